This is an optimization exercise on Yosys and OpenROAD, whose aim is small area, a short achievable clock period and few clock cycles per item, not a production implementation.
Only simulation tests tie the RTL to the original design; equivalence was not proved.
Runs are listed by start time; runs that overlapped did not see each other's results, and the first one shown may already differ from the original design.
The series may have gaps, and a smaller design here may also do less where the tests do not look.
No activity file was given, so power comes from the tool's default toggle rates.

### flow/run.sh
#!/bin/bash
# synth_recipe.tcl (not shown) runs the flow's synth.tcl, then flattens the netlist and writes it again
# the make line also repeats each setting of config.mk as NAME=value (left out here)
make -C /OpenROAD-flow-scripts/flow DESIGN_CONFIG=/design/flow/config.mk WORK_HOME=/design/flow/orfs CLKGATE_MAP_FILE= SYNTH_SCRIPT=/design/flow/synth_recipe.tcl finish
### flow/constraint.sdc
create_clock -name core_clock -period 6.0 [get_ports {clk}]
set_input_delay 1.2000 -clock core_clock [delete_from_list [all_inputs] [get_ports {clk}]]
set_output_delay 1.2000 -clock core_clock [all_outputs]
set_load 0.01 [all_outputs]
### flow/design.v
module mdb_decode (
    input  wire        clk,
    input  wire        rst,             
    input  wire        start,           
    input  wire [7:0]  count,           
    input  wire        start_level,     
    output wire        ready,
    input  wire        pulse_valid,
    input  wire [15:0] pulse_dur,       
    output wire        pulse_ready,
    output reg         done,
    output reg  [3:0]  result,
    output reg  [7:0]  bitlen,
    output reg         found,
    output reg  [7:0]  start_idx,
    output reg  [3:0]  bytelen,
    output reg  [79:0] bytes,           
    output reg         csum_ok,
    output reg  [71:0] frame,           
    output reg         frame_valid,
    output reg  [7:0]  stat_maxtimings,
    output reg  [11:0] stat_preamble,
    output reg  [11:0] stat_csumok,
    output reg  [11:0] stat_csumfail,
    output reg         ovf_bit,
    output reg         ovf_byte
);
    localparam [3:0] R_OK            = 4'd0;
    localparam [3:0] R_NO_PREAMBLE   = 4'd1;
    localparam [3:0] R_CHECKSUM_FAIL = 4'd2;
    localparam [3:0] R_BIT_OVERFLOW  = 4'd3;
    localparam [3:0] R_BYTE_OVERFLOW = 4'd4;
    localparam [15:0] T_MIN  = 16'd20;
    localparam [15:0] T_LONG = 16'd80;
    localparam [7:0]  BIT_CAP  = 8'd200;
    localparam [3:0]  BYTE_CAP = 4'd10;
    localparam [11:0] CNT_MAX  = 12'hFFF;
    localparam [15:0] PREAMBLE = 16'b1001010101010101;
    localparam [15:0] CLOCK_MASK = 16'hAAAA;
    localparam [2:0] S_IDLE   = 3'd0;
    localparam [2:0] S_INGEST = 3'd1;
    localparam [2:0] S_SEARCH = 3'd2;
    localparam [2:0] S_MANDEC = 3'd3;
    localparam [2:0] S_CSUM   = 3'd4;
    reg [2:0]   state;
    reg [7:0]   pulses_left;
    reg         level;
    reg         bit_ovf;
    reg [199:0] bitbuf;                
    reg [7:0]   cand;                  
    reg [8:0]   pos;                   
    assign ready       = (state == S_IDLE);
    assign pulse_ready = (state == S_INGEST);
    wire       is_short = (pulse_dur >= T_MIN) && (pulse_dur < T_LONG);
    wire       is_long  = (pulse_dur >= T_LONG);
    wire [1:0] reps     = is_long ? 2'd2 : (is_short ? 2'd1 : 2'd0);
    wire       room1 = (bitlen < BIT_CAP);
    wire       room2 = (bitlen < BIT_CAP - 8'd1);
    reg [199:0] bitbuf_app;
    reg [7:0]   bitlen_app;
    reg         ovf_app;
    always @(*) begin
        bitbuf_app = bitbuf;
        bitlen_app = bitlen;
        ovf_app    = 1'b0;
        if (reps != 2'd0) begin
            if (room1) begin
                bitbuf_app[bitlen] = level;
                bitlen_app = bitlen + 8'd1;
            end else begin
                ovf_app = 1'b1;
            end
        end
        if (reps == 2'd2) begin
            if (room2) begin
                bitbuf_app[bitlen + 8'd1] = level;
                bitlen_app = bitlen + 8'd2;
            end else begin
                ovf_app = 1'b1;
            end
        end
    end
    wire [15:0] cand_window = bitbuf[cand +: 16];
    wire [8:0]  cand_end    = {1'b0, cand} + 9'd16;
    wire [15:0] grp     = bitbuf[pos +: 16];
    wire [8:0]  grp_end = pos + 9'd16;
    reg  [7:0]  grp_byte;
    integer k;
    always @(*) begin
        for (k = 0; k < 8; k = k + 1)
            grp_byte[7 - k] = ~grp[2 * k] | grp[2 * k + 1];
    end
    wire [7:0] xor8 = bytes[79:72] ^ bytes[71:64] ^ bytes[63:56] ^ bytes[55:48]
                    ^ bytes[47:40] ^ bytes[39:32] ^ bytes[31:24] ^ bytes[23:16];
    wire       csum_pass = (bytelen >= 4'd9) && (xor8 == bytes[15:8]);
    always @(posedge clk) begin
        if (rst) begin
            state           <= S_IDLE;
            pulses_left     <= 8'd0;
            level           <= 1'b0;
            bit_ovf         <= 1'b0;
            cand            <= 8'd0;
            pos             <= 9'd0;
            done            <= 1'b0;
            result          <= R_OK;
            bitlen          <= 8'd0;
            found           <= 1'b0;
            start_idx       <= 8'd0;
            bytelen         <= 4'd0;
            bytes           <= 80'd0;
            csum_ok         <= 1'b0;
            frame           <= 72'd0;
            frame_valid     <= 1'b0;
            stat_maxtimings <= 8'd0;
            stat_preamble   <= 12'd0;
            stat_csumok     <= 12'd0;
            stat_csumfail   <= 12'd0;
            ovf_bit         <= 1'b0;
            ovf_byte        <= 1'b0;
        end else begin
            done <= 1'b0;
            case (state)
                S_IDLE: begin
                    if (start) begin
                        if (count > stat_maxtimings)
                            stat_maxtimings <= count;
                        result      <= R_OK;
                        bitlen      <= 8'd0;
                        found       <= 1'b0;
                        start_idx   <= 8'd0;
                        bytelen     <= 4'd0;
                        bytes       <= 80'd0;
                        csum_ok     <= 1'b0;
                        frame       <= 72'd0;
                        frame_valid <= 1'b0;
                        level       <= start_level;
                        bit_ovf     <= 1'b0;
                        pulses_left <= count;
                        cand        <= 8'd0;
                        state       <= (count == 8'd0) ? S_SEARCH : S_INGEST;
                    end
                end
                S_INGEST: begin
                    if (pulse_valid) begin
                        if (!bit_ovf) begin
                            bitbuf  <= bitbuf_app;
                            bitlen  <= bitlen_app;
                            bit_ovf <= ovf_app;
                        end
                        level       <= ~level;
                        pulses_left <= pulses_left - 8'd1;
                        if (pulses_left == 8'd1) begin
                            if (bit_ovf || ovf_app) begin
                                result  <= R_BIT_OVERFLOW;
                                ovf_bit <= 1'b1;
                                done    <= 1'b1;
                                state   <= S_IDLE;
                            end else begin
                                state   <= S_SEARCH;
                            end
                        end
                    end
                end
                S_SEARCH: begin
                    if (cand_end > {1'b0, bitlen}) begin
                        result <= R_NO_PREAMBLE;
                        done   <= 1'b1;
                        state  <= S_IDLE;
                    end else if (cand_window == PREAMBLE) begin
                        found     <= 1'b1;
                        start_idx <= cand_end[7:0];
                        pos       <= cand_end;
                        if (stat_preamble != CNT_MAX)
                            stat_preamble <= stat_preamble + 12'd1;
                        state     <= S_MANDEC;
                    end else begin
                        cand <= cand + 8'd1;
                    end
                end
                S_MANDEC: begin
                    if (grp_end <= {1'b0, bitlen}) begin
                        if (bytelen == BYTE_CAP) begin
                            result   <= R_BYTE_OVERFLOW;
                            ovf_byte <= 1'b1;
                            done     <= 1'b1;
                            state    <= S_IDLE;
                        end else begin
                            bytes[79 - 8 * bytelen -: 8] <= grp_byte;
                            bytelen <= bytelen + 4'd1;
                            pos     <= grp_end;
                        end
                    end else begin
                        state <= S_CSUM;
                    end
                end
                S_CSUM: begin
                    if (csum_pass) begin
                        csum_ok     <= 1'b1;
                        frame       <= bytes[79:8];
                        frame_valid <= 1'b1;
                        result      <= R_OK;
                        if (stat_csumok != CNT_MAX)
                            stat_csumok <= stat_csumok + 12'd1;
                    end else begin
                        result <= R_CHECKSUM_FAIL;
                        if (stat_csumfail != CNT_MAX)
                            stat_csumfail <= stat_csumfail + 12'd1;
                    end
                    done  <= 1'b1;
                    state <= S_IDLE;
                end
                default: state <= S_IDLE;
            endcase
        end
    end
endmodule
### flow/config.mk
export PLATFORM = sky130hd
export DESIGN_NAME = mdb_decode
export DESIGN_NICKNAME = mdb_decode
export VERILOG_FILES = /design/flow/design.v
export SDC_FILE = /design/flow/constraint.sdc
export NUM_CORES = 4
export LEC_CHECK = 0
export CAP_MARGIN = 20
export CORE_MARGIN = 2
export CORE_UTILIZATION = 40
export SLEW_MARGIN = 20
==> reports/results.tsv, run 1 <==
stage	metric	value	unit
outcome	status	timing/DRC/antenna clean	
synthesis	number of synthesized flops with an enable pin	200	
min_path	worst min-delay path category	register to register	
critical_path	Worst path top cell family by delay	compound AO/OA/AOI/OAI gates	
placement	IO Port Bufs	253	
drt	DR WL/cell	30.9	um
placement	Post-DP HPWL	138000	um
synthesis	Synth Warn #	1	
drt	WL final	192000	um
final_layout	Final Util	0.456	
drt	DR iter-0 viols	6575	
critical_path	crit end category	register	
drt	via count	42900	
clock_tree	cts hold-fix bufs	0	
global_route	vias in the first global route	38700	
critical_path	R2R Path Start	cand[1]	
final_layout	Final Non-Filler Cells	6204	
global_route	largest net degree at the start of global routing	132	
critical_path	crit path max-delay cell type	dfxtp_4	
final_layout	commonest non-fill, non-tap cell in the layout	nand2_1	
critical_path	Setup Crit Path Kind	register to register	
clock_tree	CTS Sinks	454	
clock_tree	clk root buf	clkbuf_16	
pwr	Power Total	7750	uW
global_route	GRT Overall Usage	0.340	
critical_path	reg2reg setup slack	0.88	ns
sta	Slew @ Worst Pin	1.22	ns
critical_path	worst-path cell chain	inv_1 > a2111oi_0 > or4_1 > o21ai_0 > o22a_1 > o32ai_1 > nor2_1 > o31ai_4 > nand2_4 > nor4_1 > mux2_2	
clock_tree	Worst-path clk slew	0.06	ns
sta	RSZ-0062 raised after global routing	no	
clock_tree	CTS resizes	0	
synthesis	Synth cell types	108	
global_route	initial antenna violation count	8	
floorplanning	Core Footprint	105000	um^2
floorplanning	IO Pins	257	
clock_tree	clock latency at the later pin of the worst-skew pair	0.73	ns
min_path	Worst Hold Launch	result[0]	
global_route	global-route wire length before repair	276000	um
sta	Rel. slew slack	0.182	
sta	Period minus WS final	5.12	ns
sta	Setup Skew	0.0545	ns
critical_path	crit-path max FO	41	
drt	vias per cell	6.91	
final_layout	commonest non-fill, non-tap cells in the layout	nand2_1, nor2_1, mux2i_1	
pwr	Max IR drop VDD	0.253	mV
drt	Routed Antenna Nets	0	
clock_tree	clk buf depth	3	
pwr	PD cells	161	nW/um^2
critical_path	startpoint types	register	
synthesis	Yosys reg bits	454	
floorplanning	die height	330	um
critical_path	CP max stage delay	0.81	ns
final_layout	layout cell share with drive strength beyond 1	0.163	
sta	Fmax achieved	0.195	GHz
pwr	Leak Pwr	0.0162	uW
floorplanning	number of core rows	119	
sta	fin crit share	0.853	
synthesis	average size of a mapped cell	8.99	um^2
synthesis	net count after synthesis	4803	
sta	Final Hold Fails	0	
sta	setup_tns	0	ns
critical_path	number of buffer and inverter stages on the critical path	1	
final_layout	# nets final	4842	
placement	gp weighted congestion	1.07	
placement	Placed Instances	6091	
drt	DRC	0	
sta	Pins Over Slew Limit	0	
drt	drt pass-1 iters	8	
final_layout	Area growth, synth to finish	13.1	%
synthesis	Synth async-reset ratio	0	
flow_run	max-cap violation count	0	
synthesis	ys flop type	dfxtp_1	
floorplanning	Initial Utilization	0.403	
clock_tree	CTS tree	built	
critical_path	WP data arrival	5.73	ns
critical_path	crit path launch	cand[1]	
sta	final setup vio count	0	
critical_path	Critical Path RT	6.62	ns
floorplanning	Die W	330	um
floorplanning	Die ar.	109000	um^2
clock_tree	CTS H-Tree Depth	2	
clock_tree	post-CTS setup buffers	0	
final_layout	Fillers	10000	
clock_tree	CTS Buf Count	56	
synthesis	Post-Syn Area	42500	um^2
synthesis	Cells after Synth	4720	
global_route	gr ovfl total	0	
synthesis	register area share after synthesis	0.261	
==> tightest hold or removal path, cell delays in order (launching register included) <==
cell and delay, ns:
dfxtp_1 0.31, nand2_1 0.05, a21oi_1 0.05
==> state kept, by name, summed over array words and instances, names as in the netlist <==
name             cells
csum_ok              1
bitlen               8
start_idx            8
bitbuf             200
ovf_bit              1
result               3
done                 1
bytelen              4
frame               72
stat_csumfail       12
level                1
stat_csumok         12
bit_ovf              1
cand                 8
stat_preamble       12
pos                  9
bytes               80
found                1
pulses_left          8
state                3
ovf_byte             1
stat_maxtimings      8
==> worst paths after layout <==
check,endpoint,depth (start not counted)
worst max-delay path,stat_preamble[5],11
worst min-delay path,result[0],2
worst max register to register,stat_preamble[5],11
worst min register to register,result[0],2
==> per-layer routing <==
metal,wire (um),vias to the layer above,track usage,part of all wire
li1,-,18400,-,-
met1,74100,21000,0.454,0.39
met2,82400,2937,0.501,0.43
met3,23400,601,0.0951,0.12
met4,11700,4,0.178,0.061
met5,27,-,0,0.00014
==> synth_stat cells (54+ instances only) <==
| cell | n | area [um^2] |
|---|---|---|
| mux4_2 | 242 | 5450 |
| inv_1 | 64 | 240 |
| mux2_2 | 204 | 2300 |
| a21o_1 | 170 | 1280 |
| clkbuf_1 | 242 | 908 |
| a31oi_1 | 84 | 526 |
| xnor2_1 | 62 | 543 |
| a22o_1 | 84 | 736 |
| edfxtp_1 | 200 | 6010 |
| a21oi_1 | 277 | 1390 |
| buf_2 | 89 | 445 |
| nand2_1 | 492 | 1850 |
| nand3_1 | 163 | 816 |
| o21ai_0 | 189 | 946 |
| a22oi_1 | 203 | 1520 |
| mux2i_1 | 306 | 3060 |
| dfxtp_1 | 254 | 5080 |
| nor2_1 | 333 | 1250 |
| ha_1 | 54 | 676 |
| nor3_1 | 148 | 741 |
==> logic make-up after synthesis <==
| family | Yosys count | share of synthesized area |
|---|---|---|
| other | 1 | 0.0000883 |
| xor gates and xnor gates | 107 | 0.0243 |
| DFF | 454 | 0.261 |
| adders and majority gates | 54 | 0.0159 |
| muxes | 757 | 0.257 |
| and+or+nand+nor | 1450 | 0.159 |
| buffers and inverters | 509 | 0.0569 |
| AOI/OAI and AO/OA | 1388 | 0.226 |
==> cell type report <==
cell class                      instances  area [um^2]  share of cell area
Multi-Input combinational cell       3757        29100               0.606
Clock inverter                         24          250             0.00521
Inverter                               74          280             0.00583
Timing Repair Buffer                  416         3930              0.0818
Sequential cell                       454        11100               0.231
Clock buffer                           78         1590              0.0331
Tap cell                             1391         1740              0.0362
Antenna cell                           10         25.0            0.000521
==> power by group <==
group	total (uW)	leakage (uW)	switching [uW]	internal, uW
clock network	3490	0.000903	1580	1910
logic	887	0.0116	581	306
registers	3370	0.00370	102	3270
total	7750	0.0162	2260	5490
==> metrics by stage <==
| stage | instance area (um^2) | setup WS [ns] | hold slack, ns |
|---|---|---|---|
| after CTS | 48000 | 1.02 | 0.461 |
| after detailed placement | 46100 | 1.02 | 0.454 |
| after global placement | 46100 | 1.07 | 0.447 |
| final | 48000 | 0.882 | 0.459 |
| after floorplan | 42500 | 0.749 | 0.450 |
| after global routing | 48000 | 0.689 | 0.484 |
Testbench counts, summed over its fixed seeds: cycles 249,814, items 1,600.
==> run 2, diff against run 1 <==
==> flow/design.v (replaced) <==
module mdb_decode (
    input  wire        clk,
    input  wire        rst,             
    input  wire        start,           
    input  wire [7:0]  count,           
    input  wire        start_level,     
    output wire        ready,
    input  wire        pulse_valid,
    input  wire [15:0] pulse_dur,       
    output wire        pulse_ready,
    output reg         done,
    output wire [3:0]  result,
    output reg  [7:0]  bitlen,
    output reg         found,
    output reg  [7:0]  start_idx,
    output reg  [3:0]  bytelen,
    output reg  [79:0] bytes,           
    output wire        csum_ok,
    output wire [71:0] frame,           
    output wire        frame_valid,
    output reg  [7:0]  stat_maxtimings,
    output reg  [11:0] stat_preamble,
    output reg  [11:0] stat_csumok,
    output reg  [11:0] stat_csumfail,
    output reg         ovf_bit,
    output reg         ovf_byte
);
    localparam [7:0]  BIT_CAP  = 8'd200;
    localparam [11:0] CNT_MAX  = 12'hFFF;
    reg        idle;           
    reg        ing;            
    reg  [7:0] pulses_left;
    reg        acc1;           
    reg        zero1;          
    reg        vld1;           
    reg        fin1;           
    reg        s1, l1;         
    reg        level;          
    assign ready       = idle;
    assign pulse_ready = ing;
    wire accept = start & idle;
    wire take   = pulse_valid & ing;
    wire is_long  = (pulse_dur >= 16'd80);
    wire is_short = (pulse_dur >= 16'd20) & ~is_long;
    reg        ovf;            
    reg        yovf;           
    reg  [3:0] m;              
    reg        p;              
    reg        pend;           
    reg  [2:0] bitcnt;         
    reg  [6:0] acc;            
    reg  [7:0] xacc;           
    reg        csum;
    function [4:0] kstep;      
        input [3:0] cm;
        input       b;
        begin
            if (cm == 4'd15)      kstep = b ? 5'b10000 : 5'd0;
            else if (cm == 4'd14) kstep = b ? 5'd13 : 5'd15;
            else if (b == ~cm[0]) kstep = {1'b0, cm + 4'd1};
            else                  kstep = {4'd0, b};
        end
    endfunction
    wire clr   = acc1;
    wire act   = vld1 & ~ovf;
    wire full  = (bitlen == BIT_CAP);
    wire at199 = (bitlen == BIT_CAP - 8'd1);
    wire b1    = act & (s1 | l1) & ~full;
    wire b2    = act & l1 & ~full & ~at199;
    wire ovf_now = act & (((s1 | l1) & full) | (l1 & at199));
    wire [7:0] bitlen_n = bitlen + {6'd0, b2, b1 & ~b2};
    wire [4:0] ka = kstep(m, level);
    wire [4:0] kb = kstep(ka[3:0], level);
    wire       found_now = b1 & ~found & ka[4];
    wire [3:0] m_n = (~b1 | found) ? m : (b2 & ~ka[4]) ? kb[3:0] : ka[3:0];
    wire dec_on = found & ~yovf;
    wire d1 = b1 & dec_on;
    wire d2 = b2 & (dec_on | found_now);
    wire e  = d1 & (p | d2);
    wire ev = ~(p & pend) | level;
    wire p_n = d1 ? (d2 ? p : ~p) : (d2 | p);
    wire gdone = e & (bitcnt == 3'd7);
    wire yovf_now = gdone & (bytelen == 4'd10);
    wire wbyte = gdone & (bytelen != 4'd10);
    wire xupd = e & (bytelen <= 4'd8);
    wire [7:0] xacc_n = xupd ? {xacc[6:0], xacc[7] ^ ev} : xacc;
    wire [7:0] nbyte = {acc, ev};
    wire fin     = fin1;
    wire ovf_f   = ovf | ovf_now;
    wire found_f = (found | found_now) & ~ovf_f;
    wire yovf_f  = yovf | yovf_now;
    wire bl9_f   = (bytelen >= 4'd9) | (wbyte & (bytelen == 4'd8));
    wire csum_f  = found_f & ~yovf_f & bl9_f & (xacc_n == 8'd0);
    wire fail_f  = found_f & ~yovf_f & ~csum_f;
    assign result      = {1'b0, found & yovf, ovf | (found & ~yovf & ~csum), ~found};
    assign csum_ok     = csum;
    assign frame_valid = csum;
    assign frame       = bytes[79:8] & {72{csum}};
    integer j;
    always @(posedge clk) begin
        if (clr | ovf_now) begin
            bytes     <= 80'd0;
            start_idx <= 8'd0;
            bytelen   <= 4'd0;
        end else begin
            if (found_now)
                start_idx <= bitlen + 8'd1;
            if (wbyte) begin
                for (j = 0; j < 10; j = j + 1)
                    if (bytelen == j)
                        bytes[79 - 8 * j -: 8] <= nbyte;
                bytelen <= bytelen + 4'd1;
            end
        end
        if (clr) begin
            bitlen <= 8'd0;
            m      <= 4'd0;
            p      <= 1'b0;
            bitcnt <= 3'd0;
            xacc   <= 8'd0;
        end else begin
            bitlen <= bitlen_n;
            m      <= m_n;
            p      <= p_n;
            if (e)
                bitcnt <= bitcnt + 3'd1;
            xacc   <= xacc_n;
        end
        if (d1 | d2)
            pend <= level;
        if (e)
            acc <= {acc[5:0], ev};
        if (vld1)
            level <= ~level;
        if (accept) begin
            level       <= start_level;
            pulses_left <= count;
        end else if (take) begin
            pulses_left <= pulses_left - 8'd1;
        end
        s1 <= is_short;
        l1 <= is_long;
        if (fin)
            csum <= csum_f;
        if (rst) begin
            idle            <= 1'b1;
            ing             <= 1'b0;
            acc1            <= 1'b0;
            zero1           <= 1'b0;
            vld1            <= 1'b0;
            fin1            <= 1'b0;
            done            <= 1'b0;
            found           <= 1'b0;
            ovf             <= 1'b0;
            yovf            <= 1'b0;
            stat_maxtimings <= 8'd0;
            stat_preamble   <= 12'd0;
            stat_csumok     <= 12'd0;
            stat_csumfail   <= 12'd0;
            ovf_bit         <= 1'b0;
            ovf_byte        <= 1'b0;
        end else begin
            acc1  <= accept;
            zero1 <= accept & (count == 8'd0);
            vld1  <= take;
            fin1  <= (take & (pulses_left == 8'd1)) | (acc1 & zero1);
            done  <= fin;
            if (accept) begin
                idle <= 1'b0;
                ing  <= (count != 8'd0);
            end
            if (take & (pulses_left == 8'd1))
                ing <= 1'b0;
            if (fin)
                idle <= 1'b1;
            if (clr) begin
                found <= 1'b0;
                ovf   <= 1'b0;
                yovf  <= 1'b0;
                if (pulses_left > stat_maxtimings)
                    stat_maxtimings <= pulses_left;
            end else begin
                if (ovf_now) begin
                    ovf   <= 1'b1;
                    found <= 1'b0;
                end else if (found_now)
                    found <= 1'b1;
                if (yovf_now)
                    yovf <= 1'b1;
            end
            if (fin) begin
                if (found_f && stat_preamble != CNT_MAX)
                    stat_preamble <= stat_preamble + 12'd1;
                if (csum_f && stat_csumok != CNT_MAX)
                    stat_csumok <= stat_csumok + 12'd1;
                if (fail_f && stat_csumfail != CNT_MAX)
                    stat_csumfail <= stat_csumfail + 12'd1;
                if (ovf_f)
                    ovf_bit <= 1'b1;
                if (found_f & yovf_f)
                    ovf_byte <= 1'b1;
            end
        end
    end
endmodule
==> run 2 against run 1 <==
  * Non-clock buffer count is 157 lower
  * Sequential power is about 60% lower
  * Still clean
  * Core utilization is 9.4 points higher
  * Highest routed layer is now met4
  * Cell count is 75% lower
  * Maximum frequency is 39% higher
  * Count of clock-buffer cells in the layout is 60 lower
  * Sequential share of layout area is 9.2 points higher
  * Synthesized area is 78% lower
==> reports/results.tsv, run 2 <==
stage	metric	value	unit	change
outcome	status	timing/DRC/antenna clean		
sta	Slew @ Worst Pin	1.03	ns	-0.191 ns
placement	Placed Instances	1536		-75%
synthesis	top cell type's share of synthesized area	0.379		+0.237
synthesis	register area share after synthesis	0.437		+0.176
floorplanning	number of core rows	55		-54%
synthesis	top-count cell post-synth	dfxtp_1		
pwr	PD cells	215	nW/um^2	+33%
floorplanning	Die W	156	um	-53%
sta	Rel. slew slack	0.313		+0.132
critical_path	startpoint types	register		
sta	final setup vio count	0		unchanged
critical_path	Setup Crit Path Kind	register to output pin		
global_route	GRT Overall Usage	0.211		-0.129
drt	DR WL/cell	16.4	um	-47%
floorplanning	IO Pins	257		unchanged
final_layout	cell area after layout	12500	um^2	-74%
sta	RSZ-0062 raised after global routing	no		
floorplanning	Core Footprint	22600	um^2	-78%
sta	setup_tns	0	ns	unchanged
clock_tree	Worst-path clk slew	0.07	ns	about the same
global_route	global-route wire length before repair	40900	um	-85%
critical_path	Reg-to-Reg End	stat_csumfail[6]		
drt	Top Metal Used	met4		
min_path	worst min-delay path category	register to register		
final_layout	commonest non-fill, non-tap cell in the layout	clkdlybuf4s50_1		
drt	DRC	0		unchanged
global_route	largest net degree at the start of global routing	64		-52%
clock_tree	CTS resizes	0		unchanged
final_layout	Ant. Diodes	0		-10
critical_path	worst-case reg-to-reg path depth	10		-1
synthesis	number of synthesized flops with an enable pin	18		-91%
synthesis	net count after synthesis	1120		-77%
synthesis	Synth async-reset ratio	0		unchanged
pwr	Leak Pwr	0.00475	uW	-71%
global_route	initial antenna violation count	0		-8
drt	WL met2	12200	um	-85%
drt	WL final	25700	um	-87%
critical_path	Critical Path RT	4.80	ns	-1.82 ns
critical_path	Worst path depth	3		-8
clock_tree	CTS Sinks	192		-58%
critical_path	reg2reg setup slack	2.53	ns	+1.65 ns
final_layout	Biggest register	bytes		
sta	Pins Over Slew Limit	0		unchanged
global_route	vias in the first global route	7529		-81%
drt	M1 wire length	11800	um	-84%
floorplanning	Die ar.	24200	um^2	-78%
placement	gp weighted congestion	0.815		-24%
clock_tree	CTS H-Tree Depth	4		+2
critical_path	crit path max-delay cell type	edfxtp_1		
clock_tree	clk buf depth	2		-1
placement	IO Port Bufs	253		unchanged
drt	DR WL met3	1330	um	-94%
final_layout	Area growth, synth to finish	35.4	%	
critical_path	Worst path top cell family by delay	buffers and inverters		
sta	Worst Slack Setup Final	2.32	ns	+1.44 ns
synthesis	Synth Warn #	1		unchanged
drt	Routed Antenna Nets	0		unchanged
critical_path	R2R Path Start	bitlen[0]		
clock_tree	CTS Buf Count	17		-70%
flow_run	max-cap violation count	0		unchanged
drt	via count	8048		-81%
placement	area of placed instances	11900	um^2	-74%
synthesis	ys flop type	dfxtp_1		
final_layout	commonest non-fill, non-tap cells in the layout	clkdlybuf4s50_1, dfxtp_1, nor2_1		
drt	DR iter-0 viols	464		-93%
synthesis	synth top area cells	dfxtp_1, mux2i_1, edfxtp_1		
critical_path	number of buffer and inverter stages on the critical path	2		+1
floorplanning	Initial Utilization	0.406		+0.00316
critical_path	WP data arrival	2.48	ns	-3.25 ns
min_path	hold path cells	2		unchanged
clock_tree	clock latency at the later pin of the worst-skew pair	0.44	ns	-0.29 ns
drt	vias per cell	5.13		-26%
critical_path	crit-path max FO	55		+34%
final_layout	layout cell share with drive strength beyond 1	0.0468		-0.116
synthesis	average size of a mapped cell	8.69	um^2	-3.4%
synthesis	Yosys reg bits	192		-58%
sta	Fmax achieved	0.272	GHz	+39%
synthesis	Cells after Synth	1059		-78%
synthesis	Post-Syn Area	9200	um^2	-78%
critical_path	worst-path cell chain	buf_4 > and2_1 > clkdlybuf4s50_1		
synthesis	Synth area leader	dfxtp_1		
synthesis	top cells by count, synth	dfxtp_1, nor2_1, nand2_1, a21oi_1, and2_1		
clock_tree	clk root buf	clkbuf_16		
sta	fin crit share	0.613		-0.240
critical_path	CP max stage delay	0.76	ns	-0.05 ns
critical_path	crit end category	output pin		
global_route	gr ovfl total	0		unchanged
sta	Setup Skew	0.0108	ns	-0.0436 ns
placement	DP Worst Slack	2.55	ns	+1.53 ns
sta	Final Hold Fails	0		unchanged
clock_tree	CTS tree	built		
clock_tree	cts hold-fix bufs	0		unchanged
floorplanning	die height	156	um	-53%
final_layout	max reg flops	80		-60%
pwr	Max IR drop VDD	0.174	mV	-31%
synthesis	Synth cell types	64		-41%
placement	Post-DP HPWL	18700	um	-86%
drt	drt pass-1 iters	4		-4
final_layout	Final Non-Filler Cells	1568		-75%
clock_tree	post-CTS setup buffers	0		unchanged
min_path	Worst Hold Endpoint	bytes[4]		
min_path	Worst Hold Launch	bytes[4]		
sta	Period minus WS final	3.68	ns	-1.44 ns
final_layout	# nets final	1331		-73%
[run 2: cell count changes after synthesis, moves of 195 or more]
cell,change
a22oi_1,-200
nor2_1,-195
mux2i_1,-244
mux4_2,-242
mux2_2,-199
nand2_1,-385
[run 2: routing by layer]
metal,global-route usage,vias up
met5,0,-
met4,0.0546,0
met3,0.0494,22
met2,0.351,197
met1,0.276,3769
li1,-,4060
[run 2: through the flow]
stage	utilization	total power, uW	hold slack (ns)
floorplan	-	1500	0.424
global placement	0.524	1570	0.436
detailed placement	0.524	1570	0.442
CTS	0.550	2700	0.453
global route	0.550	2780	0.469
finish	0.550	2670	0.450
[run 2: worst max-delay path by stage]
stage	slack, ns	start	to
finish	2.32	csum	frame[31]
detailed placement	2.55	bitlen[0]	stat_csumfail[9]
floorplan	3.08	bitlen[1]	bytes[24]
global route	2.14	csum	frame[31]
global placement	2.56	bitlen[0]	stat_csumok[10]
CTS	2.27	csum	frame[31]
[run 2: cell type report]
type	instances	area [um^2]
flip-flops and latches	192	4020
clock inverters	14	141
clock buffers	18	450
repair buffers	259	2570
fillers	2114	10200
well taps	285	357
multi-input cells	773	4810
inverters	27	101
[run 2: worst register-to-register path, cell delays in order (launching register included)]
cell and delay (ns):
dfxtp_1 0.44, inv_1 0.07, ha_1 0.20, and3b_1 0.24, o21ai_2 0.25, nand2_2 0.17, clkinv_1 0.24, o2111ai_4 0.26
a2111oi_4 1.03, nor4_1 0.17, mux2_2 0.31
[run 2: kinds of logic after synthesis]
group,after synthesis,synth area share
AOI/OAI and AO/OA,164,0.111
muxes,67,0.0736
adders and majority gates,32,0.0443
DFF,192,0.437
xor gates and xnor gates,30,0.0286
and+or+nand+nor,479,0.263
buffers and inverters,94,0.0413
other,1,0.000407
[run 2: power by group]
part           internal (uW)  leakage [uW]  switching [uW]
Combinational           89.3       0.00289             101
Clock                    579      0.000282             555
Sequential              1320       0.00157            33.8
Testbench counts for the RTL of run 2, summed over its fixed seeds: cycles 212,712, items 1,600.
==> run 3, diff against run 2 <==
--- a/flow/design.v
+++ b/flow/design.v
@@ -53,2 +53,4 @@
     reg        csum;
+    reg        csum_good;      
+    reg        xz7;            
     function [4:0] kstep;      
@@ -57,6 +59,20 @@
         begin
-            if (cm == 4'd15)      kstep = b ? 5'b10000 : 5'd0;
-            else if (cm == 4'd14) kstep = b ? 5'd13 : 5'd15;
-            else if (b == ~cm[0]) kstep = {1'b0, cm + 4'd1};
-            else                  kstep = {4'd0, b};
+            case ({cm, b})
+                5'b0000_0: kstep = 5'd0;   5'b0000_1: kstep = 5'd1;
+                5'b0001_0: kstep = 5'd2;   5'b0001_1: kstep = 5'd1;
+                5'b0010_0: kstep = 5'd0;   5'b0010_1: kstep = 5'd3;
+                5'b0011_0: kstep = 5'd4;   5'b0011_1: kstep = 5'd1;
+                5'b0100_0: kstep = 5'd0;   5'b0100_1: kstep = 5'd5;
+                5'b0101_0: kstep = 5'd6;   5'b0101_1: kstep = 5'd1;
+                5'b0110_0: kstep = 5'd0;   5'b0110_1: kstep = 5'd7;
+                5'b0111_0: kstep = 5'd8;   5'b0111_1: kstep = 5'd1;
+                5'b1000_0: kstep = 5'd0;   5'b1000_1: kstep = 5'd9;
+                5'b1001_0: kstep = 5'd10;  5'b1001_1: kstep = 5'd1;
+                5'b1010_0: kstep = 5'd0;   5'b1010_1: kstep = 5'd11;
+                5'b1011_0: kstep = 5'd12;  5'b1011_1: kstep = 5'd1;
+                5'b1100_0: kstep = 5'd0;   5'b1100_1: kstep = 5'd13;
+                5'b1101_0: kstep = 5'd14;  5'b1101_1: kstep = 5'd1;
+                5'b1110_0: kstep = 5'd15;  5'b1110_1: kstep = 5'd13;
+                5'b1111_0: kstep = 5'd0;   default:   kstep = 5'b10000;
+            endcase
         end
@@ -65,4 +81,6 @@
     wire act   = vld1 & ~ovf;
-    wire full  = (bitlen == BIT_CAP);
-    wire at199 = (bitlen == BIT_CAP - 8'd1);
+    reg  full;                 
+    reg  at199;                
+    wire at198 = (bitlen == BIT_CAP - 8'd2);
+    wire at197 = (bitlen == BIT_CAP - 8'd3);
     wire b1    = act & (s1 | l1) & ~full;
@@ -87,2 +105,6 @@
     wire [7:0] nbyte = {acc, ev};
+    wire       bclr    = clr | ovf_now;
+    wire [7:0] nbyte_w = {acc, ev} & {8{~bclr}};
+    wire [7:0] sidx_w  = (bitlen + 8'd1) & {8{~bclr}};
+    wire [3:0] blen_w  = (bytelen + 4'd1) & {4{~bclr}};
     wire fin     = fin1;
@@ -91,4 +113,5 @@
     wire yovf_f  = yovf | yovf_now;
-    wire bl9_f   = (bytelen >= 4'd9) | (wbyte & (bytelen == 4'd8));
-    wire csum_f  = found_f & ~yovf_f & bl9_f & (xacc_n == 8'd0);
+    wire w8      = wbyte & (bytelen == 4'd8);
+    wire good_n  = w8 ? (xz7 & (xacc[7] == ev)) : csum_good;
+    wire csum_f  = found_f & ~yovf_f & good_n;
     wire fail_f  = found_f & ~yovf_f & ~csum_f;
@@ -100,16 +123,9 @@
     always @(posedge clk) begin
-        if (clr | ovf_now) begin
-            bytes     <= 80'd0;
-            start_idx <= 8'd0;
-            bytelen   <= 4'd0;
-        end else begin
-            if (found_now)
-                start_idx <= bitlen + 8'd1;
-            if (wbyte) begin
-                for (j = 0; j < 10; j = j + 1)
-                    if (bytelen == j)
-                        bytes[79 - 8 * j -: 8] <= nbyte;
-                bytelen <= bytelen + 4'd1;
-            end
-        end
+        for (j = 0; j < 10; j = j + 1)
+            if (bclr | (wbyte & (bytelen == j)))
+                bytes[79 - 8 * j -: 8] <= nbyte_w;
+        if (bclr | found_now)
+            start_idx <= sidx_w;
+        if (bclr | wbyte)
+            bytelen <= blen_w;
         if (clr) begin
@@ -120,3 +136,11 @@
             xacc   <= 8'd0;
+            xz7    <= 1'b1;
+            full   <= 1'b0;
+            at199  <= 1'b0;
+            csum_good <= 1'b0;
         end else begin
+            full   <= full | (at199 & b1) | (at198 & b2);
+            at199  <= (at199 & ~b1) | (at198 & b1 & ~b2) | (at197 & b2);
+            xz7    <= (xacc_n[6:0] == 7'd0);
+            csum_good <= good_n;
             bitlen <= bitlen_n;
@@ -142,3 +166,5 @@
         l1 <= is_long;
-        if (fin)
+        if (clr)
+            csum <= 1'b0;
+        else if (fin)
             csum <= csum_f;
==> flow/flow/run.sh (new file) <==
#!/bin/bash
set -uo pipefail
export BUFFER_PORTS_ARGS="-buffer_cell sky130_fd_sc_hd__buf_1"
bash standard.sh finish > standard_flow.log 2>&1
==> flow/standard.sh (new file) <==
#!/bin/bash
# synth_recipe.tcl (not shown) runs the flow's synth.tcl, then flattens the netlist and writes it again
# the make line also repeats each setting of config.mk as NAME=value (left out here)
make -C /OpenROAD-flow-scripts/flow DESIGN_CONFIG=/design/flow/config.mk WORK_HOME=/design/flow/orfs CLKGATE_MAP_FILE= SYNTH_SCRIPT=/design/flow/synth_recipe.tcl "${@:-finish}"
--- a/flow/config.mk
+++ b/flow/config.mk
@@ -7,2 +7,3 @@
 export LEC_CHECK = 0
+export ABC_CLOCK_PERIOD_IN_PS = 2500
 export CAP_MARGIN = 20
@@ -10,2 +11,3 @@
 export CORE_UTILIZATION = 40
+export SETUP_SLACK_MARGIN = 3.4
 export SLEW_MARGIN = 20
removed: flow/run.sh
==> run 3 against run 2 <==
  * Clock skew up 0.0030 ns
  * Sequential cell count rose by 4
  * Still clean on timing, DRC and antenna
  * Final area down 11%
  * Cell count down 10%
  * Total power grew 5.6%
  * Sequential share of layout area rose by 13 points
  * Largest cell class is now registers
  * Highest routed layer unchanged
  * Maximum frequency increased by 46%
  * Synthesized area decreased by 1.6%
  * Critical path type unchanged
==> reports/results.tsv, run 3 <==
stage	metric	value	unit	change
outcome	status	timing/DRC/antenna clean		
critical_path	CP max stage delay	0.41	ns	-0.35 ns
clock_tree	CTS Sinks	196		+2.1%
pwr	PD cells	254	nW/um^2	+19%
global_route	global-route wire length before repair	35000	um	-14%
synthesis	top-count cell post-synth	edfxtp_1		
critical_path	crit-path max FO	9		-84%
sta	Slew @ Worst Pin	0.980	ns	-0.0498 ns
floorplanning	IO Pins	257		unchanged
sta	Fin Hold WS	0.443	ns	-0.00717 ns
placement	Placed Instances	1357		-12%
drt	WL final	22500	um	-12%
floorplanning	Core Footprint	22400	um^2	-0.91%
pwr	Leak Pwr	0.00392	uW	-17%
synthesis	ys flop type	edfxtp_1		
sta	final setup vio count	0		unchanged
critical_path	crit end category	output pin		
flow_run	max-cap violation count	0		unchanged
critical_path	number of buffer and inverter stages on the critical path	2		unchanged
drt	Routed Antenna Nets	0		unchanged
clock_tree	CTS H-Tree Depth	4		unchanged
sta	Fmax achieved	0.396	GHz	+46%
global_route	initial antenna violation count	0		unchanged
critical_path	startpoint types	register		
global_route	gr ovfl total	0		unchanged
clock_tree	CTS Buf Count	17		unchanged
drt	via count	7072		-12%
final_layout	Fillers	2107		-0.33%
final_layout	commonest non-fill, non-tap cell in the layout	buf_1		
final_layout	# nets final	1168		-12%
floorplanning	number of core rows	55		unchanged
sta	Worst Slack Setup Final	3.47	ns	+1.15 ns
critical_path	Worst path top cell family by delay	flip-flops		
synthesis	number of synthesized flops with an enable pin	109		+91
sta	Rel. slew slack	0.347		+0.0332
final_layout	multi-input logic area	3850	um^2	-20%
placement	DP Worst Slack	2.87	ns	+0.321 ns
critical_path	Critical Path RT	4.80	ns	about the same
global_route	GRT Overall Usage	0.188		-0.0231
min_path	worst min-delay path category	register to register		
clock_tree	clock latency at the later pin of the worst-skew pair	0.44	ns	about the same
final_layout	layout cell share with drive strength beyond 1	0.0866		+0.0398
clock_tree	CTS tree	built		
synthesis	top cells by count, synth	edfxtp_1, dfxtp_1, and2_1, nor2_1, nand2_1		
critical_path	worst-path cell chain	buf_12 > and2_1 > buf_1		
synthesis	register area share after synthesis	0.554		+0.117
critical_path	crit path max-delay cell type	dfxtp_4		
sta	Final Hold Fails	0		unchanged
placement	Post-DP HPWL	15600	um	-17%
floorplanning	Die ar.	23800	um^2	-1.6%
final_layout	Ant. Diodes	0		unchanged
synthesis	Synth async-reset ratio	0		unchanged
critical_path	WP data arrival	1.33	ns	-1.15 ns
sta	Setup Skew	0.0139	ns	+0.00305 ns
critical_path	Setup Crit Path Kind	register to output pin		
sta	Pins Over Slew Limit	0		unchanged
synthesis	Yosys reg bits	196		+2.1%
synthesis	average size of a mapped cell	10.5	um^2	+21%
synthesis	Synth cell types	66		+3.1%
global_route	vias in the first global route	6354		-16%
final_layout	Area growth, synth to finish	22.6	%	
sta	fin crit share	0.421		-0.192
synthesis	Cells after Synth	860		-19%
synthesis	Post-Syn Area	9050	um^2	-1.6%
placement	area of placed instances	10200	um^2	-14%
floorplanning	Initial Utilization	0.403		-0.00301
final_layout	FF/Latch Area	5020	um^2	+25%
synthesis	synth top area cells	edfxtp_1, dfxtp_1, and2_1		
drt	DR iter-0 viols	339		-27%
drt	drt pass-1 iters	4		unchanged
synthesis	Synth area leader	edfxtp_1		
sta	setup_tns	0	ns	unchanged
final_layout	max reg flops	80		unchanged
final_layout	Final Non-Filler Cells	1405		-10%
clock_tree	clk buf depth	2		unchanged
placement	IO Port Bufs	253		unchanged
drt	DR WL/cell	16.0	um	-2.3%
drt	vias per cell	5.03		-1.9%
clock_tree	Worst-path clk slew	0.08	ns	about the same
sta	Period minus WS final	2.53	ns	-1.15 ns
drt	DRC	0		unchanged
floorplanning	die height	154	um	-0.81%
global_route	largest net degree at the start of global routing	50		-22%
final_layout	Biggest register	bytes		
final_layout	commonest non-fill, non-tap cells in the layout	buf_1, edfxtp_1, and2_1		
synthesis	Synth Warn #	1		unchanged
sta	RSZ-0062 raised after global routing	yes		
synthesis	net count after synthesis	921		-18%
clock_tree	clk root buf	clkbuf_16		
placement	gp weighted congestion	0.816		+0.12%
final_layout	cell area after layout	11100	um^2	-11%
pwr	Max IR drop VDD	0.186	mV	+7.2%
floorplanning	Die W	154	um	-0.81%
synthesis	top cell type's share of synthesized area	0.362		-0.0169
run 3: worst register-to-register path: stages, from the launching register on:
cell       delay [ns]
edfxtp_1         0.43
inv_1            0.10
ha_2             0.25
nand4bb_4        0.17
nor4b_4          0.25
and4b_2          0.34
o211ai_4         0.17
nor4_2           0.32
mux2_2           0.35
run 3: area by class of cell:
cell class | instances | share of cell area
Clock inverter | 15 | 0.0153
Clock buffer | 17 | 0.0383
Timing Repair Buffer | 273 | 0.104
Sequential cell | 196 | 0.453
Inverter | 32 | 0.0108
Tap cell | 285 | 0.0321
Multi-Input combinational cell | 587 | 0.347
run 3: final timing paths:
kind | start | end | slack [ns] | cells after the start
max | csum | frame[63] | 3.47 | 3
min reg2reg | acc[2] | acc[3] | 0.44 | 0
max reg2reg | bytelen[1] | stat_csumok[6] | 3.52 | 8
min | acc[2] | acc[3] | 0.44 | 0
run 3: logic make-up after synthesis:
kind of cell	count (synthesis)	synth area share
muxes	21	0.0235
and+or+nand+nor	382	0.227
other	1	0.000414
DFF	196	0.554
xor gates and xnor gates	29	0.0281
buffers and inverters	78	0.0368
adders and majority gates	32	0.0451
AOI/OAI and AO/OA	121	0.0852
run 3: where the power goes:
group | switching (uW) | leakage, uW | internal [uW] | total (uW)
sequential | 40.6 | 0.00172 | 1460 | 1500
combinational | 116 | 0.00192 | 66.5 | 183
clock | 574 | 0.000288 | 567 | 1140
run 3: per-layer routing:
layer | global-route usage | up-vias | share of wire
li1 | - | 3560 | -
met1 | 0.231 | 3262 | 0.44
met2 | 0.325 | 228 | 0.49
met3 | 0.0440 | 22 | 0.053
met4 | 0.0635 | 0 | 0.022
met5 | 0 | - | 0
run 3: repair_timing:
action / 4_1_cts / 5_1_grt
setup endpoints to repair: 98 / 115
pin swaps: 2 / 4
gates resized for setup: 17 / 25
setup buffers: 10 / 5
hold buffers: 0 / 0
gates cloned: 0 / 1
hold endpoints to repair: 0 / 0
run 3: metrics by stage:
stage,util,power (uW)
2_1_floorplan,-,1640
6_report,0.495,2820
4_1_cts,0.488,2850
3_3_place_gp,0.454,1700
3_5_place_dp,0.454,1710
5_1_grt,0.495,2950
Testbench counts for the RTL of run 3, summed over its fixed seeds: cycles 212,712, items 1,600.
==> run 4, diff against run 3 <==
--- a/flow/design.v
+++ b/flow/design.v
@@ -33,7 +33,6 @@
     reg        acc1;           
-    reg        zero1;          
-    reg        vld1;           
     reg        fin1;           
     reg        s1, l1;         
-    reg        level;          
+    reg        lv;             
+    wire       level = ~lv;    
     assign ready       = idle;
@@ -53,4 +52,2 @@
     reg        csum;
-    reg        csum_good;      
-    reg        xz7;            
     function [4:0] kstep;      
@@ -80,7 +77,6 @@
     wire clr   = acc1;
-    wire act   = vld1 & ~ovf;
-    reg  full;                 
-    reg  at199;                
-    wire at198 = (bitlen == BIT_CAP - 8'd2);
-    wire at197 = (bitlen == BIT_CAP - 8'd3);
+    wire act   = ~ovf;             
+    wire hi    = bitlen[7] & bitlen[6];            
+    wire full  = hi & bitlen[3];                   
+    wire at199 = hi & bitlen[2] & bitlen[1] & bitlen[0];
     wire b1    = act & (s1 | l1) & ~full;
@@ -96,12 +92,21 @@
     wire d2 = b2 & (dec_on | found_now);
-    wire e  = d1 & (p | d2);
+    wire rdy   = ~ovf & ~full & dec_on;
+    wire eS    = rdy & p;                  
+    wire eL    = rdy & (p | ~at199);       
+    wire bc7   = (bitcnt == 3'd7);
+    wire bl10  = bytelen[3] & bytelen[1];  
+    wire bl8   = bytelen[3] & ~bytelen[1] & ~bytelen[0];
+    wire ble8  = ~bytelen[3] | (~bytelen[1] & ~bytelen[0]);
+    wire e     = (s1 & eS) | (l1 & eL);
+    wire gdone = (s1 & eS & bc7) | (l1 & eL & bc7);
     wire ev = ~(p & pend) | level;
     wire p_n = d1 ? (d2 ? p : ~p) : (d2 | p);
-    wire gdone = e & (bitcnt == 3'd7);
-    wire yovf_now = gdone & (bytelen == 4'd10);
-    wire wbyte = gdone & (bytelen != 4'd10);
-    wire xupd = e & (bytelen <= 4'd8);
+    wire yovf_now = gdone & bl10;
+    wire wbyte = gdone & ~bl10;
+    wire xupd = e & ble8;
     wire [7:0] xacc_n = xupd ? {xacc[6:0], xacc[7] ^ ev} : xacc;
     wire [7:0] nbyte = {acc, ev};
-    wire       bclr    = clr | ovf_now;
+    reg        ovf_d;
+    reg        fin_d;
+    wire       bclr    = clr | ovf_d;
     wire [7:0] nbyte_w = {acc, ev} & {8{~bclr}};
@@ -110,2 +115,3 @@
     wire fin     = fin1;
+    wire fin_out = (fin1 & ~ovf_now) | fin_d;
     wire ovf_f   = ovf | ovf_now;
@@ -113,4 +119,6 @@
     wire yovf_f  = yovf | yovf_now;
-    wire w8      = wbyte & (bytelen == 4'd8);
-    wire good_n  = w8 ? (xz7 & (xacc[7] == ev)) : csum_good;
+    wire w8      = gdone & bl8;
+    wire bl9p    = bytelen[3] & (bytelen[1] | bytelen[0]);    
+    wire good_n  = w8 ? ((xacc[6:0] == 7'd0) & (xacc[7] == ev))
+                      : (bl9p & (xacc == 8'd0));
     wire csum_f  = found_f & ~yovf_f & good_n;
@@ -120,3 +128,10 @@
     assign frame_valid = csum;
-    assign frame       = bytes[79:8] & {72{csum}};
+    mdb_fgate #(.W(18)) fg0 (.clk(clk), .clr(clr), .fin(fin), .csum_f(csum_f),
+                             .d(bytes[25:8]),  .q(frame[17:0]));
+    mdb_fgate #(.W(18)) fg1 (.clk(clk), .clr(clr), .fin(fin), .csum_f(csum_f),
+                             .d(bytes[43:26]), .q(frame[35:18]));
+    mdb_fgate #(.W(18)) fg2 (.clk(clk), .clr(clr), .fin(fin), .csum_f(csum_f),
+                             .d(bytes[61:44]), .q(frame[53:36]));
+    mdb_fgate #(.W(18)) fg3 (.clk(clk), .clr(clr), .fin(fin), .csum_f(csum_f),
+                             .d(bytes[79:62]), .q(frame[71:54]));
     integer j;
@@ -136,11 +151,3 @@
             xacc   <= 8'd0;
-            xz7    <= 1'b1;
-            full   <= 1'b0;
-            at199  <= 1'b0;
-            csum_good <= 1'b0;
         end else begin
-            full   <= full | (at199 & b1) | (at198 & b2);
-            at199  <= (at199 & ~b1) | (at198 & b1 & ~b2) | (at197 & b2);
-            xz7    <= (xacc_n[6:0] == 7'd0);
-            csum_good <= good_n;
             bitlen <= bitlen_n;
@@ -152,2 +159,3 @@
         end
+        ovf_d <= ovf_now;
         if (d1 | d2)
@@ -156,12 +164,11 @@
             acc <= {acc[5:0], ev};
-        if (vld1)
-            level <= ~level;
         if (accept) begin
-            level       <= start_level;
+            lv          <= start_level;
             pulses_left <= count;
         end else if (take) begin
+            lv          <= ~lv;
             pulses_left <= pulses_left - 8'd1;
         end
-        s1 <= is_short;
-        l1 <= is_long;
+        s1 <= is_short & take;
+        l1 <= is_long & take;
         if (clr)
@@ -174,4 +181,3 @@
             acc1            <= 1'b0;
-            zero1           <= 1'b0;
-            vld1            <= 1'b0;
+            fin_d           <= 1'b0;
             fin1            <= 1'b0;
@@ -189,6 +195,5 @@
             acc1  <= accept;
-            zero1 <= accept & (count == 8'd0);
-            vld1  <= take;
-            fin1  <= (take & (pulses_left == 8'd1)) | (acc1 & zero1);
-            done  <= fin;
+            fin1  <= (take & (pulses_left == 8'd1)) | (acc1 & ~ing);
+            fin_d <= fin1 & ovf_now;
+            done  <= fin_out;
             if (accept) begin
@@ -199,3 +204,3 @@
                 ing <= 1'b0;
-            if (fin)
+            if (fin_out)
                 idle <= 1'b1;
@@ -231 +236,18 @@
 endmodule
+module mdb_fgate #(parameter W = 18) (
+    input  wire         clk,
+    input  wire         clr,
+    input  wire         fin,
+    input  wire         csum_f,
+    input  wire [W-1:0] d,
+    output wire [W-1:0] q
+);
+    reg v;
+    always @(posedge clk) begin
+        if (clr)
+            v <= 1'b0;
+        else if (fin)
+            v <= csum_f;
+    end
+    assign q = d & {W{v}};
+endmodule
--- a/flow/config.mk
+++ b/flow/config.mk
@@ -7,3 +7,2 @@
 export LEC_CHECK = 0
-export ABC_CLOCK_PERIOD_IN_PS = 2500
 export CAP_MARGIN = 20
@@ -11,3 +10,5 @@
 export CORE_UTILIZATION = 40
-export SETUP_SLACK_MARGIN = 3.4
+export SETUP_SLACK_MARGIN = 3.5
 export SLEW_MARGIN = 20
+export SYNTH_HIERARCHICAL = 1
+export SYNTH_MINIMUM_KEEP_SIZE = 0
==> run 4 against run 3 <==
  * Synthesized cell count down 3.1%
  * Sequential cell count unchanged
  * Critical endpoint is now stat_csumfail[7]
  * Highest routed layer unchanged
  * Final area up 0.61%
  * Non-clock buffer count up 3
  * First-iteration DRC count up 7.1%
==> reports/results.tsv, run 4 <==
stage	metric	value	unit	change
synthesis	area share of fa/ha/maj cells after synthesis	0.0424		-0.00271
floorplanning	Core Footprint	22400	um^2	unchanged
critical_path	crit end category	register		
synthesis	top-count cell post-synth	edfxtp_1		
sta	RSZ-0062 raised after global routing	yes		
pwr	PD cells	262	nW/um^2	+2.9%
synthesis	register area share after synthesis	0.555		+0.000767
sta	final setup vio count	0		unchanged
final_layout	Final Non-Filler Cells	1401		-0.28%
global_route	initial antenna violation count	0		unchanged
critical_path	startpoint types	register		
pwr	Comb power frac	0.089		+0.024
placement	gp weighted congestion	0.784		-3.9%
drt	Top Metal Used	met4		
synthesis	multiplexer area fraction after synthesis	0.0313		+0.00778
drt	WL final	23200	um	+3.0%
sta	Fmax achieved	0.404	GHz	+2.1%
final_layout	Fillers	2107		unchanged
sta	Pins Over Slew Limit	0		unchanged
critical_path	Critical Path RT	6.32	ns	+1.52 ns
pwr	Pint	2150	uW	+2.8%
clock_tree	CTS H-Tree Depth	4		unchanged
synthesis	Cells after Synth	833		-3.1%
final_layout	Ant. Diodes	0		unchanged
drt	DRC	0		unchanged
pwr	Flop pwr share	0.529		-0.002
clock_tree	CTS Buf Count	17		unchanged
critical_path	crit path launch	bitcnt[1]		
synthesis	Synth cell types	60		-9.1%
final_layout	# nets final	1162		-0.51%
global_route	largest net degree at the start of global routing	66		+32%
sta	Setup Skew	0.0154	ns	+0.00148 ns
synthesis	Synth async-reset ratio	0		unchanged
clock_tree	CTS Sinks	196		unchanged
sta	Period minus WS final	2.47	ns	-0.0531 ns
clock_tree	cts hold-fix bufs	0		unchanged
final_layout	Biggest register	bytes		
synthesis	Synth area leader	edfxtp_1		
clock_tree	CTS tree	built		
floorplanning	Die W	154	um	about the same
pwr	Psw	771	uW	+5.6%
synthesis	number of synthesized flops with an enable pin	109		unchanged
critical_path	end of the critical path	stat_csumfail[7]		
synthesis	top cells by count, synth	edfxtp_1, dfxtp_1, nor2_1, and2_2, nand2_1		
sta	Slew @ Worst Pin	0.753	ns	-0.227 ns
drt	Routed Antenna Nets	0		unchanged
critical_path	Reg-to-Reg End	stat_csumfail[7]		
drt	drt pass-1 iters	5		+1
placement	Placed Instances	1347		-0.74%
synthesis	Simple-Gate Fraction of Synth Area	0.227		+0.000314
drt	M1 wire length	10100	um	+3.0%
final_layout	commonest non-fill, non-tap cells in the layout	buf_1, edfxtp_1, dfxtp_1		
clock_tree	clk buf depth	2		unchanged
pwr	Max IR drop VDD	0.180	mV	-3.2%
floorplanning	Initial Utilization	0.403		-0.000558
global_route	global-route wire length before repair	35900	um	+2.5%
synthesis	net count after synthesis	892		-3.1%
synthesis	Post-Syn Area	9040	um^2	-0.14%
drt	via count	7097		+0.35%
pwr	Power Total	2920	uW	+3.5%
critical_path	Setup Crit Path Kind	register to register		
synthesis	XOR/XNOR Fraction of Synth Area	0.0271		-0.000930
critical_path	worst-case reg-to-reg path depth	8		unchanged
sta	Final Hold Fails	0		unchanged
flow_run	max-cap violation count	0		unchanged
global_route	GRT Overall Usage	0.192		+0.00453
critical_path	crit-path max FO	7		-2
placement	IO Port Bufs	253		unchanged
pwr	clock network fraction of total power	0.381		-0.023
min_path	worst min-delay path category	register to register		
clock_tree	clock latency at the later pin of the worst-skew pair	0.43	ns	about the same
floorplanning	Die ar.	23800	um^2	-0.14%
final_layout	Final Util	0.498		+0.00301
synthesis	Compound-Gate Fraction of Synth Area	0.0855		+0.000395
drt	vias per cell	5.07		+0.64%
placement	Post-DP HPWL	16700	um	+7.5%
sta	fin crit share	0.412		-0.00885
clock_tree	Worst-path clk slew	0.08	ns	about the same
final_layout	commonest non-fill, non-tap cell in the layout	buf_1		
floorplanning	number of core rows	55		unchanged
pwr	Leak Pwr	0.00401	uW	+2.2%
drt	WL met2	11300	um	+2.9%
sta	Rel. slew slack	0.495		+0.148
synthesis	top cell type's share of synthesized area	0.362		+0.000501
pwr	switching share of power	0.264		+0.00524
synthesis	average size of a mapped cell	10.9	um^2	+3.1%
drt	DR WL/cell	16.5	um	+3.3%
synthesis	Yosys reg bits	196		unchanged
sta	setup_tns	0	ns	unchanged
clock_tree	clk root buf	clkbuf_16		
drt	DR WL met3	1380	um	+15%
critical_path	R2R Path Start	bitcnt[1]		
outcome	status	timing/DRC/antenna clean		
synthesis	synth top area cells	edfxtp_1, dfxtp_1, and2_2		
drt	DR iter-0 viols	363		+7.1%
global_route	gr ovfl total	0		unchanged
synthesis	ys flop type	edfxtp_1		
global_route	vias in the first global route	6611		+4.0%
floorplanning	die height	154	um	about the same
synthesis	main combinational cell family by area after synthesis	simple AND/OR/NAND/NOR gates		
final_layout	Area growth, synth to finish	23.5	%	
final_layout	max reg flops	80		unchanged
synthesis	Synth Warn #	8		+7
final_layout	layout cell share with drive strength beyond 1	0.147		+0.0603
critical_path	WP data arrival	2.80	ns	+1.47 ns
floorplanning	IO Pins	257		unchanged
critical_path	reg2reg setup slack	3.53	ns	about the same
run 4: cell types whose count changed in the layout (fill, tap and decap cells not counted), sizes merged, moves of 5 or more:
cell	before	now
xnor2	13	8
nand2b	12	20
or3	14	20
nor4	13	6
nand2	68	51
buf	269	275
and2	82	90
a21oi	48	43
nor2	78	70
o21ai	25	34
mux2i	19	26
run 4: power by group through the flow:
| stage | clock, uW | combinational, uW | sequential [uW] |
|---|---|---|---|
| after floorplan | 0 | 165 | 1570 |
| after global placement | 0 | 246 | 1580 |
| after detailed placement | 0 | 249 | 1580 |
| after CTS | 1150 | 258 | 1550 |
| after global routing | 1210 | 295 | 1560 |
| final | 1110 | 261 | 1550 |
run 4: worst min-delay path by stage:
| stage | start | to | depth (start not counted) |
|---|---|---|---|
| 2_1_floorplan | fin_d | idle | 2 |
| 3_3_place_gp | acc[1] | acc[2] | 0 |
| 3_5_place_dp | acc[3] | acc[4] | 0 |
| 4_1_cts | acc[4] | acc[5] | 0 |
| 5_1_grt | acc[1] | acc[2] | 0 |
| 6_report | acc[4] | acc[5] | 0 |
run 4: cells by family (layout without fill, tap and decap cells):
logic type      count (synthesis)  in the layout
compound gates                126            126
xor+xnor                       28             28
fa+ha+maj                      30             30
buf+inv                        61            342
other cells                     1              1
mux                            28             28
simple gates                  363            365
flops                         196            196
run 4: layer usage:
layer | vias to the layer above | GRT usage
met1 | 3308 | 0.242
met5 | - | 0
li1 | 3525 | -
met4 | 0 | 0.0560
met2 | 241 | 0.330
met3 | 23 | 0.0462
run 4: layout make-up:
cell class	count	area, um^2	area share
sequential	196	5050	0.452
multi-input combinational	578	3930	0.352
timing repair buffer	276	1120	0.101
clock inverter	15	149	0.0133
tap	285	357	0.0319
inverter	34	131	0.0118
clock buffer	17	425	0.0381
run 4: critical path, stage by stage, from the launching register on:
cell and delay [ns]:
dfxtp_1 0.38, ha_4 0.16, ha_4 0.13, nor4bb_1 0.26
and4_2 0.31, a21oi_4 0.11, or3_4 0.39, nor4_1 0.27
mux2_2 0.36
run 4: per-stage QoR:
| stage | hold WS [ns] | instance area [um^2] | worst slack (ns) |
|---|---|---|---|
| 2_1_floorplan | 0.396 | 9040 | 3.53 |
| 3_3_place_gp | 0.418 | 10200 | 3.03 |
| 3_5_place_dp | 0.429 | 10200 | 2.97 |
| 4_1_cts | 0.445 | 11000 | 3.48 |
| 5_1_grt | 0.466 | 11200 | 3.46 |
| 6_report | 0.437 | 11200 | 3.53 |
run 4: repair_timing:
item                                    4_1_cts  5_1_grt
endpoints found under the setup margin      135      120
resized for setup                            31       20
setup buffers                                 9       11
pin swaps                                     4        4
gates cloned                                  2        0
Testbench counts for the RTL of run 4, summed over its fixed seeds: cycles 212,719, items 1,600.
==> run 5, diff against run 4 <==
--- a/flow/design.v
+++ b/flow/design.v
@@ -11,3 +11,3 @@
     output reg         done,
-    output wire [3:0]  result,
+    output reg  [3:0]  result,
     output reg  [7:0]  bitlen,
@@ -109,3 +109,2 @@
     reg        ovf_d;
-    reg        fin_d;
     wire       bclr    = clr | ovf_d;
@@ -114,14 +113,11 @@
     wire [3:0] blen_w  = (bytelen + 4'd1) & {4{~bclr}};
-    wire fin     = fin1;
-    wire fin_out = (fin1 & ~ovf_now) | fin_d;
-    wire ovf_f   = ovf | ovf_now;
-    wire found_f = (found | found_now) & ~ovf_f;
-    wire yovf_f  = yovf | yovf_now;
-    wire w8      = gdone & bl8;
+    reg  fin2;
+    wire fin     = fin2;
+    wire fin_out = fin2;
+    wire ovf_f   = ovf;
+    wire found_f = found;
+    wire yovf_f  = yovf;
     wire bl9p    = bytelen[3] & (bytelen[1] | bytelen[0]);    
-    wire good_n  = w8 ? ((xacc[6:0] == 7'd0) & (xacc[7] == ev))
-                      : (bl9p & (xacc == 8'd0));
-    wire csum_f  = found_f & ~yovf_f & good_n;
-    wire fail_f  = found_f & ~yovf_f & ~csum_f;
-    assign result      = {1'b0, found & yovf, ovf | (found & ~yovf & ~csum), ~found};
+    wire csum_f  = found & ~yovf & bl9p & (xacc == 8'd0);
+    wire fail_f  = found & ~yovf & ~csum_f;
     assign csum_ok     = csum;
@@ -177,2 +173,4 @@
             csum <= csum_f;
+        if (fin)
+            result <= {1'b0, found & yovf, ovf | fail_f, ~found};
         if (rst) begin
@@ -181,3 +179,3 @@
             acc1            <= 1'b0;
-            fin_d           <= 1'b0;
+            fin2            <= 1'b0;
             fin1            <= 1'b0;
@@ -196,3 +194,3 @@
             fin1  <= (take & (pulses_left == 8'd1)) | (acc1 & ~ing);
-            fin_d <= fin1 & ovf_now;
+            fin2  <= fin1;
             done  <= fin_out;
--- a/flow/config.mk
+++ b/flow/config.mk
@@ -9,3 +9,3 @@
 export CORE_MARGIN = 2
-export CORE_UTILIZATION = 40
+export CORE_UTILIZATION = 55
 export SETUP_SLACK_MARGIN = 3.5
==> run 5 against run 4 <==
  * Still clean
  * Worst setup slack improved by 0.041 ns
  * Sequential cell count rose by 3
  * Global-route usage rose by 3.1 points
  * Maximum frequency rose by 1.7%
  * Combinational power fell by 6%
  * Die area fell by 27%
  * Count of clock-buffer cells in the layout rose by 1
  * Worst hold slack improved by 0.0050 ns
  * Sequential power barely moved
  * Core utilization rose by 17 points
  * Register-to-register slack improved by 0.14 ns
  * Clock skew fell by 0.0046 ns
  * Largest power group unchanged
==> reports/results.tsv, run 5 <==
stage	metric	value	unit	change
pwr	Psw	728	uW	-5.6%
critical_path	crit-path max FO	2		-5
synthesis	ys flop type	edfxtp_1		
sta	Slew @ Worst Pin	0.732	ns	-0.0205 ns
final_layout	Area growth, synth to finish	18.4	%	
pwr	Flop pwr share	0.538		+0.009
synthesis	Synth cell types	69		+15%
floorplanning	Initial Utilization	0.565		+0.162
clock_tree	Worst-path clk slew	0.07	ns	about the same
synthesis	top-count cell post-synth	edfxtp_1		
critical_path	Critical Path RT	4.80	ns	-1.52 ns
pwr	Power Total	2900	uW	-0.59%
synthesis	Yosys reg bits	199		+1.5%
final_layout	commonest non-fill, non-tap cells in the layout	buf_1, edfxtp_1, nor2_1		
floorplanning	Die W	132	um	-14%
pwr	Leak Pwr	0.00384	uW	-4.1%
floorplanning	die height	132	um	-14%
drt	via count	6597		-7.0%
clock_tree	CTS Buf Count	17		unchanged
synthesis	Synth Warn #	8		unchanged
synthesis	synth top area cells	edfxtp_1, dfxtp_1, and2_2		
synthesis	net count after synthesis	850		-4.7%
floorplanning	Core Footprint	15900	um^2	-29%
placement	gp weighted congestion	0.847		+8.0%
synthesis	Post-Syn Area	9010	um^2	-0.36%
min_path	hold path cells	0		unchanged
global_route	global-route wire length before repair	31100	um	-13%
pwr	switching share of power	0.251		-0.0134
global_route	initial antenna violation count	0		unchanged
final_layout	layout cell share with drive strength beyond 1	0.117		-0.0299
critical_path	R2R Path Start	bytelen[1]		
clock_tree	clock latency at the later pin of the worst-skew pair	0.43	ns	about the same
min_path	Worst Hold Launch	acc[2]		
drt	vias per cell	5.21		+2.8%
sta	final setup vio count	0		unchanged
clock_tree	CTS Sinks	199		+1.5%
clock_tree	cts hold-fix bufs	0		unchanged
pwr	Comb power frac	0.084		-0.005
min_path	worst min-delay path category	register to register		
sta	Pins Over Slew Limit	0		unchanged
synthesis	Synth area leader	edfxtp_1		
drt	DR iter-0 viols	373		+2.8%
critical_path	Setup Crit Path Kind	register to output pin		
min_path	Worst Hold Endpoint	acc[3]		
sta	Rel. slew slack	0.510		+0.0152
pwr	Pint	2180	uW	+1.2%
critical_path	Reg-to-Reg End	stat_csumfail[7]		
clock_tree	CTS H-Tree Depth	4		unchanged
final_layout	max reg flops	80		unchanged
synthesis	top cell type's share of synthesized area	0.373		+0.0113
global_route	vias in the first global route	5899		-11%
drt	Routed Antenna Nets	0		unchanged
final_layout	commonest non-fill, non-tap cell in the layout	buf_1		
placement	Post-DP HPWL	14200	um	-15%
sta	RSZ-0062 raised after global routing	no		
clock_tree	clk buf depth	2		unchanged
synthesis	Cells after Synth	791		-5.0%
synthesis	average size of a mapped cell	11.4	um^2	+4.9%
critical_path	crit end category	output pin		
synthesis	top cells by count, synth	edfxtp_1, nor2_1, dfxtp_1, and2_2, and2_1		
final_layout	Ant. Diodes	0		unchanged
sta	Fmax achieved	0.411	GHz	+1.7%
clock_tree	clk root buf	clkbuf_16		
outcome	status	timing/DRC/antenna clean		
drt	DRC	0		unchanged
final_layout	# nets final	1097		-5.6%
critical_path	worst-case reg-to-reg path depth	8		unchanged
critical_path	reg2reg setup slack	3.67	ns	+0.14 ns
pwr	PD cells	272	nW/um^2	+4.0%
global_route	largest net degree at the start of global routing	64		-3.0%
critical_path	WP data arrival	1.23	ns	-1.57 ns
floorplanning	number of core rows	46		-16%
global_route	gr ovfl total	0		unchanged
sta	Final Hold Fails	0		unchanged
sta	setup_tns	0	ns	unchanged
synthesis	number of synthesized flops with an enable pin	112		+2.8%
global_route	GRT Overall Usage	0.224		+0.0313
drt	drt pass-1 iters	4		-1
sta	Period minus WS final	2.43	ns	-0.0408 ns
drt	DR WL/cell	15.6	um	-5.6%
final_layout	Biggest register	bytes		
flow_run	max-cap violation count	0		unchanged
clock_tree	CTS tree	built		
sta	Setup Skew	0.0108	ns	-0.00459 ns
pwr	clock network fraction of total power	0.378		-0.003
sta	fin crit share	0.406		-0.00680
drt	WL final	19800	um	-15%
pwr	Max IR drop VDD	0.183	mV	+1.2%
placement	IO Port Bufs	253		unchanged
floorplanning	Die ar.	17400	um^2	-27%
critical_path	startpoint types	register		
floorplanning	IO Pins	257		unchanged
synthesis	Synth async-reset ratio	0		unchanged
synthesis	register area share after synthesis	0.567		+0.0120
==> run 5: layer usage <==
metal / global-route usage / routed length [um]
met5: 0 / 0
met4: 0.0652 / 261
met3: 0.0461 / 972
met2: 0.379 / 9730
met1: 0.291 / 8830
==> run 5: layout make-up <==
cell class	count	area (um^2)
fillers	1310	5280
well taps	216	270
clock buffers	18	429
flip-flops and latches	199	5120
multi-input cells	534	3610
inverters	29	109
clock inverters	14	143
repair buffers	257	981
==> run 5: how the worst max path moves through the flow <==
| stage | slack (ns) | cells after the start | endpoint | start |
|---|---|---|---|---|
| after floorplan | 3.71 | 7 | bytes[0] | bitlen[3] |
| after global placement | 3.20 | 5 | bytes[2] | bitlen[3] |
| after detailed placement | 3.21 | 5 | bytes[2] | bitlen[3] |
| after CTS | 3.50 | 2 | frame[55] | fg3.v |
| after global routing | 3.49 | 6 | bytes[21] | found |
| final | 3.57 | 2 | frame[20] | bytes[28] |
==> run 5: critical path, stage by stage, from the launching register on <==
cell      delay (ns)
edfxtp_1        0.45
and2_2          0.23
buf_1           0.12
==> run 5: power groups by stage <==
stage,Combinational (uW),Sequential (uW),Clock (uW)
after detailed placement,244,1590,0
after global placement,241,1590,0
after CTS,246,1560,1120
after floorplan,179,1580,0
after global routing,276,1570,1170
final,245,1560,1100
==> run 5: repair_timing <==
action | 4_1_cts | 5_1_grt
setup buffers | 0 | 1
gates resized for setup | 9 | 6
hold endpoints to repair | 0 | 0
endpoints found under the setup margin | 144 | 109
==> run 5: through the flow <==
stage               hold slack [ns]   util  area (um^2)  setup WS [ns]  instances
floorplan                     0.414      -         9010           3.71        791
global placement              0.417  0.631        10100           3.20       1234
detailed placement            0.428  0.631        10100           3.21       1234
CTS                           0.445  0.668        10600           3.50       1266
global route                  0.451  0.669        10700           3.49       1267
finish                        0.442  0.669        10700           3.57       1267
==> run 5: cell families (layout without fill, tap and decap cells) <==
family | after synthesis | count (layout) | share of synthesized area
AO/OA/AOI/OAI | 95 | 95 | 0.0697
XOR/XNOR | 45 | 45 | 0.0438
adder cells (fa/ha/maj) | 30 | 30 | 0.0425
buffers and inverters | 58 | 318 | 0.0331
flip-flops | 199 | 199 | 0.567
multiplexers | 27 | 27 | 0.0300
other | 1 | 1 | 0.000416
AND/OR/NAND/NOR | 336 | 336 | 0.214
Testbench counts for the RTL of run 5, summed over its fixed seeds: cycles 214,312, items 1,600.
==> run 6, diff against run 5 <==
--- a/flow/design.v
+++ b/flow/design.v
@@ -11,3 +11,3 @@
     output reg         done,
-    output reg  [3:0]  result,
+    output wire [3:0]  result,
     output reg  [7:0]  bitlen,
@@ -45,6 +45,7 @@
     reg        yovf;           
-    reg  [3:0] m;              
-    reg        p;              
+    reg  [3:0] st;
+    wire [3:0] m      = st;
+    wire       p      = st[3];
+    wire [2:0] bitcnt = st[2:0];
     reg        pend;           
-    reg  [2:0] bitcnt;         
     reg  [6:0] acc;            
@@ -122,2 +123,3 @@
     wire fail_f  = found & ~yovf & ~csum_f;
+    assign result      = {1'b0, found & yovf, ovf | (found & ~yovf & ~csum), ~found};
     assign csum_ok     = csum;
@@ -143,5 +145,3 @@
             bitlen <= 8'd0;
-            m      <= 4'd0;
-            p      <= 1'b0;
-            bitcnt <= 3'd0;
+            st     <= 4'd0;
             xacc   <= 8'd0;
@@ -149,6 +149,8 @@
             bitlen <= bitlen_n;
-            m      <= m_n;
-            p      <= p_n;
-            if (e)
-                bitcnt <= bitcnt + 3'd1;
+            if (found)
+                st <= {p_n, e ? bitcnt + 3'd1 : bitcnt};
+            else if (found_now)
+                st <= {b2, 3'd0};
+            else
+                st <= m_n;
             xacc   <= xacc_n;
@@ -173,4 +175,2 @@
             csum <= csum_f;
-        if (fin)
-            result <= {1'b0, found & yovf, ovf | fail_f, ~found};
         if (rst) begin
==> run 6 against run 5 <==
  * Synthesized area is 1.3% lower
  * Worst hold slack got worse by 0.00065 ns
  * Register-to-register slack got worse by 0.04 ns
  * Largest cell class unchanged
  * First-iteration DRC count down 20%
  * Clock power hardly changed
  * Still clean on timing, DRC and antenna
  * Count of clock-buffer cells in the layout is 2 higher
  * Largest power group unchanged
  * Synthesized cell count is 0.13% lower
  * Combinational power is 23% higher
  * Non-clock buffer count is 6 higher
==> reports/results.tsv, run 6 <==
stage	metric	value	unit	change
min_path	hold path cells	0		unchanged
clock_tree	cts hold-fix bufs	0		unchanged
final_layout	commonest non-fill, non-tap cells in the layout	buf_1, edfxtp_1, nor2_1		
clock_tree	clk root buf	clkbuf_16		
drt	DRC	0		unchanged
drt	via count	6580		-0.26%
synthesis	multiplexer area fraction after synthesis	0.0272		-0.00283
floorplanning	Die ar.	17200	um^2	-1.3%
pwr	Flop pwr share	0.517		-0.021
synthesis	XOR/XNOR Fraction of Synth Area	0.0463		+0.00257
critical_path	CP max stage delay	0.38	ns	-0.07 ns
synthesis	area share of fa/ha/maj cells after synthesis	0.0459		+0.00340
final_layout	commonest non-fill, non-tap cell in the layout	buf_1		
placement	IO Port Bufs	253		unchanged
synthesis	ys flop type	edfxtp_1		
sta	fin crit share	0.404		-0.00200
clock_tree	CTS Sinks	192		-3.5%
critical_path	crit-path max FO	7		+5
global_route	GRT Overall Usage	0.230		+0.00658
synthesis	Cells after Synth	790		-0.13%
sta	setup_tns	0	ns	unchanged
drt	vias per cell	5.18		-0.57%
final_layout	layout cell share with drive strength beyond 1	0.143		+0.0261
global_route	largest net degree at the start of global routing	64		unchanged
synthesis	Synth async-reset ratio	0		unchanged
final_layout	Biggest register	bytes		
critical_path	reg2reg setup slack	3.63	ns	-0.04 ns
pwr	Power Total	2950	uW	+1.5%
min_path	worst min-delay path category	register to register		
sta	Fmax achieved	0.413	GHz	+0.50%
placement	Post-DP HPWL	13900	um	-2.1%
clock_tree	clk buf depth	2		unchanged
sta	final setup vio count	0		unchanged
floorplanning	IO Pins	257		unchanged
floorplanning	Core Footprint	15800	um^2	-0.72%
sta	Slew @ Worst Pin	0.678	ns	-0.0540 ns
synthesis	top-count cell post-synth	edfxtp_1		
global_route	global-route wire length before repair	31600	um	+1.6%
min_path	Worst Hold Endpoint	acc[4]		
sta	Worst Slack Setup Final	3.58	ns	+0.0120 ns
floorplanning	number of core rows	46		unchanged
synthesis	top cell type's share of synthesized area	0.368		-0.00504
sta	Rel. slew slack	0.546		+0.0361
clock_tree	clock latency at the later pin of the worst-skew pair	0.43	ns	about the same
synthesis	Synth Warn #	8		unchanged
pwr	Leak Pwr	0.00389	uW	+1.2%
pwr	PD cells	275	nW/um^2	+1.1%
pwr	switching share of power	0.250		-0.000811
drt	drt pass-1 iters	4		unchanged
synthesis	net count after synthesis	851		+0.12%
synthesis	Synth area leader	edfxtp_1		
critical_path	WP data arrival	1.22	ns	about the same
global_route	initial antenna violation count	0		unchanged
outcome	status	timing/DRC/antenna clean		
synthesis	main combinational cell family by area after synthesis	simple AND/OR/NAND/NOR gates		
placement	area of placed instances	9960	um^2	-1.0%
drt	DR iter-0 viols	297		-20%
clock_tree	Worst-path clk slew	0.07	ns	about the same
critical_path	R2R Path Start	bitlen[6]		
pwr	Pint	2210	uW	+1.6%
sta	Setup Skew	0.00944	ns	-0.00134 ns
synthesis	Post-Syn Area	8880	um^2	-1.3%
placement	gp weighted congestion	0.819		-3.2%
critical_path	crit path max-delay cell type	dfxtp_4		
flow_run	max-cap violation count	0		unchanged
sta	Pins Over Slew Limit	0		unchanged
synthesis	Simple-Gate Fraction of Synth Area	0.217		+0.00376
synthesis	average size of a mapped cell	11.2	um^2	-1.2%
sta	Period minus WS final	2.42	ns	-0.0120 ns
floorplanning	die height	131	um	-0.66%
floorplanning	Initial Utilization	0.561		-0.00356
global_route	gr ovfl total	0		unchanged
critical_path	Reg-to-Reg End	bytes[28]		
global_route	vias in the first global route	6008		+1.8%
pwr	clock network fraction of total power	0.380		+0.002
synthesis	register area share after synthesis	0.555		-0.0114
synthesis	Yosys reg bits	192		-3.5%
clock_tree	CTS H-Tree Depth	4		unchanged
synthesis	top cells by count, synth	edfxtp_1, nor2_1, dfxtp_1, and2_2, nand2_1		
final_layout	Area growth, synth to finish	20.5	%	
synthesis	Synth cell types	76		+10%
critical_path	Critical Path RT	4.80	ns	about the same
critical_path	crit end category	output pin		
synthesis	synth top area cells	edfxtp_1, dfxtp_1, and2_2		
sta	Final Hold Fails	0		unchanged
placement	DP Worst Slack	3.21	ns	+0.00746 ns
drt	DR WL/cell	15.4	um	-1.7%
clock_tree	CTS Buf Count	17		unchanged
synthesis	Compound-Gate Fraction of Synth Area	0.0767		+0.00701
final_layout	Ant. Diodes	0		unchanged
synthesis	number of synthesized flops with an enable pin	109		-2.7%
drt	Routed Antenna Nets	0		unchanged
drt	WL final	19500	um	-1.3%
floorplanning	Die W	131	um	-0.66%
sta	RSZ-0062 raised after global routing	no		
min_path	Worst Hold Launch	acc[3]		
final_layout	# nets final	1103		+0.55%
critical_path	startpoint types	register		
pwr	Max IR drop VDD	0.201	mV	+10%
clock_tree	CTS tree	built		
final_layout	cell area after layout	10700	um^2	+0.40%
pwr	Comb power frac	0.102		+0.018
final_layout	max reg flops	80		unchanged
critical_path	Setup Crit Path Kind	register to output pin		
critical_path	worst-path cell chain	nand2b_4 > o21bai_1 > buf_2		
critical_path	crit path launch	yovf		
critical_path	worst-case reg-to-reg path depth	7		-1
pwr	Psw	736	uW	+1.1%
==> run 6: changes by cell type in the layout (fill, tap and decap cells not counted), moves of 5 or more <==
cell	change
dfxtp_1	-9
nand2_1	+11
o21ai_0	+6
nor3_1	-6
a21o_1	-8
buf_4	+6
xor2_1	+6
and3_1	+6
nor2_1	-7
a21o_2	+5
a31oi_1	-5
==> run 6: critical path: cells and delay by family, from the launching register on <==
family	cells	cell delay, ns
buf+inv	1	0.16
flops	1	0.38
compound gates	1	0.11
simple gates	1	0.15
==> run 6: through the flow <==
stage,utilization,hold WS (ns),cells
after floorplan,-,0.414,790
after global placement,0.629,0.422,1232
after detailed placement,0.629,0.423,1232
after CTS,0.669,0.444,1265
after global routing,0.677,0.449,1271
final,0.677,0.442,1271
==> run 6: routing by layer <==
layer  vias up  share of wire  GRT usage  wire length [um]
met4         0          0.014     0.0773               272
met1      3114           0.46      0.306              8910
met2       193           0.48      0.374              9290
li1       3254              -          -                 -
met3        19          0.054     0.0540              1060
met5         -              0          0                 0
==> run 6: power by group through the flow <==
stage / sequential [uW] / clock [uW] / combinational [uW]
detailed placement: 1550 / 0 / 286
floorplan: 1540 / 0 / 209
global placement: 1550 / 0 / 282
CTS: 1520 / 1140 / 293
finish: 1520 / 1120 / 302
global route: 1530 / 1200 / 342
==> run 6: repair_timing <==
action | 4_1_cts | 5_1_grt
pin swaps | 0 | 3
gates resized for setup | 15 | 29
setup endpoints to repair | 120 | 132
setup buffers | 1 | 6
==> run 6: worst max-delay path by stage <==
stage	slack, ns	depth (start not counted)	to
floorplan	3.62	10	st[3]
global placement	3.23	9	st[2]
detailed placement	3.21	9	st[2]
CTS	3.45	3	result[1]
global route	3.50	7	bytes[28]
finish	3.58	3	result[1]
==> run 6: kinds of logic (layout without fill, tap and decap cells) <==
| kind of cell | count (synthesis) | count (layout) |
|---|---|---|
| adder cells (fa/ha/maj) | 32 | 32 |
| XOR/XNOR | 47 | 47 |
| other | 1 | 1 |
| AND/OR/NAND/NOR | 336 | 336 |
| multiplexers | 24 | 24 |
| flip-flops | 192 | 192 |
| AO/OA/AOI/OAI | 101 | 101 |
| buffers and inverters | 57 | 322 |
==> run 6: layout make-up <==
class                           instances  area (um^2)
Inverter                               27          104
Timing Repair Buffer                  263         1030
Sequential cell                       192         4960
Tap cell                              216          270
Clock buffer                           20          457
Clock inverter                         12          133
Multi-Input combinational cell        541         3760
Fill cell                            1279         5120
Testbench counts for the RTL of run 6, summed over its fixed seeds: cycles 214,312, items 1,600.
==> run 7, diff against run 6 <==
--- a/flow/design.v
+++ b/flow/design.v
@@ -93,5 +93,4 @@
     wire d2 = b2 & (dec_on | found_now);
-    wire rdy   = ~ovf & ~full & dec_on;
-    wire eS    = rdy & p;                  
-    wire eL    = rdy & (p | ~at199);       
+    wire eS    = dec_on & p;               
+    wire eL    = dec_on;                   
     wire bc7   = (bitcnt == 3'd7);
==> run 7 against run 6 <==
  * First-iteration DRC count rose by 26%
  * Global-route usage rose by 0.19 points
  * Total power rose by 0.80%
  * Count of clock-buffer cells in the layout rose by 2
  * Sequential cell count did not move
  * Largest cell class unchanged
  * Largest power group unchanged
==> reports/results.tsv, run 7 <==
stage	metric	value	unit	change
synthesis	average size of a mapped cell	10.9	um^2	-2.9%
pwr	Leak Pwr	0.00378	uW	-2.7%
synthesis	Synth area leader	edfxtp_1		
final_layout	Fillers	1283		+0.31%
clock_tree	CTS Sinks	192		unchanged
placement	IO Port Bufs	253		unchanged
synthesis	Post-Syn Area	8830	um^2	-0.66%
global_route	largest net degree at the start of global routing	64		unchanged
final_layout	max reg flops	80		unchanged
synthesis	net count after synthesis	869		+2.1%
synthesis	Synth async-reset ratio	0		unchanged
drt	drt pass-1 iters	4		unchanged
drt	WL final	20300	um	+3.8%
sta	Period minus WS final	2.52	ns	+0.0967 ns
critical_path	Critical Path RT	4.80	ns	about the same
global_route	vias in the first global route	5730		-4.6%
drt	Routed Antenna Nets	0		unchanged
critical_path	startpoint types	register		
critical_path	crit-path max FO	6		-1
pwr	Max IR drop VDD	0.185	mV	-7.8%
clock_tree	CTS Buf Count	17		unchanged
sta	RSZ-0062 raised after global routing	yes		
placement	gp weighted congestion	0.855		+4.4%
clock_tree	clk buf depth	2		unchanged
outcome	status	timing/DRC/antenna clean		
global_route	met2 GRT Util	0.384		+0.0105
critical_path	crit end category	output pin		
global_route	met3 Resource Use GR	0.0472		-0.00678
sta	Slew @ Worst Pin	0.618	ns	-0.0599 ns
final_layout	layout cell share with drive strength beyond 1	0.132		-0.0107
global_route	initial antenna violation count	0		unchanged
final_layout	multi-input logic area	3680	um^2	-2.0%
synthesis	synth top area cells	edfxtp_1, dfxtp_1, and2_2		
final_layout	Ant. Diodes	0		unchanged
final_layout	# nets final	1120		+1.5%
sta	Fmax achieved	0.397	GHz	-3.8%
clock_tree	CTS H-Tree Depth	4		unchanged
synthesis	Synth cell types	61		-20%
sta	final setup vio count	0		unchanged
sta	Pins Over Slew Limit	0		unchanged
clock_tree	cts hold-fix bufs	0		unchanged
final_layout	Final Util	0.678		+0.00176
synthesis	top cell type's share of synthesized area	0.371		+0.00245
final_layout	Biggest register	bytes		
clock_tree	clk root buf	clkbuf_16		
synthesis	register area share after synthesis	0.559		+0.00370
critical_path	worst-path cell chain	nand2b_2 > o21ai_1 > buf_2		
placement	Post-DP HPWL	14600	um	+4.5%
critical_path	WP data arrival	1.32	ns	+0.10 ns
synthesis	Cells after Synth	808		+2.3%
min_path	worst min-delay path category	register to register		
final_layout	Area growth, synth to finish	21.2	%	
floorplanning	Initial Utilization	0.560		-0.00168
floorplanning	number of core rows	46		unchanged
global_route	most used routing layer	met2		
synthesis	Yosys reg bits	192		unchanged
floorplanning	Die W	131	um	-0.32%
pwr	PD cells	278	nW/um^2	+0.90%
critical_path	Setup Crit Path Kind	register to output pin		
global_route	global-route wire length before repair	30300	um	-4.2%
floorplanning	Core Footprint	15800	um^2	-0.36%
drt	DR WL/cell	15.7	um	+2.5%
sta	fin crit share	0.420		+0.0161
synthesis	Synth Warn #	8		unchanged
drt	DRC	0		unchanged
final_layout	commonest non-fill, non-tap cell in the layout	buf_1		
critical_path	Worst path top cell family by delay	flip-flops		
sta	Rel. slew slack	0.588		+0.0416
final_layout	commonest non-fill, non-tap cells in the layout	buf_1, edfxtp_1, nor2_1		
critical_path	number of buffer and inverter stages on the critical path	1		unchanged
floorplanning	IO Pins	257		unchanged
flow_run	max-cap violation count	0		unchanged
drt	via count	6770		+2.9%
global_route	gr ovfl total	0		unchanged
synthesis	number of synthesized flops with an enable pin	109		unchanged
sta	setup_tns	0	ns	unchanged
critical_path	crit path max-delay cell type	dfxtp_2		
clock_tree	clock latency at the later pin of the worst-skew pair	0.43	ns	about the same
drt	vias per cell	5.26		+1.5%
floorplanning	Die ar.	17100	um^2	-0.65%
floorplanning	die height	131	um	-0.32%
critical_path	CP max stage delay	0.36	ns	-0.02 ns
global_route	GRT Overall Usage	0.232		+0.00188
synthesis	ys flop type	edfxtp_1		
drt	DR iter-0 viols	375		+26%
sta	Setup Skew	0.0111	ns	+0.00169 ns
sta	Final Hold Fails	0		unchanged
global_route	met1 Use GR	0.306		+0.000347
final_layout	FF/Latch Area	4960	um^2	about the same
clock_tree	CTS tree	built		
synthesis	top cells by count, synth	edfxtp_1, nor2_1, dfxtp_1, and2_2, nand2_1		
synthesis	top-count cell post-synth	edfxtp_1		
clock_tree	Worst-path clk slew	0.07	ns	about the same
==> run 7: cell count changes after synthesis, sizes merged, moves of 5 or more <==
cell and change:
a21o -12, clkbuf +10, nand2 +17, nand3 -5, nand4 +5, nor4 +5
xor2 -5
==> run 7: layout make-up <==
type | count | area share
inverters | 26 | 0.00924
clock inverters | 10 | 0.0105
multi-input cells | 554 | 0.344
clock buffers | 22 | 0.0474
repair buffers | 268 | 0.100
well taps | 216 | 0.0253
flip-flops and latches | 192 | 0.464
==> run 7: kinds of logic (layout without fill, tap and decap cells) <==
| kind of cell | after synthesis | in the layout | share of synthesized area |
|---|---|---|---|
| fa+ha+maj | 32 | 32 | 0.0462 |
| xor+xnor | 45 | 45 | 0.0447 |
| buf+inv | 62 | 326 | 0.0312 |
| other cells | 1 | 1 | 0.000425 |
| flops | 192 | 192 | 0.559 |
| compound gates | 91 | 91 | 0.0655 |
| simple gates | 360 | 360 | 0.224 |
| mux | 25 | 25 | 0.0285 |
==> run 7: path summary, 6_finish.rpt <==
check	start	end	slack [ns]	cells after the start
hold reg to reg	fin1	fin2	0.44	1
hold / removal	fin1	fin2	0.44	1
setup / recovery	yovf	result[1]	3.48	3
setup reg to reg	lv	st[3]	3.63	10
==> run 7: what timing repair did <==
item	CTS	global route
pin swaps	0	0
gates cloned	0	0
hold endpoints to repair	0	0
endpoints found under the setup margin	176	149
resized for setup	17	21
setup buffers	1	10
==> run 7: metal layers <==
metal	vias up	share of wire	wire length, um
met5	-	0	0
met4	0	0.017	341
met3	24	0.057	1150
met2	236	0.48	9810
met1	3173	0.44	8970
li1	3337	-	-
==> run 7: power breakdown <==
group | switching [uW] | internal [uW] | total (uW)
sequential | 74.3 | 1450 | 1530
combinational | 172 | 111 | 282
clock | 491 | 671 | 1160
==> run 7: stage by stage <==
stage | cell area [um^2] | hold WS (ns) | worst slack, ns | power, uW | instances
2_1_floorplan | 8830 | 0.414 | 3.57 | 1730 | 808
3_3_place_gp | 9890 | 0.421 | 3.17 | 1820 | 1244
3_5_place_dp | 9900 | 0.432 | 3.14 | 1830 | 1245
4_1_cts | 10600 | 0.444 | 3.40 | 2990 | 1278
5_1_grt | 10700 | 0.456 | 3.41 | 3090 | 1288
6_report | 10700 | 0.437 | 3.48 | 2970 | 1288
Testbench counts for the RTL of run 7, summed over its fixed seeds: cycles 214,312, items 1,600.
==> run 8, diff against run 7 <==
--- a/flow/design.v
+++ b/flow/design.v
@@ -11,3 +11,3 @@
     output reg         done,
-    output wire [3:0]  result,
+    output reg  [3:0]  result,
     output reg  [7:0]  bitlen,
@@ -122,3 +122,2 @@
     wire fail_f  = found & ~yovf & ~csum_f;
-    assign result      = {1'b0, found & yovf, ovf | (found & ~yovf & ~csum), ~found};
     assign csum_ok     = csum;
@@ -174,2 +173,4 @@
             csum <= csum_f;
+        if (fin)
+            result <= {1'b0, found & yovf, ovf | fail_f, ~found};
         if (rst) begin
==> run 8 against run 7 <==
  * Clock power hardly changed
  * Sequential share of layout area grew 0.37 points
  * Via count fell by 0.81%
  * Core utilization up 0.091 points
  * Die area is 1.6% higher
==> reports/results.tsv, run 8 <==
stage	metric	value	unit	change
outcome	status	timing/DRC/antenna clean		
critical_path	Setup Crit Path Kind	register to output pin		
floorplanning	Die ar.	17300	um^2	+1.6%
global_route	vias in the first global route	6096		+6.4%
drt	WL final	20300	um	+0.28%
synthesis	Synth area leader	edfxtp_1		
placement	IO Port Bufs	253		unchanged
drt	DR iter-0 viols	348		-7.2%
global_route	gr ovfl total	0		unchanged
final_layout	Biggest register	bytes		
synthesis	register area share after synthesis	0.560		+0.00107
critical_path	startpoint types	register		
drt	vias per cell	5.19		-1.2%
synthesis	top-count cell post-synth	edfxtp_1		
sta	Slew @ Worst Pin	0.731	ns	+0.112 ns
synthesis	Synth Warn #	8		unchanged
drt	DRC	0		unchanged
sta	RSZ-0062 raised after global routing	no		
final_layout	commonest non-fill, non-tap cells in the layout	buf_1, edfxtp_1, nor2_1		
final_layout	# nets final	1125		+0.45%
synthesis	Synth async-reset ratio	0		unchanged
final_layout	Area growth, synth to finish	20.3	%	
pwr	Max IR drop VDD	0.207	mV	+12%
critical_path	worst-path cell chain	buf_1		
floorplanning	die height	132	um	+0.79%
sta	Setup Skew	0.00852	ns	-0.00261 ns
synthesis	average size of a mapped cell	11.0	um^2	+1.0%
clock_tree	clock latency at the later pin of the worst-skew pair	0.43	ns	about the same
floorplanning	Initial Utilization	0.565		+0.00500
sta	fin crit share	0.405		-0.0146
sta	final setup vio count	0		unchanged
sta	Pins Over Slew Limit	0		unchanged
clock_tree	CTS Sinks	195		+1.6%
synthesis	Yosys reg bits	195		+1.6%
min_path	worst min-delay path category	register to register		
placement	DP Worst Slack	3.12	ns	-0.0194 ns
final_layout	commonest non-fill, non-tap cell in the layout	buf_1		
synthesis	Cells after Synth	813		+0.62%
synthesis	number of synthesized flops with an enable pin	112		+2.8%
placement	Post-DP HPWL	14400	um	-1.0%
global_route	global-route wire length before repair	31900	um	+5.1%
pwr	PD cells	277	nW/um^2	-0.38%
critical_path	Critical Path RT	4.80	ns	about the same
placement	area of placed instances	10000	um^2	+1.3%
clock_tree	CTS Buf Count	17		unchanged
global_route	GRT Overall Usage	0.230		-0.00157
final_layout	layout cell share with drive strength beyond 1	0.123		-0.00990
critical_path	crit-path max FO	8		+2
critical_path	crit path max-delay cell type	dfxtp_1		
drt	DR WL/cell	15.7	um	-0.11%
synthesis	net count after synthesis	874		+0.58%
floorplanning	number of core rows	46		unchanged
sta	setup_tns	0	ns	unchanged
final_layout	max reg flops	80		unchanged
final_layout	Final Util	0.679		+0.000913
floorplanning	IO Pins	257		unchanged
synthesis	Post-Syn Area	8970	um^2	+1.6%
sta	Period minus WS final	2.43	ns	-0.0876 ns
synthesis	Synth cell types	59		-3.3%
pwr	Leak Pwr	0.00381	uW	+0.65%
global_route	initial antenna violation count	0		unchanged
clock_tree	Worst-path clk slew	0.07	ns	about the same
synthesis	top cells by count, synth	edfxtp_1, dfxtp_1, nor2_1, nand2_1, and2_2		
floorplanning	Core Footprint	15900	um^2	+0.73%
clock_tree	clk buf depth	2		unchanged
placement	gp weighted congestion	0.848		-0.87%
global_route	largest net degree at the start of global routing	64		unchanged
final_layout	cell area after layout	10800	um^2	+0.87%
drt	via count	6715		-0.81%
floorplanning	Die W	132	um	+0.79%
critical_path	crit end category	output pin		
drt	Routed Antenna Nets	0		unchanged
synthesis	top cell type's share of synthesized area	0.375		+0.00409
clock_tree	clk root buf	clkbuf_16		
synthesis	ys flop type	edfxtp_1		
clock_tree	CTS tree	built		
sta	Fin Hold WS	0.440	ns	+0.00206 ns
sta	Final Hold Fails	0		unchanged
sta	Rel. slew slack	0.512		-0.0757
critical_path	CP max stage delay	0.61	ns	+0.25 ns
sta	Fmax achieved	0.411	GHz	+3.6%
sta	Worst Slack Setup Final	3.57	ns	+0.0876 ns
flow_run	max-cap violation count	0		unchanged
clock_tree	CTS H-Tree Depth	4		unchanged
critical_path	number of buffer and inverter stages on the critical path	1		unchanged
critical_path	WP data arrival	1.23	ns	-0.09 ns
drt	drt pass-1 iters	7		+3
final_layout	Ant. Diodes	0		unchanged
critical_path	Worst path top cell family by delay	flip-flops		
synthesis	synth top area cells	edfxtp_1, dfxtp_1, and2_2		
run 8: cell count changes in the layout (fill, tap and decap cells not counted), moves of 4 or more:
cell / change
dfxtp_1: +4
and4_1: +4
nand2_1: +5
nor3_2: +5
nand4_1: -6
a311oi_1: -4
a31oi_1: +4
clkinvlp_4: +4
a21oi_1: -4
nor2_1: -8
a21o_1: +4
nand3_1: +11
run 8: path summary, 6_finish.rpt:
path	start	endpoint	slack, ns	depth (start not counted)
hold / removal	acc[4]	acc[5]	0.44	0
setup / recovery	bitlen[6]	bitlen[6]	3.57	1
setup reg to reg	bytelen[0]	stat_csumok[11]	3.64	8
hold reg to reg	acc[4]	acc[5]	0.44	0
run 8: per-stage QoR:
stage / std cells / total power, uW
floorplan: 813 / 1730
global placement: 1251 / 1820
detailed placement: 1251 / 1820
CTS: 1284 / 3000
global route: 1293 / 3100
finish: 1293 / 2980
run 8: repair_timing:
item / 4_1_cts / 5_1_grt
setup buffers: 1 / 9
setup endpoints to repair: 159 / 127
pin swaps: 0 / 1
hold buffers: 0 / 0
gates resized for setup: 13 / 8
run 8: layer usage:
layer / vias to the layer above / part of all wire / global-route usage
met5: - / 0 / 0
met4: 0 / 0.014 / 0.0743
met3: 21 / 0.072 / 0.0629
met2: 217 / 0.48 / 0.369
met1: 3127 / 0.43 / 0.307
li1: 3350 / - / -
run 8: cell type report:
class | instances | area (um^2)
inverters | 25 | 97.6
multi-input cells | 558 | 3710
clock inverters | 12 | 178
repair buffers | 267 | 1060
clock buffers | 20 | 437
flip-flops and latches | 195 | 5040
fillers | 1316 | 5090
well taps | 216 | 270
run 8: cell families after synthesis:
kind of cell / count (synthesis) / share of synthesized area
compound gates: 93 / 0.0674
xor+xnor: 41 / 0.0400
fa+ha+maj: 32 / 0.0455
buf+inv: 60 / 0.0315
flops: 195 / 0.560
mux: 27 / 0.0304
other cells: 1 / 0.000418
simple gates: 364 / 0.225
run 8: power by group:
part | switching [uW] | total (uW) | internal [uW]
Combinational | 158 | 260 | 102
Clock | 489 | 1190 | 699
Sequential | 66.7 | 1540 | 1470
Testbench counts for the RTL of run 8, summed over its fixed seeds: cycles 214,312, items 1,600.
==> run 9, diff against run 8 <==
--- a/flow/design.v
+++ b/flow/design.v
@@ -52,3 +52,3 @@
     reg  [7:0] xacc;           
-    reg        csum;
+    wire       csum;           
     function [4:0] kstep;      
@@ -125,9 +125,9 @@
     mdb_fgate #(.W(18)) fg0 (.clk(clk), .clr(clr), .fin(fin), .csum_f(csum_f),
-                             .d(bytes[25:8]),  .q(frame[17:0]));
+                             .d(bytes[25:8]),  .q(frame[17:0]), .v(csum));
     mdb_fgate #(.W(18)) fg1 (.clk(clk), .clr(clr), .fin(fin), .csum_f(csum_f),
-                             .d(bytes[43:26]), .q(frame[35:18]));
+                             .d(bytes[43:26]), .q(frame[35:18]), .v());
     mdb_fgate #(.W(18)) fg2 (.clk(clk), .clr(clr), .fin(fin), .csum_f(csum_f),
-                             .d(bytes[61:44]), .q(frame[53:36]));
+                             .d(bytes[61:44]), .q(frame[53:36]), .v());
     mdb_fgate #(.W(18)) fg3 (.clk(clk), .clr(clr), .fin(fin), .csum_f(csum_f),
-                             .d(bytes[79:62]), .q(frame[71:54]));
+                             .d(bytes[79:62]), .q(frame[71:54]), .v());
     integer j;
@@ -169,6 +169,2 @@
         l1 <= is_long & take;
-        if (clr)
-            csum <= 1'b0;
-        else if (fin)
-            csum <= csum_f;
         if (fin)
@@ -240,5 +236,5 @@
     input  wire [W-1:0] d,
-    output wire [W-1:0] q
+    output wire [W-1:0] q,
+    output reg          v
 );
-    reg v;
     always @(posedge clk) begin
==> run 9 against run 8 <==
  * Still clean on timing, DRC and antenna
  * Non-clock buffer count fell by 3
  * Critical path depth up 1
  * Synthesized area is 1.2% lower
  * Sequential share of layout area increased by 0.39 points
  * Global-route usage decreased by 0.38 points
  * Sequential power barely moved
  * Die area shrank 1.2%
  * Maximum frequency increased by 1.1%
  * Final area decreased by 1.2%
  * Largest cell class unchanged
  * Largest power group unchanged
==> reports/results.tsv, run 9 <==
stage	metric	value	unit	change
outcome	status	timing/DRC/antenna clean		
floorplanning	Core Footprint	15800	um^2	-0.36%
clock_tree	clock latency at the later pin of the worst-skew pair	0.42	ns	about the same
critical_path	crit-path max FO	2		-6
drt	DRC	0		unchanged
sta	Slew @ Worst Pin	0.771	ns	+0.0402 ns
drt	drt pass-1 iters	4		-3
clock_tree	clk root buf	clkbuf_16		
drt	WL met2	9270	um	-5.7%
clock_tree	CTS Sinks	194		-0.51%
drt	Routed Antenna Nets	0		unchanged
final_layout	layout cell share with drive strength beyond 1	0.120		-0.00298
drt	DR WL/cell	15.5	um	-1.6%
clock_tree	cts hold-fix bufs	0		unchanged
final_layout	Area growth, synth to finish	20.3	%	about the same
drt	via count	6714		-0.015%
critical_path	R2R Path Start	lv		
placement	DP Worst Slack	3.51	ns	+0.393 ns
global_route	gr ovfl total	0		unchanged
synthesis	Synth area leader	edfxtp_1		
synthesis	Synth cell types	61		+3.4%
synthesis	Synth async-reset ratio	0		unchanged
final_layout	Fillers	1290		-2.0%
pwr	Power Total	2960	uW	-0.68%
synthesis	top cell type's share of synthesized area	0.380		+0.00461
final_layout	commonest non-fill, non-tap cell in the layout	buf_1		
final_layout	Ant. Diodes	0		unchanged
pwr	Leak Pwr	0.00380	uW	-0.21%
critical_path	worst-case reg-to-reg path depth	9		+1
drt	Top Metal Used	met4		
min_path	worst min-delay path category	register to register		
sta	Pins Over Slew Limit	0		unchanged
critical_path	Setup Crit Path Kind	register to output pin		
pwr	Max IR drop VDD	0.187	mV	-9.7%
synthesis	synth top area cells	edfxtp_1, dfxtp_1, and2_2		
synthesis	register area share after synthesis	0.565		+0.00462
critical_path	startpoint types	register		
floorplanning	IO Pins	257		unchanged
sta	RSZ-0062 raised after global routing	no		
synthesis	average size of a mapped cell	11.1	um^2	+0.90%
min_path	Worst Hold Launch	acc[1]		
synthesis	net count after synthesis	857		-1.9%
synthesis	ys flop type	edfxtp_1		
sta	Setup Skew	0.00920	ns	+0.000686 ns
final_layout	Final Util	0.673		-0.00591
drt	DR WL met3	1100	um	-25%
critical_path	Reg-to-Reg End	st[3]		
global_route	largest net degree at the start of global routing	64		unchanged
synthesis	Yosys reg bits	194		-0.51%
placement	IO Port Bufs	253		unchanged
sta	fin crit share	0.401		-0.00456
drt	M1 wire length	9000	um	+2.8%
final_layout	multi-input logic area	3650	um^2	-1.7%
synthesis	number of synthesized flops with an enable pin	112		unchanged
sta	Rel. slew slack	0.485		-0.0268
critical_path	crit path launch	bytes[45]		
sta	setup_tns	0	ns	unchanged
floorplanning	Die W	131	um	-0.59%
clock_tree	Worst-path clk slew	0.07	ns	about the same
drt	vias per cell	5.25		+1.2%
final_layout	commonest non-fill, non-tap cells in the layout	buf_1, edfxtp_1, nor2_1		
drt	DR iter-0 viols	278		-20%
placement	Post-DP HPWL	14100	um	-2.3%
clock_tree	CTS Buf Count	17		unchanged
global_route	vias in the first global route	5812		-4.7%
placement	gp weighted congestion	0.792		-6.6%
critical_path	Critical Path RT	4.80	ns	about the same
floorplanning	Initial Utilization	0.560		-0.00482
sta	Fin Hold WS	0.438	ns	-0.00165 ns
synthesis	Post-Syn Area	8860	um^2	-1.2%
floorplanning	Die ar.	17100	um^2	-1.2%
final_layout	max reg flops	80		unchanged
clock_tree	clk buf depth	2		unchanged
critical_path	crit end category	output pin		
clock_tree	CTS tree	built		
floorplanning	number of core rows	46		unchanged
critical_path	WP data arrival	1.20	ns	-0.03 ns
sta	final setup vio count	0		unchanged
sta	Worst Slack Setup Final	3.60	ns	+0.0274 ns
min_path	hold path cells	0		unchanged
synthesis	top-count cell post-synth	edfxtp_1		
global_route	global-route wire length before repair	29900	um	-6.1%
pwr	PD cells	278	nW/um^2	+0.56%
final_layout	# nets final	1110		-1.3%
global_route	GRT Overall Usage	0.227		-0.00376
min_path	Worst Hold Endpoint	acc[2]		
critical_path	reg2reg setup slack	3.64	ns	about the same
sta	Final Hold Fails	0		unchanged
synthesis	Synth Warn #	8		unchanged
flow_run	max-cap violation count	0		unchanged
synthesis	top cells by count, synth	edfxtp_1, nor2_1, dfxtp_1, and2_2, nand2_1		
clock_tree	CTS H-Tree Depth	4		unchanged
global_route	initial antenna violation count	0		unchanged
final_layout	Biggest register	bytes		
final_layout	FF/Latch Area	5020	um^2	-0.40%
floorplanning	die height	131	um	-0.59%
sta	Period minus WS final	2.40	ns	-0.0274 ns
synthesis	Cells after Synth	796		-2.1%
sta	Fmax achieved	0.416	GHz	+1.1%
drt	WL final	19800	um	-2.7%
-- run 9: cell count changes after synthesis, sizes merged, moves of 5 or more --
cell,previous run,this run
nand3,31,26
a31oi,11,5
xor2,19,26
nand2,59,52
o21ai,24,32
a211oi,8,3
nand4,9,15
-- run 9: layout make-up --
class	instances	area share
Clock inverter	12	0.0133
Multi-Input combinational cell	549	0.342
Clock buffer	20	0.0430
Timing Repair Buffer	264	0.0970
Sequential cell	194	0.471
Inverter	23	0.00810
Tap cell	216	0.0254
-- run 9: timing repair --
item,in CTS,in global routing
resized for setup,6,11
setup buffers,2,6
gates cloned,0,1
pin swaps,0,1
setup endpoints to repair,77,135
-- run 9: how the worst max path moves through the flow --
stage                     endpoint  slack (ns)
floorplan                 bytes[0]        3.68
global placement         bytes[13]        3.53
detailed placement  stat_csumok[5]        3.51
CTS                      frame[45]        3.52
global route                 st[3]        3.42
finish                   frame[37]        3.60
-- run 9: worst max-delay path: stages (launching register included) --
cell and delay, ns:
edfxtp_1 0.45, and2_2 0.22, buf_1 0.12
-- run 9: logic make-up after synthesis --
kind of cell               synth area share
xor gates and xnor gates             0.0465
muxes                                0.0332
DFF                                   0.565
AOI/OAI and AO/OA                    0.0607
buffers and inverters                0.0284
and+or+nand+nor                       0.220
adders and majority gates            0.0460
other                              0.000423
-- run 9: per-layer routing --
layer,GRT usage,vias to the layer above
met1,0.319,3154
met5,0,-
met3,0.0460,32
met2,0.350,226
met4,0.0857,0
li1,-,3302
-- run 9: power by group --
| group | total (uW) | internal [uW] | switching (uW) |
|---|---|---|---|
| sequential | 1550 | 1470 | 75.3 |
| combinational | 275 | 110 | 165 |
| clock | 1140 | 648 | 495 |
| total | 2960 | 2230 | 735 |
-- run 9: metrics by stage --
| stage | std cells | area (um^2) |
|---|---|---|
| floorplan | 796 | 8860 |
| global placement | 1237 | 9940 |
| detailed placement | 1237 | 9940 |
| CTS | 1271 | 10600 |
| global route | 1278 | 10700 |
| finish | 1278 | 10700 |
Testbench counts for the RTL of run 9, summed over its fixed seeds: cycles 214,312, items 1,600.
==> run 10, diff against run 9 <==
--- a/flow/config.mk
+++ b/flow/config.mk
@@ -9,4 +9,4 @@
 export CORE_MARGIN = 2
-export CORE_UTILIZATION = 55
-export SETUP_SLACK_MARGIN = 3.5
+export CORE_UTILIZATION = 60
+export SETUP_SLACK_MARGIN = 3.45
 export SLEW_MARGIN = 20
==> run 10 against run 9 <==
  * Cell count is 3.1% lower
  * Register-to-register slack worse by 0.05 ns
  * Highest routed layer unchanged
  * Synthesized cell count stayed put
  * Critical path depth stayed put
  * Still clean
  * Die area is 8.1% lower
  * Via count is 0.95% lower
  * Critical endpoint is now frame[61]
  * Worst setup slack worse by 0.023 ns
  * Maximum frequency is 0.97% lower
  * Critical path type unchanged
==> reports/results.tsv, run 10 <==
stage	metric	value	unit	change
drt	WL final	19500	um	-1.4%
min_path	worst min-delay path category	register to register		
sta	final setup vio count	0		unchanged
drt	drt pass-1 iters	5		+1
final_layout	commonest non-fill, non-tap cell in the layout	buf_1		
global_route	gr ovfl total	0		unchanged
critical_path	worst-path cell chain	and2_2 > buf_1		
synthesis	Cells after Synth	796		unchanged
clock_tree	CTS H-Tree Depth	4		unchanged
clock_tree	CTS Sinks	194		unchanged
synthesis	top cells by count, synth	edfxtp_1, nor2_1, dfxtp_1, and2_2, nand2_1		
sta	RSZ-0062 raised after global routing	yes		
synthesis	top cell type's share of synthesized area	0.380		unchanged
flow_run	max-cap violation count	0		unchanged
sta	Final Hold Fails	0		unchanged
synthesis	Synth cell types	61		unchanged
critical_path	WP data arrival	1.23	ns	+0.03 ns
final_layout	commonest non-fill, non-tap cells in the layout	buf_1, edfxtp_1, nor2_1		
synthesis	register area share after synthesis	0.565		unchanged
synthesis	average size of a mapped cell	11.1	um^2	unchanged
pwr	Leak Pwr	0.00371	uW	-2.3%
global_route	global-route wire length before repair	30500	um	+2.1%
drt	DR iter-0 viols	410		+47%
floorplanning	Core Footprint	14500	um^2	-8.5%
sta	Slew @ Worst Pin	0.786	ns	+0.0145 ns
synthesis	synth top area cells	edfxtp_1, dfxtp_1, and2_2		
sta	Period minus WS final	2.43	ns	+0.0235 ns
global_route	GRT Overall Usage	0.245		+0.0186
floorplanning	Die ar.	15800	um^2	-8.1%
pwr	PD cells	269	nW/um^2	-3.1%
synthesis	top-count cell post-synth	edfxtp_1		
sta	Pins Over Slew Limit	0		unchanged
sta	fin crit share	0.405		+0.00391
critical_path	crit path max-delay cell type	dfxtp_2		
placement	Post-DP HPWL	14000	um	-0.77%
final_layout	layout cell share with drive strength beyond 1	0.111		-0.00858
critical_path	crit end category	output pin		
sta	Fmax achieved	0.412	GHz	-0.97%
clock_tree	CTS tree	built		
placement	IO Port Bufs	253		unchanged
outcome	status	timing/DRC/antenna clean		
global_route	initial antenna violation count	0		unchanged
floorplanning	number of core rows	44		-4.3%
drt	vias per cell	5.37		+2.2%
final_layout	FF/Latch Area	5020	um^2	about the same
clock_tree	CTS Buf Count	17		unchanged
floorplanning	Die W	126	um	-4.1%
sta	Setup Skew	0.0106	ns	+0.00140 ns
drt	via count	6650		-0.95%
global_route	vias in the first global route	5918		+1.8%
critical_path	Critical Path RT	4.80	ns	about the same
clock_tree	Worst-path clk slew	0.06	ns	about the same
critical_path	CP max stage delay	0.46	ns	about the same
sta	Rel. slew slack	0.475		-0.00971
final_layout	Fillers	1126		-13%
drt	Routed Antenna Nets	0		unchanged
synthesis	Post-Syn Area	8860	um^2	unchanged
critical_path	startpoint types	register		
placement	gp weighted congestion	0.810		+2.3%
synthesis	ys flop type	edfxtp_1		
sta	setup_tns	0	ns	unchanged
floorplanning	IO Pins	257		unchanged
critical_path	crit-path max FO	19		+17
floorplanning	die height	126	um	-4.1%
synthesis	number of synthesized flops with an enable pin	112		unchanged
synthesis	Synth area leader	edfxtp_1		
pwr	Power Total	2820	uW	-4.8%
drt	DR WL/cell	15.7	um	+1.8%
final_layout	max reg flops	80		unchanged
clock_tree	clock latency at the later pin of the worst-skew pair	0.43	ns	about the same
placement	Placed Instances	1204		-2.7%
synthesis	Yosys reg bits	194		unchanged
clock_tree	clk root buf	clkbuf_16		
drt	DRC	0		unchanged
synthesis	Synth Warn #	8		unchanged
clock_tree	cts hold-fix bufs	0		unchanged
final_layout	# nets final	1102		-0.72%
global_route	largest net degree at the start of global routing	64		unchanged
pwr	Max IR drop VDD	0.170	mV	-9.0%
synthesis	net count after synthesis	857		unchanged
synthesis	Synth async-reset ratio	0		unchanged
clock_tree	clk buf depth	2		unchanged
final_layout	Area growth, synth to finish	18.2	%	
floorplanning	Initial Utilization	0.612		+0.0522
final_layout	multi-input logic area	3650	um^2	unchanged
final_layout	Biggest register	bytes		
final_layout	Final Non-Filler Cells	1238		-3.1%
critical_path	Setup Crit Path Kind	register to output pin		
final_layout	Ant. Diodes	0		unchanged
## run 10: cells by family after synthesis
kind of cell	synth area share
and+or+nand+nor	0.220
adders and majority gates	0.0460
other	0.000423
buffers and inverters	0.0284
xor gates and xnor gates	0.0465
DFF	0.565
muxes	0.0332
AOI/OAI and AO/OA	0.0607
## run 10: layout make-up
cell class	count	share of cell area
repair buffers	256	0.0929
multi-input cells	549	0.348
inverters	23	0.00824
clock buffers	19	0.0413
clock inverters	13	0.00824
well taps	184	0.0220
flip-flops and latches	194	0.479
## run 10: through the flow
step	hold slack [ns]	cell area, um^2	worst slack, ns	utilization
after floorplan	0.414	8860	3.68	-
after global placement	0.417	9890	2.98	0.683
after detailed placement	0.427	9890	2.92	0.683
after CTS	0.448	10400	3.47	0.720
after global routing	0.463	10500	3.38	0.724
final	0.443	10500	3.57	0.724
## run 10: layer usage
metal  vias up  global-route usage  share of wire
li1       3283                   -              -
met1      3128               0.326           0.43
met2       215               0.407           0.49
met3        24              0.0556          0.063
met4         0              0.0699          0.016
met5         -                   0              0
## run 10: report_power, final
| group | internal [uW] | leakage (uW) | total [uW] | switching, uW |
|---|---|---|---|---|
| Combinational | 106 | 0.00176 | 266 | 159 |
| Sequential | 1470 | 0.00171 | 1550 | 77.0 |
| Clock | 528 | 0.000240 | 1010 | 480 |
| Total | 2110 | 0.00371 | 2820 | 716 |
## run 10: what timing repair did
action	4_1_cts	5_1_grt
resized for setup	8	9
setup buffers	0	1
endpoints found under the setup margin	156	122
cloned	0	1
pin swaps	0	2
## run 10: critical path, delay by kind of cell (launching register included)
| family | cells | cell delay, ns |
|---|---|---|
| DFF | 1 | 0.46 |
| buffers and inverters | 1 | 0.15 |
| and+or+nand+nor | 1 | 0.20 |
## run 10: worst paths after layout
check	start	endpoint	slack (ns)	cells past startpoint
min reg2reg	acc[2]	acc[3]	0.44	0
max reg2reg	lv	st[1]	3.59	9
max	fg3.v	frame[61]	3.57	2
min	acc[2]	acc[3]	0.44	0
==> run 11, diff against run 10 <==
--- a/flow/design.v
+++ b/flow/design.v
@@ -34,2 +34,3 @@
     reg        fin1;           
+    reg        fin2;           
     reg        s1, l1;         
@@ -108,4 +109,3 @@
     wire [7:0] nbyte = {acc, ev};
-    reg        ovf_d;
-    wire       bclr    = clr | ovf_d;
+    wire       bclr    = clr | (fin2 & ovf);
     wire [7:0] nbyte_w = {acc, ev} & {8{~bclr}};
@@ -113,3 +113,2 @@
     wire [3:0] blen_w  = (bytelen + 4'd1) & {4{~bclr}};
-    reg  fin2;
     wire fin     = fin2;
@@ -155,3 +154,2 @@
         end
-        ovf_d <= ovf_now;
         if (d1 | d2)
--- a/flow/config.mk
+++ b/flow/config.mk
@@ -9,4 +9,4 @@
 export CORE_MARGIN = 2
-export CORE_UTILIZATION = 60
-export SETUP_SLACK_MARGIN = 3.45
+export CORE_UTILIZATION = 55
+export SETUP_SLACK_MARGIN = 3.5
 export SLEW_MARGIN = 20
==> run 11 against run 10 <==
  * Still clean
  * Routed wire length increased by 2.4%
  * Synthesized cell count increased by 0.75%
  * Global-route usage decreased by 2.0 points
  * Critical path depth unchanged
  * Worst hold slack got worse by 0.0037 ns
  * Final area increased by 3.2%
  * Sequential share of layout area decreased by 1.6 points
  * Combinational power about the same
  * Critical endpoint is now frame[35]
==> reports/results.tsv, run 11 <==
stage	metric	value	unit	change
drt	DR iter-0 viols	380		-7.3%
placement	IO Port Bufs	253		unchanged
min_path	Worst Hold Launch	acc[4]		
synthesis	XOR/XNOR Fraction of Synth Area	0.0434		-0.00309
pwr	Flop pwr share	0.531		-0.018
critical_path	Reg-to-Reg End	st[2]		
min_path	Worst Hold Endpoint	acc[5]		
sta	fin crit share	0.405		about the same
synthesis	Synth cell types	77		+26%
sta	setup_tns	0	ns	unchanged
critical_path	reg2reg setup slack	3.64	ns	+0.05 ns
sta	RSZ-0062 raised after global routing	no		
placement	Placed Instances	1245		+3.4%
synthesis	Cells after Synth	802		+0.75%
pwr	Leak Pwr	0.00381	uW	+2.7%
drt	Routed Antenna Nets	0		unchanged
critical_path	WP data arrival	1.23	ns	about the same
synthesis	top cell type's share of synthesized area	0.370		-0.00946
global_route	GRT Overall Usage	0.226		-0.0195
final_layout	max reg flops	80		unchanged
sta	Fin Hold WS	0.440	ns	-0.00372 ns
pwr	Max IR drop VDD	0.176	mV	+3.7%
floorplanning	number of core rows	46		+4.5%
floorplanning	Die W	133	um	+5.6%
synthesis	multiplexer area fraction after synthesis	0.0306		-0.00262
clock_tree	Worst-path clk slew	0.07	ns	about the same
floorplanning	Core Footprint	16000	um^2	+11%
pwr	Comb power frac	0.092		-0.002
synthesis	Synth async-reset ratio	0		unchanged
clock_tree	clock latency at the later pin of the worst-skew pair	0.43	ns	about the same
clock_tree	CTS Sinks	193		-0.52%
critical_path	Setup Crit Path Kind	register to output pin		
min_path	hold path cells	0		unchanged
global_route	gr ovfl total	0		unchanged
synthesis	Post-Syn Area	9090	um^2	+2.6%
synthesis	Synth area leader	edfxtp_1		
sta	Setup Skew	0.00731	ns	-0.00329 ns
drt	DRC	0		unchanged
clock_tree	clk buf depth	2		unchanged
min_path	worst min-delay path category	register to register		
final_layout	Area growth, synth to finish	19.0	%	
floorplanning	Die ar.	17600	um^2	+11%
synthesis	Compound-Gate Fraction of Synth Area	0.0750		+0.0143
final_layout	Final Non-Filler Cells	1283		+3.6%
pwr	clock network fraction of total power	0.376		+0.019
synthesis	Yosys reg bits	193		-0.52%
synthesis	area share of fa/ha/maj cells after synthesis	0.0449		-0.00115
sta	Period minus WS final	2.43	ns	+0.00198 ns
global_route	largest net degree at the start of global routing	64		unchanged
critical_path	R2R Path Start	lv		
global_route	global-route wire length before repair	31600	um	+3.5%
drt	vias per cell	5.18		-3.6%
synthesis	register area share after synthesis	0.549		-0.0163
final_layout	commonest non-fill, non-tap cell in the layout	buf_1		
synthesis	average size of a mapped cell	11.3	um^2	+1.8%
floorplanning	die height	133	um	+5.6%
synthesis	net count after synthesis	863		+0.70%
drt	drt pass-1 iters	7		+2
global_route	initial antenna violation count	0		unchanged
critical_path	startpoint types	register		
synthesis	Synth Warn #	8		unchanged
pwr	Pint	2150	uW	+2.0%
synthesis	main combinational cell family by area after synthesis	simple AND/OR/NAND/NOR gates		
placement	gp weighted congestion	0.855		+5.6%
clock_tree	CTS H-Tree Depth	4		unchanged
sta	Fmax achieved	0.412	GHz	about the same
final_layout	Biggest register	bytes		
final_layout	# nets final	1115		+1.2%
drt	WL final	20000	um	+2.4%
clock_tree	CTS Buf Count	17		unchanged
clock_tree	CTS tree	built		
synthesis	top cells by count, synth	edfxtp_1, nor2_1, dfxtp_1, nand2_1, and2_2		
synthesis	number of synthesized flops with an enable pin	112		unchanged
clock_tree	clk root buf	clkbuf_16		
sta	Pins Over Slew Limit	0		unchanged
drt	DR WL/cell	15.6	um	-1.2%
synthesis	ys flop type	edfxtp_1		
floorplanning	Initial Utilization	0.568		-0.0440
sta	Final Hold Fails	0		unchanged
synthesis	Simple-Gate Fraction of Synth Area	0.227		+0.00663
final_layout	layout cell share with drive strength beyond 1	0.134		+0.0230
drt	via count	6644		-0.090%
synthesis	synth top area cells	edfxtp_1, dfxtp_1, and2_2		
critical_path	Critical Path RT	4.80	ns	about the same
global_route	vias in the first global route	5941		+0.39%
sta	final setup vio count	0		unchanged
sta	Slew @ Worst Pin	0.779	ns	-0.00671 ns
outcome	status	timing/DRC/antenna clean		
pwr	Psw	730	uW	+1.9%
final_layout	commonest non-fill, non-tap cells in the layout	buf_1, edfxtp_1, nor2_1		
pwr	PD cells	266	nW/um^2	-1.2%
pwr	switching share of power	0.254		about the same
placement	Post-DP HPWL	14400	um	+2.7%
floorplanning	IO Pins	257		unchanged
sta	Rel. slew slack	0.480		+0.00448
flow_run	max-cap violation count	0		unchanged
critical_path	worst-case reg-to-reg path depth	9		unchanged
final_layout	Ant. Diodes	0		unchanged
final_layout	Final Util	0.676		-0.0476
critical_path	crit-path max FO	2		-17
synthesis	top-count cell post-synth	edfxtp_1		
critical_path	crit end category	output pin		
[run 11: cell count changes after synthesis, sizes merged, moves of 6 or more]
cell   change
xor2       +8
and4       +6
xnor2     -10
nand2     +11
o21ai      -7
nand3      -7
[run 11: worst max path at each step]
stage,from,endpoint,slack [ns]
after global routing,bytelen[0],stat_csumfail[9],3.50
final,bytes[43],frame[35],3.57
after detailed placement,found,bytes[10],3.26
after global placement,found,bytes[15],3.29
after floorplan,lv,st[2],3.73
after CTS,found,bytes[23],3.52
[run 11: area by class of cell]
| type | instances | area [um^2] |
|---|---|---|
| clock inverters | 12 | 126 |
| flip-flops and latches | 193 | 5010 |
| repair buffers | 263 | 1030 |
| well taps | 216 | 270 |
| multi-input cells | 556 | 3860 |
| clock buffers | 20 | 437 |
| fillers | 1288 | 5180 |
| inverters | 23 | 88.8 |
[run 11: per-layer routing]
metal | wire length, um | GRT usage | vias to the layer above
li1 | - | - | 3316
met4 | 288 | 0.0699 | 0
met1 | 8820 | 0.294 | 3091
met3 | 1200 | 0.0513 | 21
met2 | 9640 | 0.377 | 216
met5 | 0 | 0 | -
[run 11: logic make-up (layout without fill, tap and decap cells)]
kind of cell / Yosys count / after routing
AO/OA/AOI/OAI: 92 / 92
XOR/XNOR: 45 / 45
adder cells (fa/ha/maj): 32 / 32
buffers and inverters: 53 / 318
flip-flops: 193 / 193
multiplexers: 27 / 27
other: 1 / 1
AND/OR/NAND/NOR: 359 / 359
[run 11: worst max-delay path: stages (launching register included)]
cell and delay (ns):
edfxtp_1 0.46, and2_2 0.22, buf_1 0.12
[run 11: power groups by stage]
stage                     combinational (uW)  clock, uW  sequential, uW
after floorplan                          195          0            1550
after global placement                   259          0            1560
after detailed placement                 260          0            1560
after CTS                                265       1100            1530
after global routing                     301       1150            1540
final                                    265       1080            1530
[run 11: per-stage QoR]
step / total power (uW) / area [um^2] / worst slack [ns]
after floorplan: 1740 / 9090 / 3.73
after global placement: 1820 / 10100 / 3.29
after detailed placement: 1820 / 10100 / 3.26
after CTS: 2890 / 10800 / 3.52
after global routing: 2990 / 10800 / 3.50
final: 2880 / 10800 / 3.57
[run 11: timing repair]
item	in CTS	in global routing
setup endpoints to repair	156	91
setup buffers	1	5
gates cloned	0	0
hold buffers	0	0
gates resized for setup	16	11
pin swaps	0	1
Testbench counts for the RTL of run 11, summed over its fixed seeds: cycles 214,312, items 1,600.
==> run 12, diff against run 11 <==
--- a/flow/config.mk
+++ b/flow/config.mk
@@ -9,4 +9,4 @@
 export CORE_MARGIN = 2
-export CORE_UTILIZATION = 55
-export SETUP_SLACK_MARGIN = 3.5
+export CORE_UTILIZATION = 60
+export SETUP_SLACK_MARGIN = 3.45
 export SLEW_MARGIN = 20
==> run 12 against run 11 <==
  * First-iteration DRC count shrank 1.6%
  * Core utilization increased by 6.0 points
  * Sequential power about the same
  * Largest cell class unchanged
  * Still clean
==> reports/results.tsv, run 12 <==
stage	metric	value	unit	change
synthesis	Synth async-reset ratio	0		unchanged
synthesis	main combinational cell family by area after synthesis	simple AND/OR/NAND/NOR gates		
synthesis	Simple-Gate Fraction of Synth Area	0.227		unchanged
sta	Setup Skew	0.0117	ns	+0.00437 ns
critical_path	crit-path max FO	11		+9
floorplanning	Initial Utilization	0.621		+0.0526
synthesis	Synth cell types	77		unchanged
pwr	Power Total	2930	uW	+1.8%
floorplanning	IO Pins	257		unchanged
critical_path	worst-case reg-to-reg path depth	8		-1
critical_path	Setup Crit Path Kind	register to output pin		
global_route	met2 GRT Util	0.430		+0.0527
global_route	met3 Resource Use GR	0.0498		-0.00151
synthesis	area share of fa/ha/maj cells after synthesis	0.0449		unchanged
sta	Fmax achieved	0.403	GHz	-2.0%
flow_run	max-cap violation count	0		unchanged
clock_tree	clock latency at the later pin of the worst-skew pair	0.43	ns	about the same
min_path	worst min-delay path category	register to register		
clock_tree	CTS tree	built		
floorplanning	number of core rows	44		-4.3%
drt	drt pass-1 iters	7		unchanged
clock_tree	CTS Sinks	193		unchanged
sta	final setup vio count	0		unchanged
global_route	most used routing layer	met2		
sta	RSZ-0062 raised after global routing	no		
sta	Rel. slew slack	0.500		+0.0200
final_layout	layout cell share with drive strength beyond 1	0.131		-0.00257
critical_path	number of buffer and inverter stages on the critical path	1		unchanged
final_layout	commonest non-fill, non-tap cells in the layout	buf_1, edfxtp_1, nor2_1		
sta	Period minus WS final	2.48	ns	+0.0495 ns
floorplanning	Die W	127	um	-4.1%
synthesis	Yosys reg bits	193		unchanged
final_layout	Ant. Diodes	0		unchanged
placement	Placed Instances	1213		-2.6%
critical_path	crit path max-delay cell type	dfxtp_1		
global_route	vias in the first global route	6093		+2.6%
final_layout	Final Non-Filler Cells	1249		-2.7%
synthesis	Post-Syn Area	9090	um^2	unchanged
drt	vias per cell	5.35		+3.4%
synthesis	register area share after synthesis	0.549		unchanged
drt	WL final	20400	um	+2.0%
outcome	status	timing/DRC/antenna clean		
drt	Routed Antenna Nets	0		unchanged
synthesis	top cell type's share of synthesized area	0.370		unchanged
sta	Pins Over Slew Limit	0		unchanged
global_route	global-route wire length before repair	31700	um	+0.22%
synthesis	Synth Warn #	8		unchanged
critical_path	CP max stage delay	0.62	ns	+0.16 ns
critical_path	WP data arrival	1.28	ns	+0.05 ns
global_route	gr ovfl total	0		unchanged
final_layout	Area growth, synth to finish	18.7	%	
synthesis	multiplexer area fraction after synthesis	0.0306		unchanged
synthesis	Cells after Synth	802		unchanged
critical_path	Critical Path RT	4.80	ns	about the same
synthesis	top cells by count, synth	edfxtp_1, nor2_1, dfxtp_1, nand2_1, and2_2		
sta	Slew @ Worst Pin	0.749	ns	-0.0300 ns
floorplanning	Die ar.	16100	um^2	-8.1%
clock_tree	clk buf depth	2		unchanged
drt	DR WL/cell	16.3	um	+4.8%
critical_path	Worst path top cell family by delay	flip-flops		
clock_tree	clk root buf	clkbuf_16		
pwr	Max IR drop VDD	0.217	mV	+23%
synthesis	number of synthesized flops with an enable pin	112		unchanged
synthesis	Compound-Gate Fraction of Synth Area	0.0750		unchanged
clock_tree	CTS H-Tree Depth	4		unchanged
critical_path	crit path launch	bitlen[3]		
critical_path	end of the critical path	bitlen[3]		
synthesis	Synth area leader	edfxtp_1		
critical_path	reg2reg setup slack	3.54	ns	-0.10 ns
pwr	Leak Pwr	0.00382	uW	+0.23%
synthesis	net count after synthesis	863		unchanged
final_layout	Fillers	1077		-16%
placement	IO Port Bufs	253		unchanged
clock_tree	cts hold-fix bufs	0		unchanged
global_route	GRT Overall Usage	0.251		+0.0252
clock_tree	CTS Buf Count	17		unchanged
final_layout	# nets final	1113		-0.18%
final_layout	commonest non-fill, non-tap cell in the layout	buf_1		
critical_path	R2R Path Start	bytelen[0]		
sta	Final Hold Fails	0		unchanged
drt	DRC	0		unchanged
min_path	Worst Hold Launch	acc[1]		
clock_tree	Worst-path clk slew	0.07	ns	about the same
critical_path	Reg-to-Reg End	stat_csumfail[6]		
final_layout	Final Util	0.736		+0.0605
critical_path	worst-path cell chain	buf_1		
synthesis	average size of a mapped cell	11.3	um^2	unchanged
drt	DR iter-0 viols	374		-1.6%
drt	via count	6687		+0.65%
critical_path	crit end category	output pin		
global_route	largest net degree at the start of global routing	64		unchanged
placement	gp weighted congestion	0.865		+1.1%
final_layout	Biggest register	bytes		
sta	fin crit share	0.413		+0.00825
critical_path	Worst path depth	1		-1
global_route	initial antenna violation count	0		unchanged
sta	setup_tns	0	ns	unchanged
global_route	met1 Use GR	0.316		+0.0221
placement	Post-DP HPWL	14800	um	+2.9%
floorplanning	Core Footprint	14600	um^2	-8.5%
pwr	PD cells	272	nW/um^2	+2.1%
floorplanning	die height	127	um	-4.1%
synthesis	ys flop type	edfxtp_1		
synthesis	synth top area cells	edfxtp_1, dfxtp_1, and2_2		
critical_path	startpoint types	register		
synthesis	top-count cell post-synth	edfxtp_1		
synthesis	XOR/XNOR Fraction of Synth Area	0.0434		unchanged
final_layout	max reg flops	80		unchanged
-- run 12: cell counts after synthesis --
No cell type changed its count.
-- run 12: area by class of cell --
type,instances,area [um^2],area share
clock buffer,17,425,0.0394
clock inverter,15,176,0.0164
inverter,23,88.8,0.00824
multi-input combinational,556,3850,0.357
sequential,193,5000,0.464
tap,184,230,0.0213
timing repair buffer,261,1010,0.0937
-- run 12: per-layer routing --
metal,part of all wire,vias to the layer above
li1,-,3312
met1,0.42,3112
met2,0.50,234
met3,0.060,29
met4,0.020,0
met5,0,-
-- run 12: logic make-up after synthesis --
kind of cell    Yosys count
simple gates            359
compound gates           92
fa+ha+maj                32
buf+inv                  53
flops                   193
other cells               1
xor+xnor                 45
mux                      27
-- run 12: worst min-delay path by stage --
stage	endpoint	slack, ns	depth (start not counted)
4_1_cts	acc[2]	0.44	0
2_1_floorplan	fin2	0.41	1
3_3_place_gp	fin2	0.42	1
3_5_place_dp	acc[1]	0.42	0
6_report	acc[2]	0.44	0
5_1_grt	acc[1]	0.44	0
-- run 12: power by group --
group | total (uW) | internal (uW) | leakage (uW) | switching [uW]
Sequential | 1530 | 1460 | 0.00170 | 73.4
Clock | 1130 | 627 | 0.000289 | 507
Combinational | 264 | 107 | 0.00183 | 158
Total | 2930 | 2190 | 0.00382 | 738
-- run 12: metrics by stage --
stage	cell area, um^2	setup slack, ns	hold slack, ns
2_1_floorplan	9090	3.73	0.414
3_3_place_gp	10100	3.31	0.419
3_5_place_dp	10100	3.25	0.423
4_1_cts	10700	3.45	0.438
5_1_grt	10800	3.44	0.444
6_report	10800	3.52	0.436
-- run 12: what timing repair did --
| item | in CTS | in global routing |
|---|---|---|
| endpoints found under the hold margin | 0 | 0 |
| gates resized for setup | 8 | 13 |
| cloned | 0 | 0 |
| setup buffers | 0 | 4 |
| setup endpoints to repair | 153 | 127 |

-- static timing again, ports no longer ideal --
Ports are ideal in the flow. The routed layouts listed here were re-timed in OpenROAD.
Step 1 (the two cells are an assumption about what drives the block):
set clk [get_ports {clk}]
set_driving_cell -lib_cell sky130_fd_sc_hd__clkbuf_16 $clk
set_driving_cell -lib_cell sky130_fd_sc_hd__buf_2 [delete_from_list [all_inputs] $clk]
Step 2 also shifts input and output timing later by t, the mid clock arrival at the registers, as if the neighbouring blocks saw the same clock.
Three values: ideal ports, drivers, drivers and shift; two values: the first two.
run | t (ns) | slack for setup (ns) | hold slack, ns | worst slew at a driven data input, ns | pins driven straight from the clock port
run 1 | 0.768 | 0.882 / 0.882 / 0.882 | 0.459 / 0.459 / 0.459 | 0.07 | 1
run 2 | 0.474 | 2.321 / 2.275 / 2.526 | 0.450 / 0.450 / 0.450 | 0.04 | 1
run 3 | 0.476 | 3.472 / 3.424 / 3.240 | 0.443 / 0.443 / 0.443 | 0.05 | 1
run 4 | 0.473 | 3.525 / 3.505 / 3.525 | 0.437 / 0.437 / 0.437 | 0.03 | 1
run 5 | 0.469 | 3.566 / 3.522 / 3.404 | 0.442 / 0.442 / 0.442 | 0.04 | 1
run 6 | 0.469 | 3.578 / 3.533 / 3.632 | 0.442 / 0.442 / 0.442 | 0.03 | 1
run 7 | 0.471 | 3.481 / 3.439 / 3.628 | 0.437 / 0.437 / 0.437 | 0.03 | 1
run 8 | 0.470 | 3.569 / 3.527 / 3.642 | 0.440 / 0.440 / 0.440 | 0.04 | 1
run 9 | 0.458 | 3.596 / 3.555 / 3.640 | 0.438 / 0.438 / 0.438 | 0.03 | 1
run 10 | 0.468 | 3.573 / 3.529 / 3.595 | 0.443 / 0.443 / 0.443 | 0.03 | 1
run 11 | 0.465 | 3.571 / 3.530 / 3.639 | 0.440 / 0.440 / 0.440 | 0.03 | 1
run 12 | 0.468 | 3.521 / 3.475 / 3.545 | 0.436 / 0.436 / 0.436 | 0.03 | 1
After both steps every run listed still meets setup and hold. The setup slack of run 3, which loses most, moves by -0.048 ns with the drivers and by -0.232 ns with both steps.
